Context: an optimization exercise on an open-source flow, tuned for small area. The choices shown serve that exercise and are no tape-out recipe.
RTL that was checked went through simulation tests only; none was proved equivalent to the original.
Runs are listed by start time; runs that overlapped did not see each other's results, and the first one shown may already differ from the original design.
Some runs may be left out. An edit can pass the tests and still lose a function that they never use.
Only the layout flow was run in runs 1 to 3 and 8; the RTL was not checked for function there.

**flow/design.v**
```verilog
module xv11_framer (
    input  wire         clk,
    input  wire         rst,           
    input  wire         variant,       
    input  wire         poll,
    input  wire         in_valid,
    input  wire [7:0]   in_byte,
    input  wire         in_fail,
    output wire         busy,
    output wire         done,
    output wire         failed,
    output reg          wr_valid,
    output reg  [6:0]   wr_group,
    output reg  [127:0] wr_data,
    output reg  [15:0]  speed_raw,
    output reg  [22:0]  speed_sum,
    output reg  [6:0]   good_packets
);
    localparam [1:0] PH_IDLE   = 2'd0,
                     PH_SEARCH = 2'd1,
                     PH_SPEED  = 2'd2,
                     PH_FILL   = 2'd3;
    localparam [1:0] RES_NONE  = 2'd0,
                     RES_SCAN  = 2'd1,
                     RES_FAIL  = 2'd2;
    localparam [1:0] W_HUNT = 2'd0,    
                     W_HDR  = 2'd1,    
                     W_PKT  = 2'd2,    
                     W_STOP = 2'd3;    
    localparam [10:0] P_LAST     = 11'd1979;   
    localparam [10:0] P_LAST_HDR = 11'd1958;   
    localparam [10:0] L_LAST     = 11'd1439;   
    reg  [1:0]  phase;
    reg  [1:0]  result;
    reg         legacy;
    reg  [1:0]  start_count;
    reg  [10:0] fill_count;
    reg  [1:0]  wstate;
    reg  [4:0]  pkt_off;
    reg  [6:0]  pkt_idx;
    reg  [7:0]  buffer [0:17];
    assign busy   = (phase != PH_IDLE);
    assign done   = (result == RES_SCAN);
    assign failed = (result == RES_FAIL);
    wire take_poll = (phase == PH_IDLE) && poll;
    wire take_fail = (phase != PH_IDLE) && in_fail;
    wire take_byte = (phase != PH_IDLE) && !in_fail && in_valid;
    wire is_fa  = (in_byte == 8'hFA);
    wire is_idx = (in_byte >= 8'hA0) && (in_byte <= 8'hF9);
    wire hdr_ok = (fill_count <= P_LAST_HDR);
    reg [7:0] lsync_byte;
    always @(*) begin
        case (start_count)
            2'd0: lsync_byte = 8'h5A;
            2'd1: lsync_byte = 8'hA5;
            2'd2: lsync_byte = 8'h00;
            default: lsync_byte = 8'hC0;
        endcase
    end
    reg        buf_we;
    reg [4:0]  buf_addr;
    always @(*) begin
        buf_we   = 1'b0;
        buf_addr = 5'd0;
        if (take_byte && phase == PH_FILL) begin
            if (legacy) begin
                buf_we   = 1'b1;
                buf_addr = {1'b0, fill_count[3:0]} + 5'd2;
            end else if (wstate == W_PKT && !is_fa && pkt_off <= 5'd19) begin
                buf_we   = 1'b1;
                buf_addr = pkt_off - 5'd2;
            end
        end
    end
    reg [7:0] nbuf [0:17];
    integer j;
    always @(*) begin
        for (j = 0; j < 18; j = j + 1)
            nbuf[j] = (buf_we && {27'd0, buf_addr} == j) ? in_byte : buffer[j];
    end
    reg [127:0] group_data;
    always @(*) begin
        for (j = 0; j < 16; j = j + 1)
            group_data[8*j +: 8] = nbuf[j + 2];
    end
    always @(posedge clk) begin
        if (buf_we)
            buffer[buf_addr] <= in_byte;
    end
    always @(posedge clk) begin
        if (rst) begin
            phase       <= PH_IDLE;
            result      <= RES_NONE;
            start_count <= 2'd0;
            wr_valid    <= 1'b0;
        end else begin
            wr_valid <= 1'b0;
            if (take_poll) begin
                legacy       <= variant;
                phase        <= PH_SEARCH;
                result       <= RES_NONE;
                start_count  <= 2'd0;
                speed_sum    <= 23'd0;
                good_packets <= 7'd0;
            end else if (take_fail) begin
                phase       <= PH_IDLE;
                result      <= RES_FAIL;
                start_count <= 2'd0;
            end else if (take_byte) begin
                case (phase)
                PH_SEARCH: begin
                    if (legacy) begin
                        if (in_byte == lsync_byte) begin
                            if (start_count == 2'd3) begin
                                start_count <= 2'd0;
                                fill_count  <= 11'd0;
                                phase       <= PH_SPEED;
                            end else begin
                                start_count <= start_count + 2'd1;
                            end
                        end else begin
                            start_count <= 2'd0;
                        end
                    end else begin
                        if (start_count == 2'd0 && in_byte == 8'hFA) begin
                            start_count <= 2'd1;
                        end else if (start_count == 2'd1 && in_byte == 8'hA0) begin
                            start_count <= 2'd0;
                            fill_count  <= 11'd2;
                            phase       <= PH_FILL;
                            wstate      <= W_PKT;
                            pkt_idx     <= 7'd0;
                            pkt_off     <= 5'd2;
                        end else begin
                            start_count <= 2'd0;
                        end
                    end
                end
                PH_SPEED: begin
                    if (fill_count[0] == 1'b0) begin
                        speed_raw[7:0] <= in_byte;
                        fill_count     <= 11'd1;
                    end else begin
                        speed_raw[15:8] <= in_byte;
                        fill_count      <= 11'd0;
                        phase           <= PH_FILL;
                    end
                end
                PH_FILL: begin
                    if (legacy) begin
                        if (fill_count[3:0] == 4'd15) begin
                            wr_valid <= 1'b1;
                            wr_group <= fill_count[10:4];
                            wr_data  <= group_data;
                        end
                        if (fill_count == L_LAST) begin
                            phase  <= PH_IDLE;
                            result <= RES_SCAN;
                        end else begin
                            fill_count <= fill_count + 11'd1;
                        end
                    end else begin
                        case (wstate)
                        W_HUNT: begin
                            if (is_fa && hdr_ok)
                                wstate <= W_HDR;
                        end
                        W_HDR: begin
                            if (is_idx) begin
                                wstate  <= W_PKT;
                                pkt_idx <= in_byte[6:0] - 7'h20;   
                                pkt_off <= 5'd2;
                            end else if (is_fa && hdr_ok) begin
                                wstate <= W_HDR;
                            end else begin
                                wstate <= W_HUNT;
                            end
                        end
                        W_PKT: begin
                            if (is_fa) begin
                                wstate <= hdr_ok ? W_HDR : W_HUNT;
                            end else if (pkt_off == 5'd21) begin
                                wr_valid     <= 1'b1;
                                wr_group     <= pkt_idx;
                                wr_data      <= group_data;
                                speed_sum    <= speed_sum + {7'd0, nbuf[1], nbuf[0]};
                                good_packets <= good_packets + 7'd1;
                                wstate       <= (pkt_idx == 7'd89) ? W_STOP : W_HUNT;
                            end else begin
                                pkt_off <= pkt_off + 5'd1;
                            end
                        end
                        default: ;
                        endcase
                        if (fill_count == P_LAST) begin
                            phase  <= PH_IDLE;
                            result <= RES_SCAN;
                        end else begin
                            fill_count <= fill_count + 11'd1;
                        end
                    end
                end
                default: ;
                endcase
            end
        end
    end
endmodule
```
**flow/run.sh**
```bash
#!/bin/bash
# synth_recipe.tcl (not shown) runs the flow's synth.tcl, then flattens the netlist and writes it again
# the make line also repeats each setting of config.mk as NAME=value (left out here)
make -C /OpenROAD-flow-scripts/flow DESIGN_CONFIG=/design/flow/config.mk WORK_HOME=/design/flow/orfs CLKGATE_MAP_FILE= SYNTH_SCRIPT=/design/flow/synth_recipe.tcl finish
```
**flow/config.mk**
```make
export PLATFORM = sky130hd
export DESIGN_NAME = xv11_framer
export DESIGN_NICKNAME = xv11_framer
export VERILOG_FILES = /design/flow/design.v
export SDC_FILE = /design/flow/constraint.sdc
export NUM_CORES = 4
export LEC_CHECK = 0
export CAP_MARGIN = 20
export CORE_MARGIN = 2
export CORE_UTILIZATION = 40
export SLEW_MARGIN = 20
```
**flow/constraint.sdc**
```tcl
create_clock -name core_clock -period 7.0 [get_ports {clk}]
set_input_delay 1.4000 -clock core_clock [delete_from_list [all_inputs] [get_ports {clk}]]
set_output_delay 1.4000 -clock core_clock [all_outputs]
set_load 0.01 [all_outputs]
```
==> impl_metrics.tcl, run 1 <==
set metrics [dict create \
    antenna_found_initial 2 \
    hpwl_mm 21.7 \
    diodes 0 \
    async_flop_share_pct 0 \
    rows 71 \
    cts.clk_slew.worst_paths_ns 0.06 \
    drc 0 \
    slew_headroom_pct 34.0 \
    grt_pass1_wl_mm 52.4 \
    finClkSkew_ns 0.00917 \
    drive_above_1_share_pct 20.8 \
    coreArea_sq_um 37800 \
    yosys_warnings 2 \
    routed.top_layer "met4" \
    layout_worst_path_cycle_share_pct 87.7 \
    synth_fp_nets 1025 \
    yosys_register_bits 358 \
    grt.total_usage_pct 17.4 \
    worstRegToRegCells 16 \
    h-tree-depth 2 \
    worstPathArrival_ns 6.52 \
    crit_required_ns 7.38 \
    dieWidth_um 200 \
    drtPass1Iterations 7 \
    min_period_ns 6.14 \
    synth_cell_types 70 \
    place.port_buffers 198 \
    io_pins 199 \
    crit_type "in2reg" \
    nets 1240 \
    grt_overflow 0 \
    drt_iter0_markers 625 \
    path_max_fanout 10 \
    whs_path_depth 2 \
    seq_area_frac_synth_pct 69.4 \
    critPathCaptureType "flop" \
    cp_slowest_stage_delay_ns 0.61 \
    clock_latency_ns 0.52 \
    area_growth_pct 24.8 \
    path_depth 18 \
    fin_tns_setup_ns 0 \
    cts_tree "done" \
    grt_max_degree 136 \
    hold_viol_final 0 \
    syn_area_sq_um 15400 \
    vias 8755 \
    netlist_instances 974 \
    synth_ff_type "edfxtp_1" \
    start_util_pct 40.7 \
    critical_path.top_delay_family "simple AND/OR/NAND/NOR gates" \
    critPathBufInv 2 \
    post_cts_buffers 0 \
    cts_buffer_depth 3 \
    post_cts_resized 0 \
    avgSynthCellArea_sq_um 15.8 \
    die_area_sq_um 40000 \
    place_congestion 0.826 \
    path_cells "clkdlybuf4s50_1, nand2b_1, or2_1, nor2_1, o32ai_1, and2_1, nand2_1, mux2_2, ha_1, inv_1, fa_1, nor2b_1, o31a_1, o41ai_1, o31ai_1, a32oi_1, or3_1, a21oi_1" \
    wl_per_cell_um 20.0 \
    synth_edf_count 351 \
    slew_viol_final 0 \
    clock-sinks 358 \
    dpl_worst_slack_ns 0.363 \
    cts_root_buf "clkbuf_16" \
    layout_setup_ws_ns 0.860 \
    drv_cap 0 \
    avgViaCountPerCell 5.07 \
    drt_wl_total_mm 34.5 \
    fmax_mhz 163 \
    rsz0062_at_grt "false" \
    outcome "finished clean" \
    detail-route-antenna-nets 0 \
    grt_pass1_vias 8750 \
    cts_hold_buf 0 \
    critPathSlowestCell "clkdlybuf4s50_1" \
    worst_pin_slew_ns 0.987 \
    setup_viol 0 \
    wl_met2_mm 16.1 \
    wl_met3_mm 1.94 \
    wl_met1_mm 15.7 \
    startpoint_type "primary input" \
    post-route-util_pct 50.8 \
    die_height_um 200 \
    numCtsBuffers 39 \
    hold_path.class "reg2reg" \
]
## cell usage in the layout, fill, tap and decap left out, drive strengths merged, types with 5 or more instances in the layout
cell	Yosys	final
inv	30	30
or3	8	8
and2	5	5
nor2b	11	11
nor3b	6	6
xnor2	15	15
ha	36	36
xor2	18	18
dfxtp	7	7
a21oi	33	33
nor3	10	10
o21ai	16	16
nand4	8	8
clkinv	0	16
nand2b	9	9
nand2	38	38
nor2	61	61
nor4b	5	5
clkbuf	29	49
buf	14	27
mux2i	6	6
clkdlybuf4s50	0	190
nand3	22	22
a211oi	5	5
edfxtp	351	351
nand4b	5	5
mux2	152	152
a21o	11	11
and3	13	13
## cells in the mapped netlist (11+ instances only)
library cell / count / area, sq um
nor2b_1: 11 / 68.8
xor2_1: 18 / 158
inv_1: 30 / 113
mux2_2: 144 / 1620
a21oi_1: 32 / 160
nand2_1: 37 / 139
nor2_1: 60 / 225
o21ai_0: 16 / 80.1
nand3_1: 21 / 105
clkbuf_1: 29 / 109
xnor2_1: 15 / 131
a21o_1: 11 / 82.6
edfxtp_1: 351 / 10500
and3_1: 13 / 81.3
ha_1: 36 / 450
## registers in the layout, summed over array words and instances, names as in the netlist
signal	cells
speed_raw	16
fill_count	11
wstate	2
wr_group	7
pkt_off	5
phase	2
start_count	2
buffer	144
wr_valid	1
good_packets	7
wr_data	128
pkt_idx	7
legacy	1
speed_sum	23
result	2
## cell type report
type | count | area (sq um)
Fill cell | 3213 | 18600
Sequential cell | 358 | 10700
Multi-Input combinational cell | 543 | 4440
Timing Repair Buffer | 217 | 2100
Clock buffer | 49 | 1060
Tap cell | 511 | 639
Clock inverter | 19 | 169
Inverter | 30 | 113
## through the flow
step	instance area (sq um)	instances	hold WS, ns
finish	19200	1727	0.510
global route	19200	1727	0.546
CTS	19200	1727	0.516
global placement	18000	1659	0.491
detailed placement	18000	1659	0.494
floorplan	15400	974	0.456
## cell families after synthesis
family                     count (synthesis)  synth area share (%)
adders and majority gates                 37                  3.06
AOI/OAI and AO/OA                         99                  4.43
buffers and inverters                     73                  1.95
and+or+nand+nor                          216                  7.52
muxes                                    158                  11.7
DFF                                      358                  69.4
xor gates and xnor gates                  33                  1.88
## worst paths after layout
check	from	to	slack (ns)
min reg2reg	result[0]	result[0]	0.51
max reg2reg	phase[0]	speed_sum[22]	1.50
max	in_fail	speed_sum[22]	0.86
min	result[0]	result[0]	0.51
## layer usage
metal,up-vias,GRT usage (%)
met4,0,5.10
li1,4132,-
met1,4346,24.6
met5,-,0
met3,43,3.60
met2,234,27.3
## worst reg2reg max path: cells and delay by family, from the launching register on
family	cells	cell delay, ns
AOI/OAI and AO/OA	6	1.57
muxes	1	0.33
and+or+nand+nor	6	2.17
buffers and inverters	1	0.05
adders and majority gates	2	0.54
DFF	1	0.70
Power of run 1 is not shown: the default activity estimate is doubtful for this run.
==> run 2, diff against run 1 <==
==> flow/design.v (replaced) <==
module xv11_framer (
    input  wire         clk,
    input  wire         rst,           
    input  wire         variant,       
    input  wire         poll,
    input  wire         in_valid,
    input  wire [7:0]   in_byte,
    input  wire         in_fail,
    output wire         busy,
    output reg          done,
    output reg          failed,
    output reg          wr_valid,
    output wire [6:0]   wr_group,
    output reg  [127:0] wr_data,
    output reg  [15:0]  speed_raw,
    output reg  [22:0]  speed_sum,
    output reg  [6:0]   good_packets
);
    localparam [1:0] PH_IDLE   = 2'd0,
                     PH_SEARCH = 2'd1,
                     PH_SPEED  = 2'd2,
                     PH_FILL   = 2'd3;
    reg  [1:0]  phase;
    reg         legacy;
    reg  [4:0]  cnt;
    reg  [10:0] rem;        
    reg  [6:0]  idx;        
    assign busy = (phase != PH_IDLE);
    wire take_poll = !busy && poll;
    wire take_fail = busy && in_fail;
    wire take_byte = busy && !in_fail && in_valid;
    wire is_fa  = (in_byte == 8'hFA);
    wire is_idx = (in_byte >= 8'hA0) && (in_byte <= 8'hF9);
    wire hdr_ok = (rem >= 11'd21);         
    wire last   = (rem == 11'd0);
    wire in_pkt  = (cnt >= 5'd2) && (cnt <= 5'd21);
    wire accept  = in_pkt && (cnt == 5'd21);
    assign wr_group = legacy ? (7'd88 - rem[10:4]) : idx;
    reg [7:0] lsync_byte;
    always @(*) begin
        case (cnt[1:0])
            2'd0: lsync_byte = 8'h5A;
            2'd1: lsync_byte = 8'hA5;
            2'd2: lsync_byte = 8'h00;
            default: lsync_byte = 8'hC0;
        endcase
    end
    wire pk_fill = take_byte && phase == PH_FILL && !legacy;
    wire pk_data = pk_fill && in_pkt && !is_fa && (cnt <= 5'd19);
    wire lg_spd  = take_byte && phase == PH_SPEED;
    wire lg_body = take_byte && phase == PH_FILL && legacy;
    wire lg_end  = lg_spd ? (rem[4:0] == 5'd16) : (rem[3:0] == 4'd0);
    always @(posedge clk) begin
        if (lg_spd || lg_body || pk_data)
            wr_data <= {in_byte, wr_data[127:8]};
        if (lg_spd || pk_data)
            speed_raw <= {wr_data[7:0], speed_raw[15:8]};
    end
    always @(posedge clk)
        wr_valid <= ((lg_spd || lg_body) && lg_end) ||
                    (pk_fill && accept && !is_fa);
    always @(posedge clk) begin
        if (rst) begin
            phase  <= PH_IDLE;
            done   <= 1'b0;
            failed <= 1'b0;
        end else if (take_poll) begin
            legacy       <= variant;
            phase        <= PH_SEARCH;
            done         <= 1'b0;
            failed       <= 1'b0;
            cnt          <= 5'd0;
            speed_sum    <= 23'd0;
            good_packets <= 7'd0;
        end else if (take_fail) begin
            phase  <= PH_IDLE;
            failed <= 1'b1;
        end else if (take_byte) begin
            case (phase)
            PH_SEARCH: begin
                if (legacy) begin
                    if (in_byte == lsync_byte) begin
                        cnt <= cnt + 5'd1;
                        if (cnt[1:0] == 2'd3) begin
                            rem   <= 11'd1441;
                            phase <= PH_SPEED;
                        end
                    end else begin
                        cnt <= 5'd0;
                    end
                end else begin
                    if (cnt[0] == 1'b0 && is_fa) begin
                        cnt <= 5'd1;
                    end else if (cnt[0] == 1'b1 && in_byte == 8'hA0) begin
                        cnt   <= 5'd2;
                        idx   <= 7'd0;
                        rem   <= 11'd1977;
                        phase <= PH_FILL;
                    end else begin
                        cnt <= 5'd0;
                    end
                end
            end
            PH_SPEED: begin
                rem <= rem - 11'd1;
                if (lg_end)
                    phase <= PH_FILL;
            end
            default: begin    
                rem <= rem - 11'd1;
                if (last) begin
                    phase <= PH_IDLE;
                    done  <= 1'b1;
                end
                if (!legacy) begin
                    if (cnt == 5'd0) begin
                        if (is_fa && hdr_ok) cnt <= 5'd1;
                    end else if (cnt == 5'd1) begin
                        if (is_idx) begin
                            cnt <= 5'd2;
                            idx <= in_byte[6:0] - 7'h20;
                        end else if (!(is_fa && hdr_ok)) begin
                            cnt <= 5'd0;
                        end
                    end else if (in_pkt) begin
                        if (is_fa) begin
                            cnt <= hdr_ok ? 5'd1 : 5'd0;
                        end else if (accept) begin
                            speed_sum    <= speed_sum + {7'd0, speed_raw};
                            good_packets <= good_packets + 7'd1;
                            cnt          <= (idx == 7'd89) ? 5'd22 : 5'd0;
                        end else begin
                            cnt <= cnt + 5'd1;
                        end
                    end
                end
            end
            endcase
        end
    end
endmodule
==> impl_metrics.tcl, run 2 <==
set metrics [dict create \
    outcome "finished clean" \
    synth_top_area_share_pct 68.7 \
    post_cts_resized 0 \
    dp_cells 1069 \
    io_pins 199 \
    die_area_sq_um 22800 \
    synth_ff_type "edfxtp_1" \
    yosysMostFrequentCell "edfxtp_1" \
    busiest_layer "met2" \
    coreArea_sq_um 21200 \
    synth_cell_types 64 \
    post-route-util_pct 55.1 \
    dieWidth_um 151 \
    worst_pin_slew_ns 0.913 \
    yosys_register_bits 203 \
    grt_overflow 0 \
    crit-reg2reg-launch "cnt[0]" \
    hpwl_mm 14.1 \
    avgViaCountPerCell 5.22 \
    vias 5807 \
    largest_reg_flops 128 \
    nets 869 \
    grt_pass1_wl_mm 31.1 \
    worstPathArrival_ns 2.63 \
    setup_viol 0 \
    clock_latency_ns 0.50 \
    finClkSkew_ns 0.0189 \
    crit_required_ns 5.60 \
    place.port_buffers 198 \
    drive_above_1_share_pct 6.57 \
    yosysTopAreaCell "edfxtp_1" \
    cts_buffer_depth 3 \
    final_cell_mix "edfxtp_1, clkdlybuf4s50_1, nor2_1" \
    antenna_found_initial 0 \
    hold_viol_final 0 \
    wl_per_cell_um 18.0 \
    detail-route-antenna-nets 0 \
    fmax_mhz 248 \
    path_max_fanout 7 \
    fin_hold_ws_ns 0.443 \
    die_height_um 151 \
    regMostFlops "wr_data" \
    grt_use_met1_pct 22.3 \
    start_util_pct 40.9 \
    diodes 0 \
    hp-start "wr_data[92]" \
    cts_root_buf "clkbuf_16" \
    clock-sinks 203 \
    fin_tns_setup_ns 0 \
    avgSynthCellArea_sq_um 14.2 \
    place_congestion 0.867 \
    async_flop_share_pct 0 \
    rows 53 \
    stdcell_count 1112 \
    numCtsBuffers 23 \
    grt_pass1_vias 5727 \
    grt.total_usage_pct 17.3 \
    drt_wl_total_mm 20.0 \
    grt_max_degree 129 \
    drv_cap 0 \
    drt_iter0_markers 345 \
    slew_viol_final 0 \
    reg.largest.list "wr_data: 128 flops, speed_sum: 23 flops, speed_raw: 16 flops" \
    gr-usage-met3_pct 4.91 \
    yosys-top-cells-area "edfxtp_1, ha_1, nor2_1" \
    hold_path.class "reg2reg" \
    grt_util_met2_pct 28.9 \
    drtPass1Iterations 5 \
    layout_worst_path_cycle_share_pct 57.5 \
    crit_start "rem[4]" \
    area_growth_pct 34.7 \
    synth_edf_count 198 \
    cts_tree "done" \
    syn_area_sq_um 8660 \
    crit_type "reg2out" \
    cts.clk_slew.worst_paths_ns 0.06 \
    rsz0062_at_grt "false" \
    startpoint_type "flop" \
    critPathCaptureType "output port" \
    cts_hold_buf 0 \
    slew_headroom_pct 38.9 \
    ys_top_cells_by_count "edfxtp_1, nor2_1, nand2_1" \
    yosys_warnings 1 \
    drc 0 \
    synth_fp_nets 657 \
    min_period_ns 4.03 \
    seq_area_frac_synth_pct 69.8 \
    post_cts_buffers 0 \
    netlist_instances 608 \
    h-tree-depth 1 \
]
[run 2: changes by cell type in the layout (fill, tap and decap cells not counted), moves of 8 or more]
cell	change
buf_2	-8
clkbuf_16	-18
nor3_1	+14
mux2_4	-8
inv_1	-14
clkdlybuf4s50_1	+8
buf_4	-14
edfxtp_1	-153
mux2_2	-140
[run 2: final cells by class]
type                       instances  area, sq um
inverter                          17         63.8
fill                            1735         9490
clock buffer                      26          587
clock inverter                    16         83.8
sequential                       203         6050
multi-input combinational        371         2500
tap                              275          344
timing repair buffer             204         2040
[run 2: kinds of logic after synthesis]
| family | Yosys count | synth area share (%) |
|---|---|---|
| fa+ha+maj | 35 | 5.15 |
| simple gates | 196 | 11.3 |
| compound gates | 105 | 8.41 |
| flops | 203 | 69.8 |
| buf+inv | 34 | 1.56 |
| mux | 7 | 0.867 |
| xor+xnor | 28 | 2.83 |
[run 2: final timing paths]
kind | endpoint | slack, ns | cells after the start
worst max-delay path | wr_group[6] | 2.97 | 7
worst min-delay path | wr_data[84] | 0.44 | 0
worst max register to register | rem[8] | 3.95 | 5
worst min register to register | wr_data[84] | 0.44 | 0
[run 2: critical path: stages (launching register included)]
cell and delay [ns]:
edfxtp_1 0.50, inv_1 0.22, ha_1 0.28, nand2b_1 0.12, a31oi_1 0.21, xnor2_1 0.09, a21oi_1 0.14, clkdlybuf4s50_1 0.57
[run 2: through the flow]
stage	cell area, sq um	setup WS (ns)
after floorplan	8660	0.542
after global placement	11000	2.88
after detailed placement	11000	2.66
after CTS	11600	2.95
after global routing	11700	2.84
final	11700	2.97
[run 2: metal layers]
metal / vias to the layer above / wire (um) / part of all wire, %
met5: - / 0 / 0
met2: 222 / 9610 / 48
met1: 2814 / 8300 / 41
met3: 31 / 1680 / 8.4
met4: 0 / 436 / 2.2
li1: 2740 / - / -
Power of run 2 is not shown: the default activity estimate is doubtful for this run.
==> run 3, diff against run 2 <==
==> flow/design.v (replaced) <==
module xv11_framer (
    input  wire         clk,
    input  wire         rst,           
    input  wire         variant,       
    input  wire         poll,
    input  wire         in_valid,
    input  wire [7:0]   in_byte,
    input  wire         in_fail,
    output wire         busy,
    output reg          done,
    output reg          failed,
    output reg          wr_valid,
    output reg  [6:0]   wr_group,
    output reg  [127:0] wr_data,
    output reg  [15:0]  speed_raw,
    output reg  [22:0]  speed_sum,
    output reg  [6:0]   good_packets
);
    localparam [1:0] PH_IDLE   = 2'd0,
                     PH_SEARCH = 2'd1,
                     PH_SPEED  = 2'd2,    
                     PH_FILL   = 2'd3;
    reg  [1:0]  phase;
    reg         legacy;
    reg  [4:0]  cnt;
    reg  [10:0] lfsr;
    assign busy = (phase != PH_IDLE);
    wire take_poll = !busy && poll;
    wire take_fail = busy && in_fail;
    wire take_byte = busy && !in_fail && in_valid;
    wire is_fa  = (in_byte == 8'hFA);
    wire is_idx = (in_byte >= 8'hA0) && (in_byte <= 8'hF9);
    wire in_pkt  = cnt[4] || (cnt[3] && cnt[2]);        
    wire pk_tail = (cnt[4:1] == 4'b1111);               
    wire accept  = (cnt == 5'd31);
    wire idx_last = (wr_group == 7'd89);
    wire lg_gend = (cnt[3:0] == 4'd15);
    wire [4:0] cnt_rst = legacy ? 5'd10 : 5'd0;
    reg [7:0] lsync_byte;
    always @(*) begin
        case (cnt[1:0])
            2'd2: lsync_byte = 8'h5A;
            2'd3: lsync_byte = 8'hA5;
            2'd0: lsync_byte = 8'h00;
            default: lsync_byte = 8'hC0;
        endcase
    end
    wire pk_fill = take_byte && phase == PH_FILL && !legacy;
    wire pk_data = pk_fill && in_pkt && !pk_tail && !is_fa;
    wire lg_spd  = take_byte && phase == PH_SPEED;
    wire lg_body = take_byte && phase == PH_FILL && legacy;
    always @(posedge clk) begin
        if (lg_spd || lg_body || pk_data)
            wr_data <= {in_byte, wr_data[127:8]};
        if (lg_spd || pk_data)
            speed_raw <= {wr_data[7:0], speed_raw[15:8]};
    end
    always @(posedge clk)
        wr_valid <= ((lg_spd || lg_body) && lg_gend && (lg_body || cnt[4])) ||
                    (pk_fill && accept && !is_fa);
    always @(posedge clk) begin
        if (rst) begin
            phase  <= PH_IDLE;
            done   <= 1'b0;
            failed <= 1'b0;
        end else if (take_poll) begin
            legacy       <= variant;
            phase        <= PH_SEARCH;
            done         <= 1'b0;
            failed       <= 1'b0;
            cnt          <= variant ? 5'd10 : 5'd0;
            speed_sum    <= 23'd0;
            good_packets <= 7'd0;
        end else if (take_fail) begin
            phase  <= PH_IDLE;
            failed <= 1'b1;
        end else begin
            if (wr_valid && legacy)
                wr_group <= wr_group + 7'd1;
            if (take_byte) begin
                case (phase)
                PH_SEARCH: begin
                    if (legacy) begin
                        if (in_byte == lsync_byte) begin
                            cnt <= cnt + 5'd1;
                            if (cnt[1:0] == 2'd1) begin
                                wr_group <= 7'd0;
                                phase    <= PH_SPEED;
                            end
                        end else begin
                            cnt <= 5'd10;
                        end
                    end else begin
                        if (cnt[0] == 1'b0 && is_fa) begin
                            cnt <= 5'd1;
                        end else if (cnt[0] == 1'b1 && in_byte == 8'hA0) begin
                            cnt      <= 5'd12;
                            wr_group <= 7'd0;
                            lfsr     <= 11'd150;
                            phase    <= PH_FILL;
                        end else begin
                            cnt <= 5'd0;
                        end
                    end
                end
                PH_SPEED: begin
                    cnt <= cnt + 5'd1;
                    if (cnt == 5'd31)
                        phase <= PH_FILL;
                end
                default: begin    
                    if (legacy) begin
                        cnt <= cnt + 5'd1;
                        if (lg_gend && idx_last) begin
                            phase <= PH_IDLE;
                            done  <= 1'b1;
                        end
                    end else begin
                        lfsr <= {lfsr[9:0], lfsr[10] ^ lfsr[8]};
                        if (lfsr == 11'h7FF) begin
                            phase <= PH_IDLE;
                            done  <= 1'b1;
                        end
                        if (cnt == 5'd0) begin
                            if (is_fa) cnt <= 5'd1;
                        end else if (cnt == 5'd1) begin
                            if (is_idx) begin
                                cnt      <= 5'd12;
                                wr_group <= in_byte[6:0] - 7'h20;
                            end else if (!is_fa) begin
                                cnt <= 5'd0;
                            end
                        end else if (in_pkt) begin
                            if (is_fa) begin
                                cnt <= 5'd1;
                            end else if (accept) begin
                                speed_sum    <= speed_sum + {7'd0, speed_raw};
                                good_packets <= good_packets + 7'd1;
                                cnt          <= idx_last ? 5'd2 : 5'd0;
                            end else begin
                                cnt <= cnt + 5'd1;
                            end
                        end
                    end
                end
                endcase
            end
        end
    end
endmodule
==> impl_metrics.tcl, run 3 <==
set metrics [dict create \
    numCtsBuffers 23 \
    drt_iter0_markers 568 \
    drt_wl_total_mm 21.1 \
    yosys-top-cells-area "edfxtp_1, ha_1, nor2_1" \
    avgSynthCellArea_sq_um 14.3 \
    vias 5889 \
    critPathCaptureType "flop" \
    async_flop_share_pct 0 \
    yosysMostFrequentCell "edfxtp_1" \
    syn_area_sq_um 8590 \
    cts_root_buf "clkbuf_16" \
    grt_overflow 0 \
    synth_fp_nets 645 \
    area_growth_pct 35.2 \
    detail-route-antenna-nets 0 \
    crit_type "in2reg" \
    hold_viol_final 0 \
    cts_hold_buf 0 \
    startpoint_type "primary input" \
    synth_edf_count 198 \
    grt.total_usage_pct 18.2 \
    layout_worst_path_cycle_share_pct 51.6 \
    min_period_ns 3.61 \
    cts.clk_slew.worst_paths_ns 0.06 \
    h-tree-depth 1 \
    place_congestion 0.870 \
    grt_max_degree 129 \
    clock_latency_ns 0.51 \
    yosys_register_bits 203 \
    antenna_found_initial 0 \
    start_util_pct 40.9 \
    coreArea_sq_um 21000 \
    netlist_instances 600 \
    dieWidth_um 151 \
    fmax_mhz 277 \
    worstPathArrival_ns 3.87 \
    die_height_um 151 \
    drc 0 \
    drtPass1Iterations 5 \
    seq_area_frac_synth_pct 70.4 \
    avgViaCountPerCell 5.35 \
    finClkSkew_ns 0.0175 \
    synth_cell_types 64 \
    slew_headroom_pct 28.9 \
    reg.largest.list "wr_data: 128 flops, speed_sum: 23 flops, speed_raw: 16 flops" \
    dpl_cell_area_sq_um 10900 \
    worst_pin_slew_ns 1.05 \
    clock-sinks 203 \
    die_area_sq_um 22700 \
    outcome "finished clean" \
    setup_viol 0 \
    regMostFlops "wr_data" \
    post_cts_resized 0 \
    final_cell_mix "edfxtp_1, clkdlybuf4s50_1, nor2_1" \
    path_max_fanout 8 \
    nets 854 \
    post_cts_buffers 0 \
    fin_hold_ws_ns 0.442 \
    wl_per_cell_um 19.1 \
    io_pins 199 \
    place.port_buffers 198 \
    rsz0062_at_grt "false" \
    cts_buffer_depth 3 \
    largest_reg_flops 128 \
    hpwl_mm 14.7 \
    synth_ff_type "edfxtp_1" \
    cts_tree "done" \
    ys_top_cells_by_count "edfxtp_1, nor2_1, ha_1" \
    grt_pass1_vias 5813 \
    rows 53 \
    drive_above_1_share_pct 6.05 \
    fin_tns_setup_ns 0 \
    crit_required_ns 7.25 \
    yosys_warnings 1 \
    slew_viol_final 0 \
    diodes 0 \
    drv_cap 0 \
    synth_top_area_share_pct 69.2 \
    final_cell_area_sq_um 11600 \
    grt_pass1_wl_mm 32.3 \
    hold_path.class "reg2reg" \
    yosysTopAreaCell "edfxtp_1" \
]
## run 3: cells by family (layout without fill, tap and decap cells)
logic type / count (synthesis) / after routing / share of synthesized area [%]
buffers and inverters: 35 / 261 / 1.56
XOR/XNOR: 25 / 25 / 2.55
adder cells (fa/ha/maj): 31 / 31 / 4.60
multiplexers: 9 / 9 / 1.05
AO/OA/AOI/OAI: 113 / 113 / 8.74
AND/OR/NAND/NOR: 184 / 184 / 11.1
flip-flops: 203 / 203 / 70.4
## run 3: area by class of cell
cell class	instances	area, sq um
inverter	16	60.1
fill	1764	9410
clock buffer	29	598
clock inverter	13	110
tap	275	344
multi-input combinational	362	2420
sequential	203	6050
timing repair buffer	203	2030
## run 3: layer usage
layer  global-route usage [%]  part of all wire [%]  vias up
li1                         -                     -     2725
met1                     23.4                    41     2842
met2                     31.2                    49      277
met3                     4.58                   7.8       45
met4                     4.34                   2.4        0
met5                        0                     0        -
## run 3: final timing paths
| check | from | to | slack [ns] | cells after the start |
|---|---|---|---|---|
| worst max-delay path | in_byte[1] | wr_group[4] | 3.39 | 7 |
| worst min-delay path | wr_data[28] | wr_data[20] | 0.44 | 0 |
| worst max register to register | cnt[0] | cnt[2] | 3.86 | 5 |
| worst min register to register | wr_data[28] | wr_data[20] | 0.44 | 0 |
## run 3: per-stage QoR
step / util [%] / std cells / setup WS, ns
2_1_floorplan: - / 600 / 0.952
3_3_place_gp: 51.9 / 1059 / 2.98
3_5_place_dp: 51.9 / 1059 / 2.92
4_1_cts: 55.2 / 1101 / 3.47
5_1_grt: 55.2 / 1101 / 3.26
6_report: 55.2 / 1101 / 3.39
## run 3: critical path, cell delays in order
cell	delay, ns
clkdlybuf4s50_1	0.53
or4_1	0.56
a222oi_1	0.53
nand4_1	0.16
a31o_2	0.31
nor2_1	0.27
nor2_1	0.09
Power of run 3 is not shown: the default activity estimate is doubtful for this run.
==> run 4, diff against run 3 <==
--- a/flow/design.v
+++ b/flow/design.v
@@ -35,7 +35,21 @@
     wire accept  = (cnt == 5'd31);
     wire idx_last = (wr_group == 7'd89);
     wire lg_gend = (cnt[3:0] == 4'd15);
-    wire [4:0] cnt_rst = legacy ? 5'd10 : 5'd0;
+    wire [23:0] sc;
+    wire [22:0] sum_next;
+    assign sc[0] = 1'b0;
+    genvar gi;
+    generate
+        for (gi = 0; gi < 16; gi = gi + 1) begin : g_add
+            assign sum_next[gi] = speed_sum[gi] ^ speed_raw[gi] ^ sc[gi];
+            assign sc[gi+1] = (speed_sum[gi] & speed_raw[gi]) |
+                              (sc[gi] & (speed_sum[gi] ^ speed_raw[gi]));
+        end
+        for (gi = 16; gi < 23; gi = gi + 1) begin : g_inc
+            assign sum_next[gi] = speed_sum[gi] ^ sc[gi];
+            assign sc[gi+1] = speed_sum[gi] & sc[gi];
+        end
+    endgenerate
     reg [7:0] lsync_byte;
     always @(*) begin
         case (cnt[1:0])
@@ -134,7 +148,7 @@
                             if (is_fa) begin
                                 cnt <= 5'd1;
                             end else if (accept) begin
-                                speed_sum    <= speed_sum + {7'd0, speed_raw};
+                                speed_sum    <= sum_next;
                                 good_packets <= good_packets + 7'd1;
                                 cnt          <= idx_last ? 5'd2 : 5'd0;
                             end else begin
==> flow/flow/run.sh (new file) <==
#!/bin/bash
# The standard layout, with two changes:
#  - every port gets the smallest buffer (buf_1) instead of the default pick;
#  - CTS clusters ~20 sinks per clkbuf_8 leaf and inserts no dummy loads.
export BUFFER_PORTS_ARGS="-buffer_cell sky130_fd_sc_hd__buf_1"
export CTS_ARGS="-sink_clustering_enable -repair_clock_nets -buf_list sky130_fd_sc_hd__clkbuf_8 -dont_use_dummy_load -sink_clustering_size 20 -sink_clustering_max_diameter 60"
bash standard.sh > standard.log 2>&1
==> flow/standard.sh (new file) <==
#!/bin/bash
# synth_recipe.tcl (not shown) runs the flow's synth.tcl, then flattens the netlist and writes it again
# the make line also repeats each setting of config.mk as NAME=value (left out here)
make -C /OpenROAD-flow-scripts/flow DESIGN_CONFIG=/design/flow/config.mk WORK_HOME=/design/flow/orfs CLKGATE_MAP_FILE= SYNTH_SCRIPT=/design/flow/synth_recipe.tcl "${@:-finish}"
--- a/flow/config.mk
+++ b/flow/config.mk
@@ -7,5 +7,5 @@
 export LEC_CHECK = 0
 export CAP_MARGIN = 20
 export CORE_MARGIN = 2
-export CORE_UTILIZATION = 40
+export CORE_UTILIZATION = 60
 export SLEW_MARGIN = 20
removed: flow/run.sh
==> impl_metrics.tcl, run 4 <==
set metrics [dict create \
    hold_viol_final 0 \
    grt_max_degree 71 \
    synth_top_area_share_pct 73.3 \
    layout_setup_ws_ns -0.252 \
    yosys_warnings 1 \
    grt_pass1_vias 4588 \
    drtPass1Iterations 4 \
    worstPathArrival_ns 7.49 \
    synth_edf_count 198 \
    r2r_end "speed_sum[22]" \
    coreArea_sq_um 13200 \
    cts.clk_slew.worst_paths_ns 0.12 \
    finClkSkew_ns 0.0463 \
    seq_area_frac_synth_pct 74.5 \
    die_area_sq_um 14500 \
    io_pins 199 \
    grt.total_usage_pct 22.4 \
    drc 0 \
    critPathCaptureType "flop" \
    place.port_buffers 198 \
    path_depth 24 \
    hold_path.class "reg2reg" \
    dpl_cell_area_sq_um 9190 \
    wl_per_cell_um 19.1 \
    post_cts_buffers 0 \
    regToRegSetupSlack_ns -0.25 \
    h-tree-depth 1 \
    regMostFlops "wr_data" \
    clock-sinks 203 \
    critPathCapture "speed_sum[22]" \
    hpwl_mm 12.1 \
    clock_latency_ns 0.49 \
    cts_buffer_depth 3 \
    dieWidth_um 120 \
    critical_path.top_delay_family "adder cells" \
    netlist_instances 480 \
    synth_fp_nets 529 \
    avgViaCountPerCell 5.61 \
    yosys-top-cells-area "edfxtp_1, fa_1, ha_1" \
    layout_worst_path_cycle_share_pct 104 \
    drt_iter0_markers 323 \
    synth_cell_types 59 \
    place_congestion 0.861 \
    final_cell_area_sq_um 9400 \
    yosysTopAreaCell "edfxtp_1" \
    stdcell_count 862 \
    fillers 957 \
    path_cells "ha_2, fa_2, fa_2, fa_2, fa_2, fa_2, fa_2, fa_2, fa_2, fa_2, fa_2, fa_2, fa_2, fa_2, fa_2, fa_2, ha_4, ha_4, ha_4, ha_4, ha_4, ha_4, xnor2_2, nor2_1" \
    crit_required_ns 7.24 \
    cp_slowest_stage_delay_ns 0.40 \
    cts_root_buf "clkbuf_8" \
    nets 737 \
    diodes 0 \
    detail-route-antenna-nets 0 \
    worstRegToRegCells 24 \
    slew_viol_final 0 \
    crit_type "reg2reg" \
    slew_headroom_pct 33.5 \
    reg.largest.list "wr_data: 128 flops, speed_sum: 23 flops, speed_raw: 16 flops" \
    avgSynthCellArea_sq_um 16.9 \
    worst_pin_slew_ns 0.995 \
    critPathBufInv 0 \
    vias 4838 \
    antenna_found_initial 0 \
    min_period_ns 7.25 \
    ys_top_cells_by_count "edfxtp_1, and2_1, nor2_1" \
    outcome "failed layout checks" \
    async_flop_share_pct 0 \
    cts_tree "done" \
    die_height_um 120 \
    setup_viol 3 \
    path_max_fanout 2 \
    drv_cap 0 \
    yosys_register_bits 203 \
    area_growth_pct 15.9 \
    grt_overflow 0 \
    critPathSlowestCell "edfxtp_1" \
    rows 42 \
    synth_ff_type "edfxtp_1" \
    fmax_mhz 138 \
    crit-reg2reg-launch "speed_sum[0]" \
    startpoint_type "flop" \
    cts_hold_buf 0 \
    post-route-util_pct 71.0 \
    largest_reg_flops 128 \
    crit_top_cell "fa_2" \
    syn_area_sq_um 8110 \
    drt_wl_total_mm 16.5 \
    start_util_pct 61.3 \
    so_faults "setup timing" \
    yosysMostFrequentCell "edfxtp_1" \
    crit_start "speed_sum[0]" \
    rsz0062_at_grt "true" \
    drive_above_1_share_pct 9.33 \
    dp_cells 848 \
    final_cell_mix "edfxtp_1, buf_1, nor2_1" \
    numCtsBuffers 14 \
    grt_pass1_wl_mm 24.9 \
]
## run 4: cell type report
cell class,instances,area (sq um),share of cell area (%)
inverter,15,56.3,0.599
tap,176,220,2.34
clock buffer,14,193,2.05
sequential,203,6050,64.3
multi-input combinational,251,2100,22.4
timing repair buffer,203,781,8.31
## run 4: worst min path at each step
stage	cells after the start	slack, ns	start	endpoint
after floorplan	2	0.48	phase[1]	phase[1]
after global placement	0	0.43	wr_data[48]	wr_data[40]
after detailed placement	0	0.43	wr_data[79]	wr_data[71]
after CTS	0	0.44	wr_data[95]	wr_data[87]
after global routing	0	0.45	wr_data[95]	wr_data[87]
final	0	0.44	wr_data[95]	wr_data[87]
## run 4: what timing repair did
| action | CTS | global route |
|---|---|---|
| endpoints found under the setup margin | 3 | 4 |
| pin swaps | 0 | 0 |
| resized for setup | 3 | 1 |
## run 4: kinds of logic (layout without fill, tap and decap cells)
kind of cell             after synthesis  count (layout)  share of synthesized area (%)
flip-flops                           203             203                           74.5
AND/OR/NAND/NOR                      135             135                           9.30
AO/OA/AOI/OAI                         59              59                           5.45
adder cells (fa/ha/maj)               35              35                           6.79
buffers and inverters                 26             232                           1.45
XOR/XNOR                              16              16                           1.73
multiplexers                           6               6                          0.756
## run 4: stage by stage
step,hold slack [ns],setup slack [ns],setup TNS (ns)
6_report,0.435,-0.252,-0.542
5_1_grt,0.455,-0.433,-1.08
4_1_cts,0.439,-0.266,-0.588
3_5_place_dp,0.431,-0.306,-0.728
3_3_place_gp,0.427,-0.143,-0.241
2_1_floorplan,0.479,-0.0830,-0.146
## run 4: routing by layer
metal	vias to the layer above	track usage (%)	part of all wire [%]
met2	185	38.3	51
met4	0	5.38	2.0
met5	-	0	0
li1	2216	-	-
met3	21	3.87	6.7
met1	2416	30.5	41
Power of run 4 is not shown: the default activity estimate is doubtful for this run.
==> run 5, diff against run 4 <==
--- a/flow/design.v
+++ b/flow/design.v
@@ -10,7 +10,7 @@
     output reg          done,
     output reg          failed,
     output reg          wr_valid,
-    output reg  [6:0]   wr_group,
+    output wire [6:0]   wr_group,
     output reg  [127:0] wr_data,
     output reg  [15:0]  speed_raw,
     output reg  [22:0]  speed_sum,
@@ -24,6 +24,8 @@
     reg         legacy;
     reg  [4:0]  cnt;
     reg  [10:0] lfsr;
+    reg  [6:0]  grp;
+    assign wr_group = {grp[6] ^ (legacy | !grp[5]), grp[5] ^ !legacy, grp[4:0]};
     assign busy = (phase != PH_IDLE);
     wire take_poll = !busy && poll;
     wire take_fail = busy && in_fail;
@@ -34,22 +36,33 @@
     wire pk_tail = (cnt[4:1] == 4'b1111);               
     wire accept  = (cnt == 5'd31);
     wire idx_last = (wr_group == 7'd89);
+    wire grp_load = take_byte && (phase == PH_SEARCH ||
+                    (phase == PH_FILL && !legacy && cnt == 5'd1));
     wire lg_gend = (cnt[3:0] == 4'd15);
-    wire [23:0] sc;
+    reg         c8_r;
+    wire [16:0] sc;
+    wire [15:0] cin = {sc[15:9], c8_r, sc[7:1], 1'b0};
     wire [22:0] sum_next;
-    assign sc[0] = 1'b0;
+    wire [22:16] hi_all;       
     genvar gi;
     generate
         for (gi = 0; gi < 16; gi = gi + 1) begin : g_add
-            assign sum_next[gi] = speed_sum[gi] ^ speed_raw[gi] ^ sc[gi];
+            assign sum_next[gi] = speed_sum[gi] ^ speed_raw[gi] ^ cin[gi];
             assign sc[gi+1] = (speed_sum[gi] & speed_raw[gi]) |
-                              (sc[gi] & (speed_sum[gi] ^ speed_raw[gi]));
+                              (cin[gi] & (speed_sum[gi] ^ speed_raw[gi]));
         end
         for (gi = 16; gi < 23; gi = gi + 1) begin : g_inc
-            assign sum_next[gi] = speed_sum[gi] ^ sc[gi];
-            assign sc[gi+1] = speed_sum[gi] & sc[gi];
+            if (gi == 16) begin : g_first
+                assign hi_all[gi] = 1'b1;
+            end else begin : g_rest
+                assign hi_all[gi] = hi_all[gi-1] & speed_sum[gi-1];
+            end
+            assign sum_next[gi] = speed_sum[gi] ^ (sc[16] & hi_all[gi]);
         end
     endgenerate
+    assign sc[0] = 1'b0;
+    always @(posedge clk)
+        c8_r <= sc[8];
     reg [7:0] lsync_byte;
     always @(*) begin
         case (cnt[1:0])
@@ -89,8 +102,10 @@
             phase  <= PH_IDLE;
             failed <= 1'b1;
         end else begin
-            if (wr_valid && legacy)
-                wr_group <= wr_group + 7'd1;
+            if (grp_load)
+                grp <= in_byte[6:0];
+            else if (wr_valid && legacy)
+                grp <= grp + 7'd1;
             if (take_byte) begin
                 case (phase)
                 PH_SEARCH: begin
@@ -98,7 +113,6 @@
                         if (in_byte == lsync_byte) begin
                             cnt <= cnt + 5'd1;
                             if (cnt[1:0] == 2'd1) begin
-                                wr_group <= 7'd0;
                                 phase    <= PH_SPEED;
                             end
                         end else begin
@@ -109,8 +123,7 @@
                             cnt <= 5'd1;
                         end else if (cnt[0] == 1'b1 && in_byte == 8'hA0) begin
                             cnt      <= 5'd12;
-                            wr_group <= 7'd0;
-                            lfsr     <= 11'd150;
+                            lfsr     <= 11'd0;
                             phase    <= PH_FILL;
                         end else begin
                             cnt <= 5'd0;
@@ -130,8 +143,8 @@
                             done  <= 1'b1;
                         end
                     end else begin
-                        lfsr <= {lfsr[9:0], lfsr[10] ^ lfsr[8]};
-                        if (lfsr == 11'h7FF) begin
+                        lfsr <= {lfsr[9:0], !(lfsr[10] ^ lfsr[8])};
+                        if (lfsr == 11'h757) begin
                             phase <= PH_IDLE;
                             done  <= 1'b1;
                         end
@@ -140,7 +153,6 @@
                         end else if (cnt == 5'd1) begin
                             if (is_idx) begin
                                 cnt      <= 5'd12;
-                                wr_group <= in_byte[6:0] - 7'h20;
                             end else if (!is_fa) begin
                                 cnt <= 5'd0;
                             end
==> impl_metrics.tcl, run 5 <==
set metrics [dict create \
    worstPathArrival_ns 4.62 \
    critPathCaptureType "flop" \
    drtPass1Iterations 5 \
    layout_setup_ws_ns 2.59 \
    post_cts_buffers 0 \
    avgSynthCellArea_sq_um 16.5 \
    grt_max_degree 129 \
    coreArea_sq_um 13200 \
    fillers 934 \
    final_cell_mix "edfxtp_1, buf_1, nor2_1" \
    yosys_warnings 1 \
    drv_cap 0 \
    crit_type "reg2reg" \
    dpl_cell_area_sq_um 9020 \
    grt_overflow 0 \
    async_flop_share_pct 0 \
    synth_top_area_share_pct 73.3 \
    synth_ff_type "edfxtp_1" \
    numCtsBuffers 15 \
    reg.largest.list "wr_data: 128 flops, speed_sum: 23 flops, speed_raw: 16 flops" \
    yosysMostFrequentCell "edfxtp_1" \
    worst_pin_slew_ns 1.02 \
    finClkSkew_ns 0.0665 \
    synth_fp_nets 534 \
    h-tree-depth 1 \
    nets 734 \
    cp_slowest_stage_delay_ns 0.43 \
    start_util_pct 61.2 \
    rows 42 \
    fin_tns_setup_ns 0 \
    post_cts_resized 0 \
    yosysTopAreaCell "edfxtp_1" \
    antenna_found_initial 0 \
    hpwl_mm 11.9 \
    dpl_worst_slack_ns 2.57 \
    drt_iter0_markers 552 \
    grt_pass1_vias 4565 \
    largest_reg_flops 128 \
    dieWidth_um 120 \
    cts_root_buf "clkbuf_8" \
    regMostFlops "wr_data" \
    yosys-top-cells-area "edfxtp_1, fa_1, ha_1" \
    layout_worst_path_cycle_share_pct 63.0 \
    place_congestion 0.923 \
    crit_required_ns 7.21 \
    hold_viol_final 0 \
    clock-sinks 204 \
    critPathSlowestCell "edfxtp_1" \
    die_area_sq_um 14500 \
    place.port_buffers 198 \
    clock_latency_ns 0.49 \
    min_period_ns 4.41 \
    area_growth_pct 13.8 \
    grt.total_usage_pct 22.6 \
    synth_edf_count 198 \
    rsz0062_at_grt "false" \
    cts_hold_buf 0 \
    avgViaCountPerCell 5.57 \
    path_cells "inv_1, fa_1, inv_1, fa_1, fa_1, fa_1, fa_1, fa_1, fa_1, inv_1, fa_1, and3b_1, and3_1, nand3_1, xor2_1, nor2_1" \
    fmax_mhz 227 \
    synth_cell_types 65 \
    cts_tree "done" \
    final_cell_area_sq_um 9230 \
    slew_viol_final 0 \
    slew_headroom_pct 31.8 \
    dp_cells 849 \
    diodes 0 \
    wl_per_cell_um 19.1 \
    cts.clk_slew.worst_paths_ns 0.11 \
    grt_pass1_wl_mm 25.2 \
    netlist_instances 490 \
    drive_above_1_share_pct 4.65 \
    stdcell_count 864 \
    ys_top_cells_by_count "edfxtp_1, nor2_1, nand2_1" \
    cts_buffer_depth 3 \
    setup_viol 0 \
    crit_top_cell "fa_1" \
    yosys_register_bits 204 \
    detail-route-antenna-nets 0 \
    syn_area_sq_um 8110 \
    seq_area_frac_synth_pct 74.8 \
    io_pins 199 \
    drt_wl_total_mm 16.5 \
    path_max_fanout 3 \
    hold_path.class "reg2reg" \
    vias 4816 \
    drc 0 \
    outcome "finished clean" \
    die_height_um 120 \
    startpoint_type "flop" \
]
[run 5: layer usage]
layer | up-vias | wire (um) | GRT usage, %
met5 | - | 0 | 0
met4 | 0 | 331 | 5.81
met3 | 28 | 1410 | 4.29
met2 | 205 | 8160 | 37.2
met1 | 2378 | 6600 | 31.8
li1 | 2205 | - | -
[run 5: final timing paths]
kind | startpoint | to | slack [ns] | cells past startpoint
setup / recovery | speed_raw[8] | speed_sum[22] | 2.59 | 16
hold / removal | wr_data[126] | wr_data[118] | 0.40 | 0
setup reg to reg | speed_raw[8] | speed_sum[22] | 2.59 | 16
hold reg to reg | wr_data[126] | wr_data[118] | 0.40 | 0
[run 5: critical path: cells and delay by family, from the launching register on]
family / cells / cell delay, ns
xor gates and xnor gates: 1 / 0.15
buffers and inverters: 3 / 0.23
adders and majority gates: 8 / 2.75
and+or+nand+nor: 4 / 0.58
DFF: 1 / 0.43
[run 5: cell type report]
class                           instances  area [sq um]  area share (%)
Clock buffer                           15           206            2.24
Timing Repair Buffer                  200           771            8.35
Tap cell                              176           220            2.39
Multi-Input combinational cell        248          1890            20.4
Inverter                               21          78.8           0.854
Sequential cell                       204          6070            65.7
[run 5: per-stage QoR]
stage	hold WS [ns]	utilization, %
4_1_cts	0.396	69.7
3_5_place_dp	0.433	68.1
2_1_floorplan	0.495	-
3_3_place_gp	0.427	68.1
5_1_grt	0.398	69.7
6_report	0.404	69.7
[run 5: cells by family after synthesis]
group / count (synthesis) / synth area share [%]
mux: 4 / 0.556
compound gates: 55 / 4.68
simple gates: 137 / 9.37
flops: 204 / 74.8
buf+inv: 38 / 2.19
xor+xnor: 22 / 2.38
fa+ha+maj: 30 / 6.02
Power of run 5 is not shown: the default activity estimate is doubtful for this run.
==> run 6, diff against run 5 <==
==> flow/flow/run.sh (replaced) <==
#!/bin/bash
# The standard layout with three changes:
#  - after the standard synthesis, its combinational logic is mapped again
#    with a stronger ABC script (registers, their cells and names unchanged);
#  - every port gets the smallest buffer (buf_1) instead of the default pick;
#  - CTS clusters ~20 sinks per clkbuf_8 leaf and inserts no dummy loads.
set -u
W=$PWD
R=$W/orfs/results/$FLOW_PLATFORM/xv11_framer/base
export BUFFER_PORTS_ARGS="-buffer_cell sky130_fd_sc_hd__buf_1"
export CTS_ARGS="-sink_clustering_enable -repair_clock_nets -buf_list sky130_fd_sc_hd__clkbuf_8 -dont_use_dummy_load -sink_clustering_size 20 -sink_clustering_max_diameter 60"

bash standard.sh synth > synth.log 2>&1 || exit 1

cp $R/1_2_yosys.v $W/standard_synth.v
export REMAP_LIB=$FLOW_HOME/platforms/$FLOW_PLATFORM/lib/sky130_fd_sc_hd__tt_025C_1v80.lib
export REMAP_IN=$W/standard_synth.v
export REMAP_OUT=$W/remapped.v
export REMAP_SCRIPT=$W/flow/remap.abc
export REMAP_CONSTR=$W/remap.constr
printf 'set_driving_cell sky130_fd_sc_hd__buf_1\nset_load 5\n' > $REMAP_CONSTR
export REMAP_SEQ="$(grep -o 'sky130_fd_sc_hd__[a-z0-9_]*df[a-z0-9_]*' standard_synth.v | sort -u | tr '\n' ' ')"
export REMAP_DONT_USE="$(make -s -C $FLOW_HOME DESIGN_CONFIG=$FLOW_CONFIG print-DONT_USE_CELLS 2>/dev/null | sed 's/^DONT_USE_CELLS = //')"
if yosys -c flow/remap.tcl > remap.log 2>&1 && [ -s remapped.v ] && ! grep -q '[:/]' <(grep -v '^//' remapped.v | grep -v '^\s*(\*'); then
  cp remapped.v $R/1_2_yosys.v
  rm -f $R/1_synth.odb $R/1_synth.sdc
  echo "using the remapped netlist" >> remap.log
else
  echo "remap failed: using the standard netlist" >> remap.log
fi

bash standard.sh > finish.log 2>&1
==> flow/flow/remap.abc (new file) <==
strash
&get -n
&fraig -x
&put
dc2
strash
&get -n
&dch -f
&nf -R 1000
&put
strash
&get -n
&dch -f
&nf -R 2000
&put
==> flow/flow/remap.tcl (new file) <==
# Re-map the combinational logic of the standard synthesis netlist with a
# stronger ABC script. Registers (and their instance names) are kept as they
# are: every sequential cell is held as its own module while the
# combinational cells are flattened into gates and mapped again.
yosys -import
set lib $::env(REMAP_LIB)
read_liberty -overwrite -ignore_miss_func $lib
read_verilog $::env(REMAP_IN)
hierarchy -top $::env(FLOW_TOP)
set seq {}
foreach c [split $::env(REMAP_SEQ) " "] { if {$c ne ""} { lappend seq $c } }
setattr -mod -set keep_hierarchy 1 {*}$seq
flatten
opt_clean
set du {}
foreach c [split $::env(REMAP_DONT_USE) " "] { if {$c ne ""} { lappend du -dont_use $c } }
abc -script $::env(REMAP_SCRIPT) -liberty $lib {*}$du -constr $::env(REMAP_CONSTR) -D 7000
setundef -zero
splitnets
opt_clean -purge
hilomap -singleton -hicell sky130_fd_sc_hd__conb_1 HI -locell sky130_fd_sc_hd__conb_1 LO
insbuf -buf sky130_fd_sc_hd__buf_4 A X
opt_clean -purge
hierarchy -top $::env(FLOW_TOP)
select $::env(FLOW_TOP)
tee -o remap_stat.txt stat -liberty $lib
check -assert -mapped
write_verilog -noattr -nohex -nodec -selected $::env(REMAP_OUT)
==> impl_metrics.tcl, run 6 <==
set metrics [dict create \
    synth_ff_type "edfxtp_1" \
    slew_viol_final 0 \
    critPathSlowestCell "edfxtp_1" \
    coreArea_sq_um 13200 \
    grt_overflow 0 \
    regToRegSetupSlack_ns 2.59 \
    detail-route-antenna-nets 0 \
    synth_cell_types 65 \
    vias 4816 \
    min_to "wr_data[118]" \
    hold_viol_final 0 \
    place_congestion 0.923 \
    yosys_warnings 1 \
    hpwl_mm 11.9 \
    final_cell_area_sq_um 9230 \
    drtPass1Iterations 5 \
    synth_top_area_share_pct 73.3 \
    drt_wl_total_mm 16.5 \
    wl_per_cell_um 19.1 \
    path_max_fanout 3 \
    dpl_cell_area_sq_um 9020 \
    post_cts_resized 0 \
    grt_pass1_vias 4565 \
    clock-sinks 204 \
    die_height_um 120 \
    crit_type "reg2reg" \
    h-tree-depth 1 \
    yosysTopAreaCell "edfxtp_1" \
    drv_cap 0 \
    fin_tns_setup_ns 0 \
    final_cell_mix "edfxtp_1, buf_1, nor2_1" \
    grt_pass1_wl_mm 25.2 \
    die_area_sq_um 14500 \
    outcome "finished clean" \
    slew_headroom_pct 31.8 \
    yosys_register_bits 204 \
    async_flop_share_pct 0 \
    avgSynthCellArea_sq_um 16.5 \
    drc 0 \
    setup_viol 0 \
    yosysMostFrequentCell "edfxtp_1" \
    startpoint_type "flop" \
    drive_above_1_share_pct 4.65 \
    seq_area_frac_synth_pct 74.8 \
    rsz0062_at_grt "false" \
    cts.clk_slew.worst_paths_ns 0.11 \
    cts_hold_buf 0 \
    critPathCaptureType "flop" \
    largest_reg_flops 128 \
    antenna_found_initial 0 \
    hold_path.class "reg2reg" \
    hp-start "wr_data[126]" \
    post-route-util_pct 69.7 \
    synth_fp_nets 534 \
    cts_root_buf "clkbuf_8" \
    r2r_end "speed_sum[22]" \
    worstPathArrival_ns 4.62 \
    io_pins 199 \
    finClkSkew_ns 0.0665 \
    area_growth_pct 13.8 \
    syn_area_sq_um 8110 \
    path_cells "inv_1, fa_1, inv_1, fa_1, fa_1, fa_1, fa_1, fa_1, fa_1, inv_1, fa_1, and3b_1, and3_1, nand3_1, xor2_1, nor2_1" \
    clock_latency_ns 0.49 \
    worstRegToRegCells 16 \
    min_period_ns 4.41 \
    grt_max_degree 129 \
    fillers 934 \
    fmax_mhz 227 \
    drt_iter0_markers 552 \
    start_util_pct 61.2 \
    netlist_instances 490 \
    numCtsBuffers 15 \
    grt.total_usage_pct 22.6 \
    dieWidth_um 120 \
    yosys-top-cells-area "edfxtp_1, fa_1, ha_1" \
    rows 42 \
    crit_required_ns 7.21 \
    cp_slowest_stage_delay_ns 0.43 \
    crit-reg2reg-launch "speed_raw[8]" \
    regMostFlops "wr_data" \
    synth_edf_count 198 \
    layout_worst_path_cycle_share_pct 63.0 \
    diodes 0 \
    whs_path_depth 0 \
    reg.largest.list "wr_data: 128 flops, speed_sum: 23 flops, speed_raw: 16 flops" \
    avgViaCountPerCell 5.57 \
    place.port_buffers 198 \
    post_cts_buffers 0 \
    crit_top_cell "fa_1" \
    ys_top_cells_by_count "edfxtp_1, nor2_1, nand2_1" \
    worst_pin_slew_ns 1.02 \
    nets 734 \
    cts_tree "done" \
    cts_buffer_depth 3 \
]
## run 6: cell counts after synthesis
Identical to the previous run, type by type.
## run 6: worst max path at each step
stage / startpoint / endpoint / slack [ns] / cells after the start
after global routing: speed_raw[8] / speed_sum[22] / 2.33 / 16
after CTS: speed_raw[8] / speed_sum[22] / 2.58 / 16
after detailed placement: speed_raw[8] / speed_sum[22] / 2.57 / 16
final: speed_raw[8] / speed_sum[22] / 2.59 / 16
after global placement: speed_raw[8] / speed_sum[22] / 2.76 / 16
after floorplan: in_byte[3] / wr_data[0] / 0.71 / 5
## run 6: final cells by class
type	count	area, sq um	area share [%]
flip-flops and latches	204	6070	65.7
multi-input cells	248	1890	20.4
repair buffers	200	771	8.35
well taps	176	220	2.39
clock buffers	15	206	2.24
inverters	21	78.8	0.854
## run 6: per-layer routing
| metal | global-route usage [%] | vias to the layer above | wire length, um | share of wire (%) |
|---|---|---|---|---|
| met5 | 0 | - | 0 | 0 |
| met4 | 5.81 | 0 | 331 | 2.0 |
| met3 | 4.29 | 28 | 1410 | 8.5 |
| met2 | 37.2 | 205 | 8160 | 49 |
| met1 | 31.8 | 2378 | 6600 | 40 |
| li1 | - | 2205 | - | - |
## run 6: cells by family after synthesis
| family | count (synthesis) | synth area share (%) |
|---|---|---|
| AO/OA/AOI/OAI | 55 | 4.68 |
| AND/OR/NAND/NOR | 137 | 9.37 |
| adder cells (fa/ha/maj) | 30 | 6.02 |
| buffers and inverters | 38 | 2.19 |
| XOR/XNOR | 22 | 2.38 |
| multiplexers | 4 | 0.556 |
| flip-flops | 204 | 74.8 |
## run 6: critical path, delay by kind of cell (launching register included)
family,cells,cell delay (ns)
adder cells (fa/ha/maj),8,2.75
AND/OR/NAND/NOR,4,0.58
flip-flops,1,0.43
buffers and inverters,3,0.23
XOR/XNOR,1,0.15
## run 6: stage by stage
| step | hold WS (ns) | std cells | worst slack [ns] |
|---|---|---|---|
| 2_1_floorplan | 0.495 | 490 | 0.715 |
| 3_3_place_gp | 0.427 | 849 | 2.76 |
| 3_5_place_dp | 0.433 | 849 | 2.57 |
| 4_1_cts | 0.396 | 864 | 2.58 |
| 5_1_grt | 0.398 | 864 | 2.33 |
| 6_report | 0.404 | 864 | 2.59 |
Power of run 6 is not shown: the default activity estimate is doubtful for this run.
==> run 7, diff against run 6 <==
--- a/flow/flow/run.sh
+++ b/flow/flow/run.sh
@@ -20,8 +20,8 @@
 export REMAP_CONSTR=$W/remap.constr
 printf 'set_driving_cell sky130_fd_sc_hd__buf_1\nset_load 5\n' > $REMAP_CONSTR
 export REMAP_SEQ="$(grep -o 'sky130_fd_sc_hd__[a-z0-9_]*df[a-z0-9_]*' standard_synth.v | sort -u | tr '\n' ' ')"
-export REMAP_DONT_USE="$(make -s -C $FLOW_HOME DESIGN_CONFIG=$FLOW_CONFIG print-DONT_USE_CELLS 2>/dev/null | sed 's/^DONT_USE_CELLS = //')"
-if yosys -c flow/remap.tcl > remap.log 2>&1 && [ -s remapped.v ] && ! grep -q '[:/]' <(grep -v '^//' remapped.v | grep -v '^\s*(\*'); then
+export REMAP_DONT_USE="$(make -s -C $FLOW_HOME DESIGN_CONFIG=$FLOW_CONFIG print-DONT_USE_CELLS 2>/dev/null | sed 's/^DONT_USE_CELLS[:=]* *//')"
+if yosys -c flow/remap.tcl > remap.log 2>&1 && [ -s remapped.v ] && ! grep -o '\\[^ ]*' remapped.v | grep -q '[:/]'; then
   cp remapped.v $R/1_2_yosys.v
   rm -f $R/1_synth.odb $R/1_synth.sdc
   echo "using the remapped netlist" >> remap.log
--- a/flow/flow/remap.tcl
+++ b/flow/flow/remap.tcl
@@ -11,7 +11,8 @@
 foreach c [split $::env(REMAP_SEQ) " "] { if {$c ne ""} { lappend seq $c } }
 setattr -mod -set keep_hierarchy 1 {*}$seq
 flatten
-opt_clean
+yosys rename -hide w:*.*
+opt_clean -purge
 set du {}
 foreach c [split $::env(REMAP_DONT_USE) " "] { if {$c ne ""} { lappend du -dont_use $c } }
 abc -script $::env(REMAP_SCRIPT) -liberty $lib {*}$du -constr $::env(REMAP_CONSTR) -D 7000
@@ -24,5 +25,11 @@
 hierarchy -top $::env(FLOW_TOP)
 select $::env(FLOW_TOP)
 tee -o remap_stat.txt stat -liberty $lib
+write_verilog -noattr -nohex -nodec -selected $::env(REMAP_OUT)
+
+# check the result as a netlist of library cells
+design -reset
+read_liberty -lib $lib
+read_verilog $::env(REMAP_OUT)
+hierarchy -check -top $::env(FLOW_TOP)
 check -assert -mapped
-write_verilog -noattr -nohex -nodec -selected $::env(REMAP_OUT)
==> impl_metrics.tcl, run 7 <==
set metrics [dict create \
    outcome "finished clean" \
    reg.largest.list "wr_data: 128 flops, speed_sum: 23 flops, speed_raw: 16 flops" \
    die_area_sq_um 13800 \
    h-tree-depth 1 \
    avgSynthCellArea_sq_um 15.6 \
    layout_worst_path_cycle_share_pct 67.2 \
    setup_viol 0 \
    die_height_um 117 \
    grt_max_degree 56 \
    clock-sinks 204 \
    cts_tree "done" \
    dieWidth_um 117 \
    path_max_fanout 5 \
    yosys_warnings 1 \
    finClkSkew_ns 0.0863 \
    cts.clk_slew.worst_paths_ns 0.11 \
    drtPass1Iterations 7 \
    drc 0 \
    slew_viol_final 0 \
    hpwl_mm 11.6 \
    nets 722 \
    diodes 0 \
    coreArea_sq_um 12600 \
    dpl_worst_slack_ns 2.33 \
    critPathCaptureType "flop" \
    drt_wl_total_mm 16.0 \
    startpoint_type "flop" \
    rsz0062_at_grt "false" \
    grt.total_usage_pct 22.3 \
    fmax_mhz 213 \
    area_growth_pct 15.3 \
    avgViaCountPerCell 5.73 \
    final_cell_mix "edfxtp_1, buf_1, a21oi_1" \
    detail-route-antenna-nets 0 \
    min_period_ns 4.70 \
    wl_per_cell_um 18.3 \
    layout_setup_ws_ns 2.30 \
    cts_root_buf "clkbuf_8" \
    clock_latency_ns 0.50 \
    worstPathArrival_ns 5.01 \
    synth_fp_nets 509 \
    crit_type "reg2reg" \
    grt_pass1_wl_mm 24.5 \
    regMostFlops "wr_data" \
    cts_buffer_depth 3 \
    start_util_pct 61.4 \
    drt_iter0_markers 629 \
    fin_tns_setup_ns 0 \
    syn_area_sq_um 7720 \
    post_cts_buffers 0 \
    drive_above_1_share_pct 2.97 \
    numCtsBuffers 15 \
    io_pins 199 \
    crit_required_ns 7.31 \
    cts_hold_buf 0 \
    netlist_instances 495 \
    drv_cap 0 \
    worst_pin_slew_ns 1.07 \
    antenna_found_initial 0 \
    post_cts_resized 0 \
    vias 5033 \
    hold_viol_final 0 \
    largest_reg_flops 128 \
    grt_overflow 0 \
    hold_path.class "reg2reg" \
    rows 41 \
    place_congestion 0.915 \
    slew_headroom_pct 28.3 \
    grt_pass1_vias 4637 \
    place.port_buffers 198 \
]
[run 7: per-layer routing]
layer / vias to the layer above / part of all wire [%] / wire length, um / global-route usage, %
met5: - / 0 / 0 / 0
met4: 0 / 1.9 / 297 / 5.05
met3: 25 / 9.4 / 1520 / 4.91
met2: 231 / 49 / 7930 / 37.1
met1: 2446 / 39 / 6300 / 30.7
li1: 2331 / - / - / -
[run 7: through the flow]
step	cells	hold WS [ns]	util, %	instance area [sq um]
floorplan	495	0.499	-	7720
global placement	862	0.429	69.0	8680
detailed placement	862	0.432	69.0	8680
CTS	877	0.449	70.7	8880
global route	878	0.461	70.8	8890
finish	878	0.442	70.8	8890
[run 7: final timing paths]
check               startpoint             to  slack, ns  cells after the start
setup / recovery  speed_raw[8]  speed_sum[22]       2.30                     14
hold / removal     wr_data[81]    wr_data[73]       0.44                      0
setup reg to reg  speed_raw[8]  speed_sum[22]       2.30                     14
hold reg to reg    wr_data[81]    wr_data[73]       0.44                      0
[run 7: cell type report]
cell class	instances	area, sq um
flip-flops and latches	204	6070
fillers	880	3670
multi-input cells	283	1630
repair buffers	201	769
well taps	172	215
clock buffers	15	206
inverters	3	11.3
[run 7: worst max-delay path, stage by stage (launching register included)]
cell and delay (ns):
edfxtp_1 0.47, maj3_1 0.44, o21a_1 0.13, a21oi_1 0.19, a21oi_1 0.14, maj3_1 0.42, maj3_1 0.42, maj3_1 0.41
maj3_1 0.41, maj3_1 0.42, and3_1 0.25, and3_1 0.22, and2_0 0.23, and3_1 0.21, nor3_1 0.15
Power of run 7 is not shown: the default activity estimate is doubtful for this run.
==> run 8, diff against run 7 <==
--- a/flow/design.v
+++ b/flow/design.v
@@ -36,8 +36,8 @@
     wire pk_tail = (cnt[4:1] == 4'b1111);               
     wire accept  = (cnt == 5'd31);
     wire idx_last = (wr_group == 7'd89);
-    wire grp_load = take_byte && (phase == PH_SEARCH ||
-                    (phase == PH_FILL && !legacy && cnt == 5'd1));
+    wire at_hdr  = (cnt == 5'd11);
+    wire grp_load = take_byte && (legacy ? (phase == PH_SEARCH) : at_hdr);
     wire lg_gend = (cnt[3:0] == 4'd15);
     reg         c8_r;
     wire [16:0] sc;
@@ -95,7 +95,7 @@
             phase        <= PH_SEARCH;
             done         <= 1'b0;
             failed       <= 1'b0;
-            cnt          <= variant ? 5'd10 : 5'd0;
+            cnt          <= 5'd10;
             speed_sum    <= 23'd0;
             good_packets <= 7'd0;
         end else if (take_fail) begin
@@ -119,14 +119,14 @@
                             cnt <= 5'd10;
                         end
                     end else begin
-                        if (cnt[0] == 1'b0 && is_fa) begin
-                            cnt <= 5'd1;
-                        end else if (cnt[0] == 1'b1 && in_byte == 8'hA0) begin
-                            cnt      <= 5'd12;
-                            lfsr     <= 11'd0;
-                            phase    <= PH_FILL;
+                        if (at_hdr ? (in_byte == 8'hA0) : is_fa) begin
+                            cnt <= cnt + 5'd1;
+                            if (at_hdr) begin
+                                lfsr  <= 11'd0;
+                                phase <= PH_FILL;
+                            end
                         end else begin
-                            cnt <= 5'd0;
+                            cnt <= 5'd10;
                         end
                     end
                 end
@@ -148,21 +148,21 @@
                             phase <= PH_IDLE;
                             done  <= 1'b1;
                         end
-                        if (cnt == 5'd0) begin
-                            if (is_fa) cnt <= 5'd1;
-                        end else if (cnt == 5'd1) begin
+                        if (cnt == 5'd10) begin
+                            if (is_fa) cnt <= 5'd11;
+                        end else if (at_hdr) begin
                             if (is_idx) begin
-                                cnt      <= 5'd12;
+                                cnt <= 5'd12;
                             end else if (!is_fa) begin
-                                cnt <= 5'd0;
+                                cnt <= 5'd10;
                             end
                         end else if (in_pkt) begin
                             if (is_fa) begin
-                                cnt <= 5'd1;
+                                cnt <= 5'd11;
                             end else if (accept) begin
                                 speed_sum    <= sum_next;
                                 good_packets <= good_packets + 7'd1;
-                                cnt          <= idx_last ? 5'd2 : 5'd0;
+                                cnt          <= idx_last ? 5'd0 : 5'd10;
                             end else begin
                                 cnt <= cnt + 5'd1;
                             end
==> flow/flow/remap.abc (replaced) <==
strash
&get -n
&fraig -x
&put
dc2
strash
&get -n
&deepsyn -T 60
&put
strash
&get -n
&dch -f
&nf -R 1000
&put
strash
&get -n
&deepsyn -T 60
&put
strash
&get -n
&dch -f
&nf -R 1000
&put
==> impl_metrics.tcl, run 8 <==
set metrics [dict create \
    outcome "finished clean" \
    whs_path_depth 0 \
    clock-sinks 204 \
    numCtsBuffers 15 \
    area_growth_pct 15.9 \
    cts_hold_buf 0 \
    drc 0 \
    drt_wl_total_mm 14.9 \
    rsz0062_at_grt "false" \
    critPathCaptureType "flop" \
    rows 40 \
    hold_viol_final 0 \
    drtPass1Iterations 4 \
    largest_reg_flops 128 \
    drt_iter0_markers 292 \
    clock_latency_ns 0.48 \
    crit_required_ns 7.08 \
    slew_headroom_pct 38.9 \
    regMostFlops "wr_data" \
    path_max_fanout 30 \
    cts_tree "done" \
    fillers 846 \
    grt.total_usage_pct 21.2 \
    place_congestion 0.841 \
    antenna_found_initial 0 \
    die_area_sq_um 13500 \
    setup_viol 0 \
    layout_worst_path_cycle_share_pct 56.6 \
    slew_viol_final 0 \
    drv_cap 0 \
    fmax_mhz 252 \
    wl_per_cell_um 17.6 \
    synth_fp_nets 476 \
    place.port_buffers 198 \
    detail-route-antenna-nets 0 \
    grt_overflow 0 \
    final_cell_area_sq_um 8750 \
    regToRegSetupSlack_ns 3.49 \
    grt_pass1_vias 4241 \
    h-tree-depth 1 \
    worstPathArrival_ns 4.04 \
    yosys_warnings 1 \
    finClkSkew_ns 0.0449 \
    final_cell_mix "edfxtp_1, buf_1, nor2_1" \
    min_period_ns 3.96 \
    cts_root_buf "clkbuf_8" \
    netlist_instances 462 \
    fin_tns_setup_ns 0 \
    post_cts_resized 0 \
    crit_type "in2reg" \
    hpwl_mm 10.6 \
    io_pins 199 \
    diodes 0 \
    worst_pin_slew_ns 0.911 \
    hold_path.class "reg2reg" \
    grt_pass1_wl_mm 22.0 \
    post_cts_buffers 0 \
    nets 691 \
    startpoint_type "primary input" \
    die_height_um 116 \
    avgViaCountPerCell 5.49 \
    dieWidth_um 116 \
    cts.clk_slew.worst_paths_ns 0.11 \
    grt_max_degree 55 \
    start_util_pct 62.1 \
    reg.largest.list "wr_data: 128 flops, speed_sum: 23 flops, speed_raw: 16 flops" \
    syn_area_sq_um 7550 \
    cts_buffer_depth 3 \
    drive_above_1_share_pct 3.41 \
    dpl_cell_area_sq_um 8520 \
    vias 4626 \
    avgSynthCellArea_sq_um 16.3 \
    coreArea_sq_um 12200 \
    worstRegToRegCells 9 \
]
run 8: changes by cell type in the layout (fill, tap and decap cells not counted), moves of 5 or more:
cell,change
o21ai_0,-16
o31ai_1,-5
xnor2_1,+7
nor3_1,-13
nor2_1,+12
a21oi_1,-27
maj3_1,-7
run 8: through the flow:
| step | cells | hold slack (ns) | setup WS [ns] | utilization (%) |
|---|---|---|---|---|
| 2_1_floorplan | 462 | 0.499 | 1.08 | - |
| 3_3_place_gp | 827 | 0.429 | 2.40 | 70.0 |
| 3_5_place_dp | 827 | 0.430 | 2.55 | 70.0 |
| 4_1_cts | 842 | 0.409 | 3.04 | 71.7 |
| 5_1_grt | 843 | 0.420 | 2.80 | 72.0 |
| 6_report | 843 | 0.411 | 3.04 | 72.0 |
run 8: final timing paths:
kind | start | endpoint
max | in_byte[4] | speed_sum[4]
min reg2reg | wr_data[15] | wr_data[7]
min | wr_data[15] | wr_data[7]
max reg2reg | cnt[1] | speed_sum[4]
run 8: final cells by class:
type | count | area, sq um | area share [%]
clock buffer | 15 | 206 | 2.36
inverter | 5 | 18.8 | 0.214
multi-input combinational | 248 | 1450 | 16.6
sequential | 204 | 6070 | 69.3
tap | 168 | 210 | 2.40
timing repair buffer | 203 | 801 | 9.15
run 8: per-layer routing:
| metal | vias up | global-route usage (%) | share of wire, % |
|---|---|---|---|
| li1 | 2165 | - | - |
| met1 | 2219 | 28.2 | 41 |
| met2 | 213 | 35.7 | 48 |
| met3 | 29 | 4.51 | 7.8 |
| met4 | 0 | 6.90 | 3.0 |
| met5 | - | 0 | 0 |
run 8: critical path, stage by stage:
cell	delay, ns
buf_1	0.17
nand3_1	0.13
nor3_1	0.22
a32o_1	0.21
nand2_1	0.09
nor4b_1	0.38
nor2_1	0.06
o21ai_0	0.10
and4_1	0.56
a21o_2	0.70
Power of run 8 is not shown: the default activity estimate is doubtful for this run.
==> run 9, diff against run 8 <==
--- a/flow/design.v
+++ b/flow/design.v
@@ -10,7 +10,7 @@
     output reg          done,
     output reg          failed,
     output reg          wr_valid,
-    output wire [6:0]   wr_group,
+    output reg  [6:0]   wr_group,
     output reg  [127:0] wr_data,
     output reg  [15:0]  speed_raw,
     output reg  [22:0]  speed_sum,
@@ -24,8 +24,8 @@
     reg         legacy;
     reg  [4:0]  cnt;
     reg  [10:0] lfsr;
-    reg  [6:0]  grp;
-    assign wr_group = {grp[6] ^ (legacy | !grp[5]), grp[5] ^ !legacy, grp[4:0]};
+    wire [6:0] grp_in = {in_byte[6] ^ (legacy | !in_byte[5]),
+                         in_byte[5] ^ !legacy, in_byte[4:0]};
     assign busy = (phase != PH_IDLE);
     wire take_poll = !busy && poll;
     wire take_fail = busy && in_fail;
@@ -103,9 +103,9 @@
             failed <= 1'b1;
         end else begin
             if (grp_load)
-                grp <= in_byte[6:0];
+                wr_group <= grp_in;
             else if (wr_valid && legacy)
-                grp <= grp + 7'd1;
+                wr_group <= wr_group + 7'd1;
             if (take_byte) begin
                 case (phase)
                 PH_SEARCH: begin
==> impl_metrics.tcl, run 9 <==
set metrics [dict create \
    outcome "finished clean" \
    drive_above_1_share_pct 3.09 \
    cp_slowest_stage_delay_ns 0.82 \
    clock_latency_ns 0.48 \
    cts_root_buf "clkbuf_8" \
    critPathBufInv 3 \
    path_max_fanout 75 \
    cts_tree "done" \
    die_area_sq_um 13500 \
    dieWidth_um 116 \
    syn_area_sq_um 7550 \
    detail-route-antenna-nets 0 \
    crit_type "in2reg" \
    place.port_buffers 198 \
    hpwl_mm 10.2 \
    largest_reg_flops 128 \
    slew_headroom_pct 34.0 \
    hold_viol_final 0 \
    critPathCaptureType "flop" \
    die_height_um 116 \
    final_cell_mix "edfxtp_1, buf_1, nor2_1" \
    clock-sinks 204 \
    diodes 0 \
    slew_viol_final 0 \
    rsz0062_at_grt "false" \
    cts_hold_buf 0 \
    place_congestion 0.855 \
    final_cell_area_sq_um 8740 \
    drv_cap 0 \
    h-tree-depth 1 \
    crit_top_cell "buf_4" \
    grt_pass1_wl_mm 21.4 \
    setup_viol 0 \
    fin_tns_setup_ns 0 \
    vias 4614 \
    grt.total_usage_pct 20.4 \
    post-route-util_pct 71.9 \
    drt_iter0_markers 404 \
    startpoint_type "primary input" \
    critical_path.top_delay_family "buffers and inverters" \
    worst_pin_slew_ns 0.984 \
    grt_max_degree 76 \
    antenna_found_initial 0 \
    start_util_pct 62.1 \
    fmax_mhz 248 \
    grt_overflow 0 \
    cts_buffer_depth 3 \
    grt_pass1_vias 4244 \
    yosys_warnings 1 \
    critPathSlowestCell "buf_4" \
    wl_per_cell_um 17.1 \
    io_pins 199 \
    regToRegSetupSlack_ns 3.35 \
    layout_worst_path_cycle_share_pct 57.6 \
    rows 40 \
    regMostFlops "wr_data" \
    coreArea_sq_um 12200 \
    nets 696 \
    drt_wl_total_mm 14.5 \
    numCtsBuffers 14 \
    avgViaCountPerCell 5.44 \
    hold_path.class "reg2reg" \
    post_cts_buffers 0 \
    finClkSkew_ns 0.0325 \
    path_cells "buf_1, o21ai_0, nor2_1, and3_1, or3_1, a21oi_4, buf_4, buf_4" \
    worstPathArrival_ns 4.12 \
    synth_fp_nets 478 \
    avgSynthCellArea_sq_um 16.3 \
    netlist_instances 464 \
    cts.clk_slew.worst_paths_ns 0.11 \
    drc 0 \
    post_cts_resized 0 \
    dpl_cell_area_sq_um 8550 \
    crit_required_ns 7.09 \
    drtPass1Iterations 5 \
    area_growth_pct 15.8 \
    min_period_ns 4.03 \
    reg.largest.list "wr_data: 128 flops, speed_sum: 23 flops, speed_raw: 16 flops" \
]
-- run 9: path summary, 6_finish.rpt --
check	from	end	cells past startpoint
setup / recovery	in_byte[2]	wr_data[4]	8
hold / removal	wr_data[111]	wr_data[103]	0
setup reg to reg	cnt[0]	speed_sum[6]	6
hold reg to reg	wr_data[111]	wr_data[103]	0
-- run 9: per-layer routing --
layer | wire length, um | global-route usage [%] | share of wire (%)
met3 | 1060 | 4.72 | 7.3
met4 | 262 | 5.56 | 1.8
met2 | 7220 | 33.9 | 50
met1 | 5960 | 27.8 | 41
met5 | 0 | 0 | 0
-- run 9: area by class of cell --
| type | instances | area, sq um |
|---|---|---|
| Clock buffer | 14 | 193 |
| Fill cell | 857 | 3420 |
| Inverter | 5 | 18.8 |
| Multi-Input combinational cell | 255 | 1480 |
| Sequential cell | 204 | 6070 |
| Tap cell | 168 | 210 |
| Timing Repair Buffer | 202 | 773 |
-- run 9: per-stage QoR --
stage	instances	setup slack, ns	hold WS [ns]
2_1_floorplan	464	0.891	0.499
3_3_place_gp	834	2.43	0.427
3_5_place_dp	834	2.45	0.430
4_1_cts	848	2.96	0.441
5_1_grt	848	2.70	0.449
6_report	848	2.97	0.436
Power of run 9 is not shown: the default activity estimate is doubtful for this run.
==> run 10, diff against run 9 <==
--- a/flow/flow/run.sh
+++ b/flow/flow/run.sh
@@ -1,7 +1,8 @@
 #!/bin/bash
 # The standard layout with three changes:
 #  - after the standard synthesis, its combinational logic is mapped again
-#    with a stronger ABC script (registers, their cells and names unchanged);
+#    with a stronger ABC script (registers, their cells and names unchanged,
+#    and the full-adder cells kept);
 #  - every port gets the smallest buffer (buf_1) instead of the default pick;
 #  - CTS clusters ~20 sinks per clkbuf_8 leaf and inserts no dummy loads.
 set -u
@@ -19,7 +20,8 @@
 export REMAP_SCRIPT=$W/flow/remap.abc
 export REMAP_CONSTR=$W/remap.constr
 printf 'set_driving_cell sky130_fd_sc_hd__buf_1\nset_load 5\n' > $REMAP_CONSTR
-export REMAP_SEQ="$(grep -o 'sky130_fd_sc_hd__[a-z0-9_]*df[a-z0-9_]*' standard_synth.v | sort -u | tr '\n' ' ')"
+# registers, and the full adders of the standard synthesis, are kept as they are
+export REMAP_SEQ="$(grep -o 'sky130_fd_sc_hd__[a-z0-9_]*df[a-z0-9_]*' standard_synth.v | sort -u | tr '\n' ' ') sky130_fd_sc_hd__fa_1"
 export REMAP_DONT_USE="$(make -s -C $FLOW_HOME DESIGN_CONFIG=$FLOW_CONFIG print-DONT_USE_CELLS 2>/dev/null | sed 's/^DONT_USE_CELLS[:=]* *//')"
 if yosys -c flow/remap.tcl > remap.log 2>&1 && [ -s remapped.v ] && ! grep -o '\\[^ ]*' remapped.v | grep -q '[:/]'; then
   cp remapped.v $R/1_2_yosys.v
==> impl_metrics.tcl, run 10 <==
set metrics [dict create \
    die_height_um 116 \
    cp_slowest_stage_delay_ns 0.44 \
    hpwl_mm 10.6 \
    drv_cap 0 \
    grt.total_usage_pct 21.7 \
    crit_type "reg2reg" \
    crit_required_ns 7.23 \
    layout_worst_path_cycle_share_pct 66.8 \
    path_cells "clkinv_1, fa_1, clkinv_1, fa_1, fa_1, fa_1, fa_1, fa_1, fa_1, clkinv_1, fa_1, nor2b_1, and3_1, and2_0, and3_1, o21ai_0, a21oi_1" \
    yosys_warnings 1 \
    avgSynthCellArea_sq_um 17.7 \
    clock-sinks 204 \
    finClkSkew_ns 0.0526 \
    post_cts_resized 0 \
    grt_overflow 0 \
    final_cell_mix "edfxtp_1, buf_1, and2_0" \
    h-tree-depth 1 \
    startpoint_type "flop" \
    dieWidth_um 116 \
    crit_top_cell "fa_1" \
    slew_viol_final 0 \
    drc 0 \
    die_area_sq_um 13400 \
    cts.clk_slew.worst_paths_ns 0.10 \
    rsz0062_at_grt "false" \
    worst_pin_slew_ns 1.02 \
    syn_area_sq_um 7500 \
    setup_viol 0 \
    drt_iter0_markers 427 \
    grt_max_degree 76 \
    path_max_fanout 5 \
    outcome "finished clean" \
    nets 672 \
    detail-route-antenna-nets 0 \
    coreArea_sq_um 12100 \
    netlist_instances 423 \
    place_congestion 0.940 \
    diodes 0 \
    min_period_ns 4.68 \
    post_cts_buffers 0 \
    antenna_found_initial 0 \
    hold_path.class "reg2reg" \
    fin_tns_setup_ns 0 \
    numCtsBuffers 15 \
    grt_pass1_vias 4231 \
    largest_reg_flops 128 \
    worstPathArrival_ns 4.90 \
    fillers 853 \
    cts_hold_buf 0 \
    layout.area.seq_sq_um 6070 \
    drt_wl_total_mm 14.9 \
    io_pins 199 \
    synth_fp_nets 452 \
    vias 4403 \
    reg.largest.list "wr_data: 128 flops, speed_sum: 23 flops, speed_raw: 16 flops" \
    cts_root_buf "clkbuf_8" \
    critPathCaptureType "flop" \
    place.port_buffers 198 \
    slew_headroom_pct 31.6 \
    drive_above_1_share_pct 3.59 \
    regMostFlops "wr_data" \
    clock_latency_ns 0.49 \
    critPathSlowestCell "edfxtp_1" \
    start_util_pct 61.9 \
    regToRegSetupSlack_ns 2.32 \
    drtPass1Iterations 4 \
    wl_per_cell_um 18.4 \
    avgViaCountPerCell 5.44 \
    area_growth_pct 16.2 \
    fmax_mhz 214 \
    rows 40 \
    multi_input_area_sq_um 1410 \
    grt_pass1_wl_mm 22.2 \
    cts_tree "done" \
    hold_viol_final 0 \
    cts_buffer_depth 3 \
]
==> run 10: critical path: cells and delay by family, from the launching register on <==
family	cells	cell delay, ns
adder cells (fa/ha/maj)	8	2.71
AND/OR/NAND/NOR	4	0.79
buffers and inverters	3	0.23
flip-flops	1	0.44
AO/OA/AOI/OAI	2	0.26
==> run 10: final timing paths <==
path	startpoint	end	cells after the start
setup / recovery	speed_raw[8]	speed_sum[22]	17
hold / removal	wr_data[114]	wr_data[106]	0
setup reg to reg	speed_raw[8]	speed_sum[22]	17
hold reg to reg	wr_data[114]	wr_data[106]	0
==> run 10: layer usage <==
metal	up-vias	global-route usage, %	routed length, um
li1	2036	-	-
met1	2146	28.5	5780
met2	189	36.2	7410
met3	32	5.02	1220
met4	0	7.86	487
met5	-	0	0
==> run 10: metrics by stage <==
stage          area (sq um)  setup slack, ns  hold slack, ns  utilization (%)  std cells
4_1_cts                8720             2.29           0.396             72.0        809
6_report               8720             2.32           0.402             72.0        809
5_1_grt                8720             2.11           0.409             72.0        809
3_5_place_dp           8510             2.33           0.431             70.3        794
2_1_floorplan          7510            0.954           0.499                -        423
3_3_place_gp           8510             2.60           0.428             70.3        794
==> run 10: final cells by class <==
| cell class | count | area share, % |
|---|---|---|
| sequential | 204 | 69.6 |
| tap | 168 | 2.41 |
| clock buffer | 15 | 2.37 |
| multi-input combinational | 206 | 16.1 |
| inverter | 13 | 0.560 |
| timing repair buffer | 203 | 8.96 |
Power of run 10 is not shown: the default activity estimate is doubtful for this run.
==> run 11, diff against run 10 <==
==> flow/design.v (replaced) <==
module xv11_framer (
    input  wire         clk,
    input  wire         rst,           
    input  wire         variant,       
    input  wire         poll,
    input  wire         in_valid,
    input  wire [7:0]   in_byte,
    input  wire         in_fail,
    output wire         busy,
    output wire         done,
    output wire         failed,
    output reg          wr_valid,
    output reg  [6:0]   wr_group,
    output reg  [127:0] wr_data,
    output reg  [15:0]  speed_raw,
    output reg  [22:0]  speed_sum,
    output reg  [6:0]   good_packets
);
    localparam [2:0] ST_IDLE   = 3'b000,
                     ST_DONE   = 3'b001,
                     ST_FAIL   = 3'b010,
                     ST_SEARCH = 3'b100,
                     ST_SPEED  = 3'b101,    
                     ST_FILL   = 3'b110;
    reg  [2:0]  st;
    wire in_search = st[2] & !st[1] & !st[0];
    wire in_speed  = st[2] & !st[1] & st[0];
    wire in_fill   = st[2] & st[1];
    reg         legacy;
    reg  [4:0]  cnt;
    reg  [10:0] lfsr;
    wire [6:0] grp_in = {in_byte[6] ^ (legacy | !in_byte[5]),
                         in_byte[5] ^ !legacy, in_byte[4:0]};
    assign busy   = st[2];
    assign done   = !st[2] & st[0];
    assign failed = !st[2] & st[1];
    wire take_poll = !busy && poll;
    wire take_fail = busy && in_fail;
    wire take_byte = busy && !in_fail && in_valid;
    wire is_fa  = (in_byte == 8'hFA);
    wire is_idx = (in_byte >= 8'hA0) && (in_byte <= 8'hF9);
    wire in_pkt  = cnt[4] || (cnt[3] && cnt[2]);        
    wire pk_tail = (cnt[4:1] == 4'b1111);               
    wire accept  = (cnt == 5'd31);
    wire idx_last = (wr_group == 7'd89);
    wire at_hdr  = (cnt == 5'd11);
    wire grp_load = take_byte && (legacy ? in_search : at_hdr);
    wire lg_gend = (cnt[3:0] == 4'd15);
    reg         c8_r;
    wire [16:0] sc;
    wire [15:0] cin = {sc[15:9], c8_r, sc[7:1], 1'b0};
    wire [22:0] sum_next;
    genvar gi;
    generate
        for (gi = 0; gi < 16; gi = gi + 1) begin : g_add
            assign sum_next[gi] = speed_sum[gi] ^ speed_raw[gi] ^ cin[gi];
            assign sc[gi+1] = (speed_sum[gi] & speed_raw[gi]) |
                              (cin[gi] & (speed_sum[gi] ^ speed_raw[gi]));
        end
    endgenerate
    assign sum_next[22:16] = speed_sum[22:16] + {6'd0, sc[16]};
    assign sc[0] = 1'b0;
    always @(posedge clk)
        c8_r <= sc[8];
    reg [7:0] lsync_byte;
    always @(*) begin
        case (cnt[1:0])
            2'd2: lsync_byte = 8'h5A;
            2'd3: lsync_byte = 8'hA5;
            2'd0: lsync_byte = 8'h00;
            default: lsync_byte = 8'hC0;
        endcase
    end
    wire pk_fill = take_byte && in_fill && !legacy;
    wire pk_data = pk_fill && in_pkt && !pk_tail && !is_fa;
    wire lg_spd  = take_byte && in_speed;
    wire lg_body = take_byte && in_fill && legacy;
    always @(posedge clk) begin
        if (lg_spd || lg_body || pk_data)
            wr_data <= {in_byte, wr_data[127:8]};
        if (lg_spd || pk_data)
            speed_raw <= {wr_data[7:0], speed_raw[15:8]};
    end
    always @(posedge clk)
        wr_valid <= ((lg_spd || lg_body) && lg_gend && (lg_body || cnt[4])) ||
                    (pk_fill && accept && !is_fa);
    always @(posedge clk) begin
        if (rst) begin
            st <= ST_IDLE;
        end else if (take_poll) begin
            legacy       <= variant;
            st           <= ST_SEARCH;
            cnt          <= 5'd10;
            speed_sum    <= 23'd0;
            good_packets <= 7'd0;
        end else if (take_fail) begin
            st <= ST_FAIL;
        end else begin
            if (grp_load)
                wr_group <= grp_in;
            else if (wr_valid && legacy)
                wr_group <= wr_group + 7'd1;
            if (take_byte) begin
                if (in_search) begin
                    if (legacy) begin
                        if (in_byte == lsync_byte) begin
                            cnt <= cnt + 5'd1;
                            if (cnt[1:0] == 2'd1) begin
                                st <= ST_SPEED;
                            end
                        end else begin
                            cnt <= 5'd10;
                        end
                    end else begin
                        if (at_hdr ? (in_byte == 8'hA0) : is_fa) begin
                            cnt <= cnt + 5'd1;
                            if (at_hdr) begin
                                lfsr  <= 11'd0;
                                st <= ST_FILL;
                            end
                        end else begin
                            cnt <= 5'd10;
                        end
                    end
                end
                else if (in_speed) begin
                    cnt <= cnt + 5'd1;
                    if (cnt == 5'd31)
                        st <= ST_FILL;
                end
                else begin    
                    if (legacy) begin
                        cnt <= cnt + 5'd1;
                        if (lg_gend && idx_last) begin
                            st <= ST_DONE;
                        end
                    end else begin
                        lfsr <= {lfsr[9:0], !(lfsr[10] ^ lfsr[8])};
                        if (lfsr == 11'h757) begin
                            st <= ST_DONE;
                        end
                        if (cnt == 5'd10) begin
                            if (is_fa) cnt <= 5'd11;
                        end else if (at_hdr) begin
                            if (is_idx) begin
                                cnt <= 5'd12;
                            end else if (!is_fa) begin
                                cnt <= 5'd10;
                            end
                        end else if (in_pkt) begin
                            if (is_fa) begin
                                cnt <= 5'd11;
                            end else if (accept) begin
                                speed_sum    <= sum_next;
                                good_packets <= good_packets + 7'd1;
                                cnt          <= idx_last ? 5'd0 : 5'd10;
                            end else begin
                                cnt <= cnt + 5'd1;
                            end
                        end
                    end
                end
            end
        end
    end
endmodule
--- a/flow/flow/run.sh
+++ b/flow/flow/run.sh
@@ -4,12 +4,12 @@
 #    with a stronger ABC script (registers, their cells and names unchanged,
 #    and the full-adder cells kept);
 #  - every port gets the smallest buffer (buf_1) instead of the default pick;
-#  - CTS clusters ~20 sinks per clkbuf_8 leaf and inserts no dummy loads.
+#  - CTS clusters ~18 sinks per clkbuf_8 leaf and inserts no dummy loads.
 set -u
 W=$PWD
 R=$W/orfs/results/$FLOW_PLATFORM/xv11_framer/base
 export BUFFER_PORTS_ARGS="-buffer_cell sky130_fd_sc_hd__buf_1"
-export CTS_ARGS="-sink_clustering_enable -repair_clock_nets -buf_list sky130_fd_sc_hd__clkbuf_8 -dont_use_dummy_load -sink_clustering_size 20 -sink_clustering_max_diameter 60"
+export CTS_ARGS="-sink_clustering_enable -repair_clock_nets -buf_list sky130_fd_sc_hd__clkbuf_8 -dont_use_dummy_load -sink_clustering_size 18 -sink_clustering_max_diameter 60"
 
 bash standard.sh synth > synth.log 2>&1 || exit 1
 
--- a/flow/flow/remap.tcl
+++ b/flow/flow/remap.tcl
@@ -1,7 +1,8 @@
 # Re-map the combinational logic of the standard synthesis netlist with a
 # stronger ABC script. Registers (and their instance names) are kept as they
-# are: every sequential cell is held as its own module while the
-# combinational cells are flattened into gates and mapped again.
+# are: every cell listed in REMAP_SEQ (the registers, and the full adders) is
+# held as its own module while the other cells are flattened into gates and
+# mapped again.
 yosys -import
 set lib $::env(REMAP_LIB)
 read_liberty -overwrite -ignore_miss_func $lib
==> impl_metrics.tcl, run 11 <==
set metrics [dict create \
    grt_overflow 0 \
    cts_tree "done" \
    wl_met2_mm 7.33 \
    dpl_cell_area_sq_um 8470 \
    drv_cap 0 \
    dieWidth_um 115 \
    critPathCaptureType "flop" \
    rsz0062_at_grt "false" \
    setup_viol 0 \
    cts_root_buf "clkbuf_8" \
    routed.top_layer "met4" \
    crit_required_ns 7.23 \
    final_cell_area_sq_um 8690 \
    yosys_warnings 1 \
    min_period_ns 4.53 \
    drive_above_1_share_pct 3.89 \
    finClkSkew_ns 0.0614 \
    hpwl_mm 10.5 \
    grt_pass1_wl_mm 22.0 \
    hold_path.class "reg2reg" \
    rows 40 \
    antenna_found_initial 0 \
    layout_worst_path_cycle_share_pct 64.7 \
    largest_reg_flops 128 \
    die_height_um 115 \
    synth_fp_nets 451 \
    syn_area_sq_um 7450 \
    hold_viol_final 0 \
    area_growth_pct 16.7 \
    cts.clk_slew.worst_paths_ns 0.11 \
    clock_latency_ns 0.49 \
    clock-sinks 203 \
    fin_tns_setup_ns 0 \
    cts_hold_buf 0 \
    dpl_worst_slack_ns 2.44 \
    cts_buffer_depth 3 \
    final_cell_mix "edfxtp_1, buf_1, nor2_1" \
    diodes 0 \
    numCtsBuffers 16 \
    crit_type "reg2reg" \
    h-tree-depth 1 \
    fmax_mhz 221 \
    post_cts_resized 0 \
    avgSynthCellArea_sq_um 17.7 \
    place.port_buffers 198 \
    startpoint_type "flop" \
    grt.total_usage_pct 21.5 \
    wl_met3_mm 1.23 \
    slew_headroom_pct 36.9 \
    detail-route-antenna-nets 0 \
    grt_pass1_vias 4206 \
    wl_per_cell_um 18.2 \
    avgViaCountPerCell 5.52 \
    io_pins 199 \
    place_congestion 0.890 \
    netlist_instances 422 \
    drtPass1Iterations 6 \
    worst_pin_slew_ns 0.947 \
    layout_setup_ws_ns 2.47 \
    nets 673 \
    reg.largest.list "wr_data: 128 flops, speed_sum: 23 flops, speed_raw: 16 flops" \
    regMostFlops "wr_data" \
    drc 0 \
    slew_viol_final 0 \
    post_cts_buffers 0 \
    drt_wl_total_mm 14.7 \
    path_max_fanout 5 \
    die_area_sq_um 13300 \
    drt_iter0_markers 338 \
    vias 4474 \
    coreArea_sq_um 12100 \
    start_util_pct 61.8 \
    outcome "finished clean" \
    wl_met1_mm 5.91 \
    worstPathArrival_ns 4.75 \
    grt_max_degree 71 \
]
## run 11: worst max-delay path, stage by stage, from the launching register on
cell and delay [ns]:
edfxtp_1 0.46, fa_1 0.46, fa_1 0.41, fa_1 0.40, fa_1 0.39, fa_1 0.39
fa_1 0.39, fa_1 0.37, clkinv_1 0.07, fa_1 0.18, nor2b_1 0.08, and3_1 0.22
and3_1 0.23, o21ai_0 0.21, a21oi_1 0.06
## run 11: cell type report
cell class              count  area, sq um
inverters                  13         48.8
well taps                 168          210
fillers                   791         3370
repair buffers            204          788
clock buffers              16          220
flip-flops and latches    203         6050
multi-input cells         206         1380
## run 11: per-stage QoR
step / hold slack [ns] / cells / utilization [%]
floorplan: 0.499 / 422 / -
detailed placement: 0.432 / 794 / 70.2
finish: 0.413 / 810 / 72.1
CTS: 0.411 / 810 / 72.0
global placement: 0.430 / 794 / 70.2
global route: 0.423 / 810 / 72.1
## run 11: path summary, 6_finish.rpt
check,cells past startpoint,slack [ns],end,from
setup / recovery,14,2.47,speed_sum[21],speed_raw[8]
hold / removal,0,0.41,wr_data[107],wr_data[115]
setup reg to reg,14,2.47,speed_sum[21],speed_raw[8]
hold reg to reg,0,0.41,wr_data[107],wr_data[115]
## run 11: layer usage
| layer | vias to the layer above | GRT usage, % |
|---|---|---|
| met5 | - | 0 |
| met3 | 23 | 5.44 |
| met2 | 193 | 35.4 |
| met4 | 0 | 5.14 |
| li1 | 2025 | - |
| met1 | 2233 | 29.6 |
Power of run 11 is not shown: the default activity estimate is doubtful for this run.
==> run 12, diff against run 11 <==
--- a/flow/flow/run.sh
+++ b/flow/flow/run.sh
@@ -4,12 +4,12 @@
 #    with a stronger ABC script (registers, their cells and names unchanged,
 #    and the full-adder cells kept);
 #  - every port gets the smallest buffer (buf_1) instead of the default pick;
-#  - CTS clusters ~18 sinks per clkbuf_8 leaf and inserts no dummy loads.
+#  - CTS clusters ~10 sinks per clkbuf_4 leaf and inserts no dummy loads.
 set -u
 W=$PWD
 R=$W/orfs/results/$FLOW_PLATFORM/xv11_framer/base
 export BUFFER_PORTS_ARGS="-buffer_cell sky130_fd_sc_hd__buf_1"
-export CTS_ARGS="-sink_clustering_enable -repair_clock_nets -buf_list sky130_fd_sc_hd__clkbuf_8 -dont_use_dummy_load -sink_clustering_size 18 -sink_clustering_max_diameter 60"
+export CTS_ARGS="-sink_clustering_enable -repair_clock_nets -buf_list sky130_fd_sc_hd__clkbuf_4 -dont_use_dummy_load -sink_clustering_size 10 -sink_clustering_max_diameter 45"
 
 bash standard.sh synth > synth.log 2>&1 || exit 1
 
--- a/flow/flow/remap.abc
+++ b/flow/flow/remap.abc
@@ -21,3 +21,12 @@
 &dch -f
 &nf -R 1000
 &put
+strash
+&get -n
+&deepsyn -T 60
+&put
+strash
+&get -n
+&dch -f
+&nf -R 1000
+&put
==> impl_metrics.tcl, run 12 <==
set metrics [dict create \
    critPathCaptureType "flop" \
    drtPass1Iterations 5 \
    slew_headroom_pct 40.5 \
    slew_viol_final 0 \
    crit_required_ns 7.44 \
    hpwl_mm 10.5 \
    min_to "wr_data[64]" \
    h-tree-depth 1 \
    grt.total_usage_pct 21.8 \
    final_cell_mix "edfxtp_1, buf_1, nor2_1" \
    layout_worst_path_cycle_share_pct 65.4 \
    worstRegToRegCells 14 \
    nets 679 \
    place.port_buffers 198 \
    vias 4456 \
    setup_viol 0 \
    drc 0 \
    area_growth_pct 17.0 \
    grt_max_degree 84 \
    fillers 844 \
    clock_latency_ns 0.60 \
    min_period_ns 4.58 \
    rows 40 \
    hp-start "wr_data[72]" \
    dieWidth_um 115 \
    cts_root_buf "clkbuf_4" \
    regToRegSetupSlack_ns 2.42 \
    path_max_fanout 5 \
    reg.largest.list "wr_data: 128 flops, speed_sum: 23 flops, speed_raw: 16 flops" \
    coreArea_sq_um 12100 \
    avgSynthCellArea_sq_um 17.8 \
    startpoint_type "flop" \
    diodes 0 \
    avgViaCountPerCell 5.46 \
    drt_iter0_markers 420 \
    wl_per_cell_um 18.0 \
    regMostFlops "wr_data" \
    cts_tree "done" \
    grt_overflow 0 \
    cts_buffer_depth 3 \
    post_cts_resized 0 \
    whs_path_depth 0 \
    post_cts_buffers 0 \
    place_congestion 0.809 \
    syn_area_sq_um 7440 \
    fmax_mhz 218 \
    r2r_end "speed_sum[22]" \
    worst_pin_slew_ns 0.893 \
    outcome "finished clean" \
    hold_viol_final 0 \
    rsz0062_at_grt "false" \
    start_util_pct 61.7 \
    clock-sinks 203 \
    antenna_found_initial 0 \
    post-route-util_pct 72.2 \
    worstPathArrival_ns 5.02 \
    dpl_cell_area_sq_um 8470 \
    crit-reg2reg-launch "speed_raw[8]" \
    die_height_um 115 \
    die_area_sq_um 13300 \
    numCtsBuffers 27 \
    detail-route-antenna-nets 0 \
    finClkSkew_ns 0.0378 \
    cts_hold_buf 0 \
    cts.clk_slew.worst_paths_ns 0.10 \
    crit_type "reg2reg" \
    largest_reg_flops 128 \
    grt_pass1_vias 4181 \
    hold_path.class "reg2reg" \
    io_pins 199 \
    drive_above_1_share_pct 5.71 \
    synth_fp_nets 446 \
    grt_pass1_wl_mm 22.2 \
    drt_wl_total_mm 14.7 \
    netlist_instances 417 \
    fin_tns_setup_ns 0 \
    final_cell_area_sq_um 8710 \
    yosys_warnings 1 \
    drv_cap 0 \
]
run 12: worst max-delay path by stage:
| stage | slack [ns] | to | start |
|---|---|---|---|
| 6_report | 2.42 | speed_sum[22] | speed_raw[8] |
| 5_1_grt | 2.15 | speed_sum[22] | speed_raw[8] |
| 4_1_cts | 2.42 | speed_sum[22] | speed_raw[8] |
| 3_5_place_dp | 2.19 | wr_data[101] | in_valid |
| 3_3_place_gp | 2.32 | wr_data[85] | in_valid |
| 2_1_floorplan | 0.22 | wr_data[0] | in_valid |
run 12: layout make-up:
class                   instances  area [sq um]  share of cell area (%)
flip-flops and latches        203          6050                    69.4
multi-input cells             201          1390                    16.0
repair buffers                204           808                    9.28
clock buffers                  27           203                    2.33
well taps                     168           210                    2.41
inverters                      13          48.8                   0.561
run 12: routing by layer:
metal / GRT usage [%] / vias up / wire [um]
met5: 0 / - / 0
met4: 6.10 / 0 / 211
met3: 6.22 / 19 / 1450
met2: 34.9 / 200 / 7180
met1: 30.0 / 2186 / 5860
li1: - / 2051 / -
run 12: stage by stage:
step / std cells / setup WS [ns] / hold WS (ns)
after floorplan: 417 / 0.221 / 0.499
after global placement: 788 / 2.32 / 0.429
after detailed placement: 788 / 2.19 / 0.433
after CTS: 815 / 2.42 / 0.441
after global routing: 816 / 2.15 / 0.416
final: 816 / 2.42 / 0.430
run 12: worst max-delay path, cell delays in order (launching register included):
cell and delay [ns]:
edfxtp_1 0.45, fa_1 0.46, fa_1 0.42, fa_1 0.40, fa_1 0.39, fa_1 0.39, fa_1 0.38, fa_1 0.38
clkinv_1 0.09, fa_1 0.19, nor2b_1 0.08, and3_1 0.22, and3_1 0.23, and3_1 0.19, nor3_1 0.17
Power of run 12 is not shown: the default activity estimate is doubtful for this run.
==> run 13, diff against run 12 <==
--- a/flow/flow/run.sh
+++ b/flow/flow/run.sh
@@ -4,12 +4,12 @@
 #    with a stronger ABC script (registers, their cells and names unchanged,
 #    and the full-adder cells kept);
 #  - every port gets the smallest buffer (buf_1) instead of the default pick;
-#  - CTS clusters ~10 sinks per clkbuf_4 leaf and inserts no dummy loads.
+#  - CTS clusters ~18 sinks per clkbuf_8 leaf and inserts no dummy loads.
 set -u
 W=$PWD
 R=$W/orfs/results/$FLOW_PLATFORM/xv11_framer/base
 export BUFFER_PORTS_ARGS="-buffer_cell sky130_fd_sc_hd__buf_1"
-export CTS_ARGS="-sink_clustering_enable -repair_clock_nets -buf_list sky130_fd_sc_hd__clkbuf_4 -dont_use_dummy_load -sink_clustering_size 10 -sink_clustering_max_diameter 45"
+export CTS_ARGS="-sink_clustering_enable -repair_clock_nets -buf_list sky130_fd_sc_hd__clkbuf_8 -dont_use_dummy_load -sink_clustering_size 18 -sink_clustering_max_diameter 60"
 
 bash standard.sh synth > synth.log 2>&1 || exit 1
 
--- a/flow/flow/remap.abc
+++ b/flow/flow/remap.abc
@@ -21,12 +21,3 @@
 &dch -f
 &nf -R 1000
 &put
-strash
-&get -n
-&deepsyn -T 60
-&put
-strash
-&get -n
-&dch -f
-&nf -R 1000
-&put
--- a/flow/config.mk
+++ b/flow/config.mk
@@ -5,7 +5,7 @@
 export SDC_FILE = /design/flow/constraint.sdc
 export NUM_CORES = 4
 export LEC_CHECK = 0
-export CAP_MARGIN = 20
+export CAP_MARGIN = 5
 export CORE_MARGIN = 2
 export CORE_UTILIZATION = 60
-export SLEW_MARGIN = 20
+export SLEW_MARGIN = 5
==> impl_metrics.tcl, run 13 <==
set metrics [dict create \
    diodes 0 \
    die_height_um 115 \
    critPathCaptureType "flop" \
    path_cells "fa_1, fa_1, fa_1, fa_1, fa_1, fa_1, fa_1, clkinv_1, fa_1, nor2b_1, and3_1, and3_1, a21oi_1, nor3_1" \
    vias 4453 \
    hold_viol_final 0 \
    syn_area_sq_um 7450 \
    fmax_mhz 221 \
    detail-route-antenna-nets 0 \
    grt_overflow 0 \
    avgViaCountPerCell 5.50 \
    hpwl_mm 10.5 \
    largest_reg_flops 128 \
    place.port_buffers 198 \
    crit_type "reg2reg" \
    worst_pin_slew_ns 1.12 \
    crit_required_ns 7.18 \
    cts_root_buf "clkbuf_8" \
    regMostFlops "wr_data" \
    die_area_sq_um 13300 \
    min_period_ns 4.53 \
    cts_tree "done" \
    grt_pass1_vias 4206 \
    io_pins 199 \
    h-tree-depth 1 \
    cts.clk_slew.worst_paths_ns 0.10 \
    drt_wl_total_mm 14.7 \
    setup_viol 0 \
    start_util_pct 61.8 \
    avgSynthCellArea_sq_um 17.7 \
    coreArea_sq_um 12100 \
    slew_viol_final 0 \
    startpoint_type "flop" \
    clock_latency_ns 0.49 \
    finClkSkew_ns 0.0619 \
    fin_tns_setup_ns 0 \
    cts_buffer_depth 3 \
    synth_fp_nets 451 \
    grt_max_degree 71 \
    drt_iter0_markers 340 \
    path_max_fanout 5 \
    post_cts_buffers 0 \
    dpl_worst_slack_ns 2.44 \
    yosys_warnings 1 \
    hold_path.class "reg2reg" \
    final_cell_mix "edfxtp_1, buf_1, nor2_1" \
    reg.largest.list "wr_data: 128 flops, speed_sum: 23 flops, speed_raw: 16 flops" \
    rows 40 \
    drv_cap 0 \
    clock-sinks 203 \
    netlist_instances 422 \
    area_growth_pct 16.6 \
    critical_path.top_delay_family "adder cells" \
    dieWidth_um 115 \
    nets 673 \
    layout_setup_ws_ns 2.47 \
    slew_headroom_pct 24.8 \
    cp_slowest_stage_delay_ns 0.46 \
    worstPathArrival_ns 4.71 \
    rsz0062_at_grt "false" \
    drc 0 \
    stdcell_count 810 \
    crit_top_cell "fa_1" \
    critPathBufInv 1 \
    wl_per_cell_um 18.1 \
    drtPass1Iterations 7 \
    grt.total_usage_pct 21.5 \
    drive_above_1_share_pct 3.89 \
    antenna_found_initial 0 \
    cts_hold_buf 0 \
    grt_pass1_wl_mm 22.0 \
    layout_worst_path_cycle_share_pct 64.8 \
    critPathSlowestCell "edfxtp_1" \
    post_cts_resized 0 \
    outcome "finished clean" \
    dp_cells 794 \
    numCtsBuffers 16 \
    place_congestion 0.890 \
]
[run 13: cell count changes in the layout (fill, tap and decap cells not counted), moves of 2 or more]
cell | previous run | this run
clkbuf_4 | 27 | 0
clkbuf_8 | 0 | 16
nand2_1 | 14 | 20
nor2_1 | 33 | 30
nor3_1 | 10 | 12
or2_0 | 0 | 2
[run 13: final timing paths]
check	startpoint	endpoint	slack, ns	depth (start not counted)
max reg2reg	speed_raw[8]	speed_sum[22]	2.47	14
min reg2reg	wr_data[115]	wr_data[107]	0.41	0
min	wr_data[115]	wr_data[107]	0.41	0
max	speed_raw[8]	speed_sum[22]	2.47	14
[run 13: final cells by class]
class	count	area, sq um
clock buffers	16	220
repair buffers	204	788
flip-flops and latches	203	6050
well taps	168	210
fillers	792	3380
inverters	13	48.8
multi-input cells	206	1370
[run 13: worst register-to-register path: stages (launching register included)]
cell	delay (ns)
edfxtp_1	0.46
fa_1	0.46
fa_1	0.41
fa_1	0.40
fa_1	0.39
fa_1	0.39
fa_1	0.39
fa_1	0.37
clkinv_1	0.06
fa_1	0.17
nor2b_1	0.08
and3_1	0.22
and3_1	0.24
a21oi_1	0.17
nor3_1	0.06
[run 13: through the flow]
stage	util (%)	hold WS, ns	cell area [sq um]
6_report	72.0	0.412	8690
5_1_grt	72.0	0.423	8690
4_1_cts	72.0	0.411	8690
3_5_place_dp	70.2	0.432	8470
3_3_place_gp	70.2	0.430	8470
2_1_floorplan	-	0.499	7450
[run 13: layer usage]
metal,part of all wire (%),vias up,track usage [%]
li1,-,2025,-
met1,40,2212,29.6
met2,50,190,35.4
met3,8.5,26,5.44
met4,1.7,0,5.14
met5,0,-,0
Power of run 13 is not shown: the default activity estimate is doubtful for this run.

==> afterwards: timing with drivers on the ports <==
Ports are ideal in the flow. The routed layouts listed here were re-timed in OpenROAD. Step 1 sets driving cells, clkbuf_16 on the clock port and buf_2 on the other inputs (assumed; they add their load-dependent delay and slew). Step 2 adds t to the input delays and takes it off the output delays; t is the mean of the earliest and latest rising clock arrival at the registers after step 1. Input paths then give back, and output paths get back, about the clock's delay inside the block. a / b / c = ideal / step 1 / step 2; a / b = the first two.
run	t (ns)	setup WS [ns]	latest minus earliest clock arrival (ns)	worst slew at a driven data input, ns	pins driven straight from the clock port
run 1	0.570	0.860 / 0.889 / 0.319	0.012 / 0.012	0.04	1
run 2	0.542	2.975 / 2.928 / 2.751	0.020 / 0.020	0.03	1
run 3	0.544	3.387 / 3.408 / 2.864	0.017 / 0.017	0.03	1
run 4	0.499	-0.252 / -0.252 / -0.252	0.047 / 0.046	0.04	1
run 5	0.499	2.588 / 2.588 / 2.588	0.066 / 0.066	0.03	1
run 6	0.499	2.588 / 2.588 / 2.588	0.066 / 0.066	0.03	1
run 7	0.488	2.298 / 2.298 / 2.298	0.086 / 0.086	0.03	1
run 8	0.494	3.036 / 3.050 / 2.555	0.045 / 0.045	0.03	1
run 9	0.502	2.971 / 2.983 / 2.482	0.033 / 0.033	0.04	1
run 10	0.495	2.324 / 2.324 / 2.324	0.053 / 0.053	0.03	1
run 11	0.497	2.472 / 2.472 / 2.472	0.062 / 0.061	0.04	1
run 12	0.617	2.423 / 2.423 / 2.423	0.038 / 0.038	0.03	1
run 13	0.494	2.467 / 2.467 / 2.467	0.061 / 0.062	0.04	1
For run 1, which loses most, drivers alone change the setup slack by +0.029 ns; drivers and shift together by -0.541 ns.
